Source: an optimization exercise on an open RTL-to-GDS flow (aim: small area, a short achievable clock period and few clock cycles). Production flows keep margins and buffers that such runs may drop.
Function was checked by simulation only, so behaviour that the tests miss may differ from the original.
Order is by start time. A run may have started before the one above it ended, and the first run may already hold edits.
The series may have gaps, and a smaller design here may also do less where the tests do not look.

==> design/flow/design.v <==
module pac_fb (
    input  wire       clk,
    input  wire       px_we,
    input  wire [5:0] px_x,
    input  wire [4:0] px_y,
    input  wire       px_s,
    input  wire       byte_we,
    input  wire [7:0] byte_addr,
    input  wire [7:0] byte_data,
    input  wire [7:0] rd_addr,
    output wire [7:0] rd_data
);
    reg [7:0] mem [0:255];
    wire [7:0] px_idx = {px_y[4:3], px_x};
    wire [2:0] px_bit = px_y[2:0];
    always @(posedge clk) begin
        if (byte_we)
            mem[byte_addr] <= byte_data;
        else if (px_we)
            mem[px_idx][px_bit] <= px_s;
    end
    assign rd_data = mem[rd_addr];
endmodule
module pac_line (
    input  wire        clk,
    input  wire        rst,
    input  wire        start,
    input  wire [15:0] x0,
    input  wire [15:0] y0,
    input  wire [15:0] x1,
    input  wire [15:0] y1,
    output reg         busy,
    output wire        px_valid,
    output wire [5:0]  px_x,
    output wire [4:0]  px_y,
    output wire        last
);
    wire [5:0] sx0 = (x0 > 16'd63) ? 6'd63 : x0[5:0];
    wire [4:0] sy0 = (y0 > 16'd31) ? 5'd31 : y0[4:0];
    wire [5:0] sx1 = (x1 > 16'd63) ? 6'd63 : x1[5:0];
    wire [4:0] sy1 = (y1 > 16'd31) ? 5'd31 : y1[4:0];
    wire [5:0] adx = (sx1 > sx0) ? (sx1 - sx0) : (sx0 - sx1);
    wire [4:0] ady = (sy1 > sy0) ? (sy1 - sy0) : (sy0 - sy1);
    wire signed [8:0] init_err = ({3'b0, adx} > {4'b0, ady}) ?
                                 $signed({4'b0, adx[5:1]}) :
                                 -$signed({5'b0, ady[4:1]});
    reg [5:0] cx, ex, dx;
    reg [4:0] cy, ey, dy;
    reg       xinc, yinc;
    reg signed [8:0] err;
    wire signed [8:0] sdx = $signed({3'b0, dx});
    wire signed [8:0] sdy = $signed({4'b0, dy});
    wire stepx = err > -sdx;
    wire stepy = err <  sdy;
    wire signed [8:0] err_nx = err - (stepx ? sdy : 9'sd0) + (stepy ? sdx : 9'sd0);
    assign px_valid = busy;
    assign px_x = cx;
    assign px_y = cy;
    assign last = busy && (cx == ex) && (cy == ey);
    always @(posedge clk) begin
        if (rst) begin
            busy <= 1'b0;
        end else if (start) begin
            busy <= 1'b1;
            cx   <= sx0;
            cy   <= sy0;
            ex   <= sx1;
            ey   <= sy1;
            dx   <= adx;
            dy   <= ady;
            xinc <= sx0 < sx1;
            yinc <= sy0 < sy1;
            err  <= init_err;
        end else if (busy) begin
            if (last) begin
                busy <= 1'b0;
            end else begin
                err <= err_nx;
                if (stepx) cx <= xinc ? cx + 6'd1 : cx - 6'd1;
                if (stepy) cy <= yinc ? cy + 5'd1 : cy - 5'd1;
            end
        end
    end
endmodule
module pac_circle (
    input  wire        clk,
    input  wire        init,
    input  wire        step,
    input  wire [15:0] r,
    output wire        valid,
    output wire [15:0] x,
    output wire [15:0] y
);
    reg signed [20:0] cx, cy, cdx, cdy, cerr;
    reg        [16:0] r2;
    wire signed [20:0] sr2 = $signed({4'b0, r2});
    wire               ystep = cerr <= 0;
    wire signed [20:0] err1  = ystep ? cerr + cdy : cerr;
    wire               xstep = err1 > 0;
    wire signed [20:0] dx1   = cdx + 21'sd2;
    assign valid = cx >= cy;
    assign x = cx[15:0];
    assign y = cy[15:0];
    always @(posedge clk) begin
        if (init) begin
            cx   <= $signed({5'b0, r}) - 21'sd1;
            cy   <= 21'sd0;
            cdx  <= 21'sd1;
            cdy  <= 21'sd1;
            cerr <= 21'sd1 - $signed({4'b0, r, 1'b0});
            r2   <= {r, 1'b0};
        end else if (step) begin
            if (ystep) begin
                cy  <= cy + 21'sd1;
                cdy <= cdy + 21'sd2;
            end
            if (xstep) begin
                cx   <= cx - 21'sd1;
                cdx  <= dx1;
                cerr <= err1 + dx1 - sr2;
            end else begin
                cerr <= err1;
            end
        end
    end
endmodule
module pac_raster (
    input  wire        clk,
    input  wire        rst,
    input  wire        cmd_valid,
    output wire        cmd_ready,
    input  wire [7:0]  cmd_op,
    input  wire [7:0]  cmd_v,
    input  wire [15:0] cmd_a,
    input  wire [15:0] cmd_b,
    input  wire [15:0] cmd_c,
    input  wire [15:0] cmd_d,
    input  wire [7:0]  rd_addr,
    output wire [7:0]  rd_data
);
    localparam [7:0] OP_SETPX = 8'h01, OP_FILL = 8'h02, OP_CLEAR = 8'h03,
                     OP_LINE  = 8'h10, OP_RECT = 8'h11, OP_RECTF = 8'h12,
                     OP_CIRC  = 8'h13, OP_CIRCF = 8'h14;
    localparam [3:0] S_IDLE      = 4'd0,
                     S_SETPX     = 4'd1,
                     S_FILL      = 4'd2,
                     S_LSTART    = 4'd3,   
                     S_LWAIT     = 4'd4,   
                     S_CCHECK    = 4'd5,   
                     S_CPOINT    = 4'd6;   
    reg [3:0]  state;
    reg [7:0]  op;
    reg        s;
    reg [15:0] a, b, c, d;
    reg [7:0]  cnt;       
    reg [5:0]  xl, xh, xi;
    reg [4:0]  yl, yh, yi;
    reg        cols;
    function [5:0] clamp_x(input [15:0] v);
        clamp_x = (v > 16'd63) ? 6'd63 : v[5:0];
    endfunction
    function [4:0] clamp_y(input [15:0] v);
        clamp_y = (v > 16'd31) ? 5'd31 : v[4:0];
    endfunction
    wire        circ_init = (state == S_IDLE) && cmd_valid &&
                            (cmd_op == OP_CIRC || cmd_op == OP_CIRCF);
    reg         circ_step;
    wire        circ_valid;
    wire [15:0] cxo, cyo;
    pac_circle u_circle (
        .clk(clk), .init(circ_init), .step(circ_step), .r(cmd_c),
        .valid(circ_valid), .x(cxo), .y(cyo)
    );
    wire [15:0] xpx = a + cxo, xmx = a - cxo, xpy = a + cyo, xmy = a - cyo;
    wire [15:0] ypx = b + cxo, ymx = b - cxo, ypy = b + cyo, ymy = b - cyo;
    reg [15:0] cpt_x, cpt_y;
    always @(*) begin
        case (cnt[2:0])
            3'd0: begin cpt_x = xpx; cpt_y = ypy; end
            3'd1: begin cpt_x = xpy; cpt_y = ypx; end
            3'd2: begin cpt_x = xmy; cpt_y = ypx; end
            3'd3: begin cpt_x = xmx; cpt_y = ypy; end
            3'd4: begin cpt_x = xmx; cpt_y = ymy; end
            3'd5: begin cpt_x = xmy; cpt_y = ymx; end
            3'd6: begin cpt_x = xpy; cpt_y = ymx; end
            default: begin cpt_x = xpx; cpt_y = ymy; end
        endcase
    end
    reg [15:0] seg_x0, seg_y0, seg_x1, seg_y1;
    always @(*) begin
        seg_x0 = a; seg_y0 = b; seg_x1 = c; seg_y1 = d;
        case (op)
            OP_RECT: begin
                case (cnt[1:0])
                    2'd0: begin seg_x0 = a; seg_y0 = b; seg_x1 = c; seg_y1 = b; end
                    2'd1: begin seg_x0 = c; seg_y0 = b; seg_x1 = c; seg_y1 = d; end
                    2'd2: begin seg_x0 = c; seg_y0 = d; seg_x1 = a; seg_y1 = d; end
                    default: begin seg_x0 = a; seg_y0 = d; seg_x1 = a; seg_y1 = b; end
                endcase
            end
            OP_RECTF: begin
                if (cols) begin
                    seg_x0 = {10'd0, xi}; seg_y0 = {11'd0, yl};
                    seg_x1 = {10'd0, xi}; seg_y1 = {11'd0, yh};
                end else begin
                    seg_x0 = {10'd0, xl}; seg_y0 = {11'd0, yi};
                    seg_x1 = {10'd0, xh}; seg_y1 = {11'd0, yi};
                end
            end
            OP_CIRCF: begin
                case (cnt[1:0])
                    2'd0: begin seg_x0 = xmx; seg_y0 = ypy; seg_x1 = xpx; seg_y1 = ypy; end
                    2'd1: begin seg_x0 = xmy; seg_y0 = ypx; seg_x1 = xpy; seg_y1 = ypx; end
                    2'd2: begin seg_x0 = xmx; seg_y0 = ymy; seg_x1 = xpx; seg_y1 = ymy; end
                    default: begin seg_x0 = xmy; seg_y0 = ymx; seg_x1 = xpy; seg_y1 = ymx; end
                endcase
            end
            default: ;
        endcase
    end
    wire       line_start = (state == S_LSTART);
    wire       line_busy, line_pv, line_last;
    wire [5:0] line_x;
    wire [4:0] line_y;
    pac_line u_line (
        .clk(clk), .rst(rst), .start(line_start),
        .x0(seg_x0), .y0(seg_y0), .x1(seg_x1), .y1(seg_y1),
        .busy(line_busy), .px_valid(line_pv), .px_x(line_x), .px_y(line_y),
        .last(line_last)
    );
    reg        px_we;
    reg [5:0]  px_x;
    reg [4:0]  px_y;
    always @(*) begin
        px_we = 1'b0;
        px_x  = line_x;
        px_y  = line_y;
        case (state)
            S_SETPX: begin
                px_we = 1'b1; px_x = clamp_x(a); px_y = clamp_y(b);
            end
            S_CPOINT: begin
                px_we = 1'b1; px_x = clamp_x(cpt_x); px_y = clamp_y(cpt_y);
            end
            S_LWAIT: px_we = line_pv;
            default: ;
        endcase
    end
    wire byte_we = (state == S_FILL);
    pac_fb u_fb (
        .clk(clk), .px_we(px_we), .px_x(px_x), .px_y(px_y), .px_s(s),
        .byte_we(byte_we), .byte_addr(cnt), .byte_data({8{s}}),
        .rd_addr(rd_addr), .rd_data(rd_data)
    );
    assign cmd_ready = (state == S_IDLE);
    wire [5:0] ax = clamp_x(cmd_a), cx_ = clamp_x(cmd_c);
    wire [4:0] by = clamp_y(cmd_b), dy_ = clamp_y(cmd_d);
    wire [5:0] nxl = (ax < cx_) ? ax : cx_;
    wire [5:0] nxh = (ax < cx_) ? cx_ : ax;
    wire [4:0] nyl = (by < dy_) ? by : dy_;
    wire [4:0] nyh = (by < dy_) ? dy_ : by;
    wire rectf_more = cols ? (xi != xh) : (yi != yh);
    always @(*) begin
        circ_step = 1'b0;
        if (state == S_CPOINT && cnt[2:0] == 3'd7)
            circ_step = 1'b1;
        if (state == S_LWAIT && line_last && op == OP_CIRCF && cnt[1:0] == 2'd3)
            circ_step = 1'b1;
    end
    always @(posedge clk) begin
        if (rst) begin
            state <= S_IDLE;
        end else begin
            case (state)
                S_IDLE: begin
                    if (cmd_valid) begin
                        op  <= cmd_op;
                        s   <= |cmd_v;
                        a   <= cmd_a;
                        b   <= cmd_b;
                        c   <= cmd_c;
                        d   <= cmd_d;
                        cnt <= 8'd0;
                        xl  <= nxl; xh <= nxh; xi <= nxl;
                        yl  <= nyl; yh <= nyh; yi <= nyl;
                        cols <= (nxh - nxl) <= {1'b0, nyh - nyl};
                        case (cmd_op)
                            OP_SETPX: state <= S_SETPX;
                            OP_FILL:  state <= S_FILL;
                            OP_CLEAR: begin state <= S_FILL; s <= 1'b0; end
                            OP_LINE, OP_RECT, OP_RECTF: state <= S_LSTART;
                            OP_CIRC, OP_CIRCF: state <= S_CCHECK;
                            default: state <= S_IDLE;
                        endcase
                    end
                end
                S_SETPX: state <= S_IDLE;
                S_FILL: begin
                    cnt <= cnt + 8'd1;
                    if (cnt == 8'd255) state <= S_IDLE;
                end
                S_LSTART: state <= S_LWAIT;
                S_LWAIT: begin
                    if (line_last) begin
                        case (op)
                            OP_RECT: begin
                                cnt <= cnt + 8'd1;
                                state <= (cnt[1:0] == 2'd3) ? S_IDLE : S_LSTART;
                            end
                            OP_RECTF: begin
                                if (cols) xi <= xi + 6'd1;
                                else      yi <= yi + 5'd1;
                                state <= rectf_more ? S_LSTART : S_IDLE;
                            end
                            OP_CIRCF: begin
                                cnt <= cnt + 8'd1;
                                state <= (cnt[1:0] == 2'd3) ? S_CCHECK : S_LSTART;
                            end
                            default: state <= S_IDLE;
                        endcase
                    end
                end
                S_CCHECK: begin
                    cnt <= 8'd0;
                    if (!circ_valid)        state <= S_IDLE;
                    else if (op == OP_CIRC) state <= S_CPOINT;
                    else                    state <= S_LSTART;
                end
                S_CPOINT: begin
                    cnt <= cnt + 8'd1;
                    if (cnt[2:0] == 3'd7) state <= S_CCHECK;
                end
                default: state <= S_IDLE;
            endcase
        end
    end
endmodule
==> design/flow/run.sh <==
#!/bin/bash
# synth_recipe.tcl (not shown) runs the flow's synth.tcl, then flattens the netlist and writes it again
# the make line also repeats each setting of config.mk as NAME=value (left out here)
make -C /OpenROAD-flow-scripts/flow DESIGN_CONFIG=/design/flow/config.mk WORK_HOME=/design/flow/orfs CLKGATE_MAP_FILE= SYNTH_SCRIPT=/design/flow/synth_recipe.tcl finish
==> design/flow/config.mk <==
export PLATFORM = sky130hd
export DESIGN_NAME = pac_raster
export DESIGN_NICKNAME = pac_raster
export VERILOG_FILES = /design/flow/design.v
export SDC_FILE = /design/flow/constraint.sdc
export NUM_CORES = 4
export LEC_CHECK = 0
export CAP_MARGIN = 20
export CORE_MARGIN = 2
export CORE_UTILIZATION = 30
export SLEW_MARGIN = 20
==> design/flow/constraint.sdc <==
create_clock -name core_clock -period 12.0 [get_ports {clk}]
set_input_delay 2.4000 -clock core_clock [delete_from_list [all_inputs] [get_ports {clk}]]
set_output_delay 2.4000 -clock core_clock [all_outputs]
set_load 0.01 [all_outputs]
==> impl_metrics.csv, run 1 <==
group,metric,value,unit
outcome,status,"no timing/DRC/antenna violations",
synthesis,syn_inst,8728,
floorplanning,dieArea,0.387,mm^2
synthesis,yosysTopAreaCellShare,59.3,%
layout,seq_area,0.0693,mm^2
critical_path,crit_required,12.58,ns
route,vias,73500,
route,drt_wl_total,318,mm
timing,final.setup.tns,0,ns
critical_path,worstReg2RegStart,"a[0]$_DFFE_PP_",
critical_path,critPathKind,"flop to flop",
route,post_drt_wl_per_cell,23.0,um
critical_path,crit_family,"compound AO/OA/AOI/OAI gates",
clock_tree,tritoncts,"done",
timing,rsz0062_at_grt,"no",
layout,fillers,36900,
synthesis,yosysWarningCount,4,
grt,grt_pass1_vias,73400,
layout,final_core_util,33.9,%
route,postRouteAntennaNets,0,
grt,antenna_found_initial,13,
placement,hpwl,184,mm
timing,fin_skew,0.0605,ns
timing,finalSetupViolations,0,
timing,fin_crit_sh,80.7,%
grt,grt_pass1_wl,471,mm
placement,numPortBuffers,99,
timing,tightest_slew,1.15,ns
synthesis,synth_area,0.115,mm^2
synthesis,seq_area_frac_synth,60.4,%
synthesis,syn_avg_cell_area,13.1,um^2
critical_path,crit_buf_inv,3,
flow_run,maxCapViolCount,0,
synthesis,ys.flop_type,"edfxtp_1",
synthesis,synthArstFlopShare,0,%
clock_tree,path_clk_slew,0.06,ns
critical_path,r2r.worst_path.cells,36,
floorplanning,die_y,622,um
timing,max_slew_margin,23.1,%
layout,areaGrowthSynthToFinish,12.9,%
clock_tree,ctsHtreeMaxLevel,5,
synthesis,ys_types,91,
critical_path,cp.depth,36,
worst_hold_path,hold_depth,2,
synthesis,synthTopCellsByArea,"edfxtp_1, mux4_2, nor2_1",
synthesis,synth_top_area_cell,"edfxtp_1",
timing,fin_crit,9.69,ns
clock_tree,cts_sinks,2330,
layout,layout_commonest_cell,"nor2_1",
timing,slew_viol_final,0,
critical_path,path_max_fanout,9,
floorplanning,die_w,622,um
grt,grt_max_degree,257,
clock_tree,clockRootBuffer,"clkbuf_16",
floorplanning,core_area,0.381,mm^2
critical_path,r2r_slack,2.31,ns
route,vias_per_cell,5.31,
route,drcViolationCount,0,
placement,place.gp.congestion,0.919,
clock_tree,cts_setup_buffers,0,
layout,layout_common_cells,"nor2_1, edfxtp_1, mux4_2, nand2_1, clkbuf_16",
floorplanning,start_util,30.1,%
layout,multi_input_area,0.0424,mm^2
route,first_pass_iters,6,
critical_path,end_kind,"flop",
layout,final_nets,8979,
synthesis,ys_seq_elements,2330,
route,drt-initial-drc-count,8076,
critical_path,critPathLaunchType,"flop",
floorplanning,ioPinCount,100,
grt,grt_usage,15.9,%
clock_tree,cts_resized,0,
worst_hold_path,hp-start,"u_circle.cdx[4]$_SDFFE_PP0P_",
layout,drive_above_1_share,14.3,%
clock_tree,numCtsBuffers,264,
grt,grt-ovfl-total,0,
clock_tree,clk_path_buf_depth,4,
synthesis,synth_edf_count,2265,
worst_hold_path,min_to,"u_circle.cdx[4]$_SDFFE_PP0P_",
floorplanning,fp-row-count,227,
timing,hold_viol_final,0,
critical_path,critPathSlowestCell,"a2111oi_1",
clock_tree,cts_hold_buf,0,
critical_path,slowest_delay,0.84,ns
worst_hold_path,worst_hold_path_type,"flop to flop",
clock_tree,worstSkewPairLatency,0.88,ns
timing,max_freq,103,MHz
critical_path,arrival,10.27,ns
critical_path,r2r-end,"u_line.err[1]$_DFFE_PP_",
-- per-stage QoR --
step | worst slack [ns] | hold WS (ns) | std cells | area, um^2
after floorplan | 0.548 | 0.479 | 8728 | 115000
after global placement | 2.19 | 0.495 | 13400 | 121000
after detailed placement | 2.32 | 0.513 | 13400 | 121000
after CTS | 2.29 | 0.520 | 13800 | 129000
after global routing | 1.66 | 0.565 | 13800 | 129000
final | 2.31 | 0.514 | 13800 | 129000
-- how the worst max path moves through the flow --
stage | slack [ns] | start | to
global route | 1.66 | u_circle.cx[1]$_DFFE_PP_ | u_line.err[1]$_DFFE_PP_
floorplan | 0.55 | b[1]$_DFFE_PP_ | u_fb.mem[0][6]$_DFFE_PP_
finish | 2.31 | a[0]$_DFFE_PP_ | u_line.err[1]$_DFFE_PP_
global placement | 2.19 | a[0]$_DFFE_PP_ | u_line.err[1]$_DFFE_PP_
CTS | 2.29 | u_circle.cx[1]$_DFFE_PP_ | u_line.err[1]$_DFFE_PP_
detailed placement | 2.32 | u_circle.cx[1]$_DFFE_PP_ | u_line.err[1]$_DFFE_PP_
-- routing by layer --
| metal | vias to the layer above | wire length, um | track usage, % |
|---|---|---|---|
| met5 | - | 112 | 0 |
| met4 | 18 | 8040 | 4.27 |
| met3 | 497 | 25300 | 2.48 |
| met2 | 2929 | 153000 | 26.4 |
| met1 | 38100 | 131000 | 21.6 |
| li1 | 32000 | - | - |
-- worst min-delay path, stage by stage, from the launching register on --
cell and delay [ns]:
dfxtp_1 0.35, nand2_1 0.07, a21oi_1 0.05
-- registers in the layout (all words and copies together), names as in the netlist, 8 cells and up --
| signal | flops |
|---|---|
| a | 16 |
| cnt | 8 |
| u_circle.cy | 21 |
| u_circle.r2 | 16 |
| u_line.err | 9 |
| op | 8 |
| b | 16 |
| u_circle.cdx | 20 |
| c | 16 |
| u_circle.cdy | 20 |
| u_circle.cerr | 21 |
| u_circle.cx | 21 |
| d | 16 |
| u_fb.mem | 2048 |
-- final cells by class --
| cell class | instances | share of cell area (%) |
|---|---|---|
| flip-flops and latches | 2330 | 53.5 |
| inverters | 254 | 0.737 |
| multi-input cells | 5515 | 32.8 |
| well taps | 5038 | 4.87 |
| repair buffers | 217 | 1.68 |
| diodes | 12 | 0.0232 |
| clock buffers | 331 | 5.47 |
| clock inverters | 132 | 0.907 |
-- kinds of logic after synthesis --
logic type | after synthesis | synth area share (%)
simple gates | 3336 | 12.2
flops | 2330 | 60.4
buf+inv | 883 | 2.89
compound gates | 850 | 4.89
mux | 753 | 14.0
fa+ha+maj | 306 | 3.56
xor+xnor | 270 | 2.06
-- Yosys cell counts, types with 12 or more instances --
| master | count |
|---|---|
| nand3b_1 | 12 |
| a21oi_1 | 233 |
| o22ai_1 | 27 |
| nand2_1 | 302 |
| xor2_1 | 80 |
| and3_1 | 49 |
| or3_1 | 34 |
| nand2b_1 | 49 |
| nor4_1 | 43 |
| a211oi_1 | 32 |
| o21a_1 | 38 |
| clkbuf_1 | 542 |
| nor2_1 | 2375 |
| a31oi_1 | 19 |
| and2_1 | 59 |
| mux2i_1 | 64 |
| xnor2_1 | 190 |
| nand4_1 | 33 |
| buf_1 | 85 |
| a211o_1 | 12 |
| edfxtp_1 | 2265 |
| or2_2 | 13 |
| a2111oi_0 | 17 |
| nor3_1 | 110 |
| o221ai_1 | 17 |
| o21bai_1 | 20 |
| mux4_2 | 680 |
| dfxtp_1 | 65 |
| o31ai_1 | 19 |
| ha_1 | 272 |
| fa_1 | 34 |
| nor2b_1 | 45 |
| or4_1 | 17 |
| inv_1 | 251 |
| nand3_1 | 158 |
| o21ai_0 | 177 |
| o211ai_1 | 21 |
| a21o_1 | 63 |
| a221oi_1 | 16 |
Testbench counts, summed over its fixed seeds: cycles 291,893.
Power of run 1 is not shown: the default activity estimate is doubtful for this run.
==> inputs of run 2 (changes only) <==
==> design/flow/design.v (replaced) <==
module pac_fb (
    input  wire        clk,
    input  wire [63:0] col1,
    input  wire [31:0] row1,
    input  wire [63:0] col2,
    input  wire [31:0] row2,
    input  wire        s,
    input  wire [7:0]  rd_addr,
    output wire [7:0]  rd_data
);
    reg [63:0] pc1, pc2;
    reg [31:0] pr1, pr2;
    reg        ps;
    always @(posedge clk) begin
        pc1 <= col1;
        pr1 <= row1;
        pc2 <= col2;
        pr2 <= row2;
        ps  <= s;
    end
    wire [63:0] rows [0:31];
    genvar gy;
    generate
        for (gy = 0; gy < 32; gy = gy + 1) begin : g_row
            reg  [63:0] bits;
            wire [63:0] we = (pc1 & {64{pr1[gy]}}) | (pc2 & {64{pr2[gy]}});
            always @(posedge clk)
                bits <= (bits & ~we) | ({64{ps}} & we);
            assign rows[gy] = bits;
        end
    endgenerate
    wire c1 = pc1[rd_addr[5:0]];
    wire c2 = pc2[rd_addr[5:0]];
    genvar gb;
    generate
        for (gb = 0; gb < 8; gb = gb + 1) begin : g_rd
            wire [4:0]  ry  = {rd_addr[7:6], gb[2:0]};
            wire [63:0] r   = rows[ry];
            wire        hit = (c1 & pr1[ry]) | (c2 & pr2[ry]);
            assign rd_data[gb] = hit ? ps : r[rd_addr[5:0]];
        end
    endgenerate
endmodule
module pac_line (
    input  wire       clk,
    input  wire       load,     
    input  wire       div,      
    input  wire [5:0] x0,
    input  wire [4:0] y0,
    input  wire [5:0] x1,
    input  wire [4:0] y1,
    output wire       xmaj,     
    output wire [5:0] alo,      
    output wire [5:0] ahi,
    output wire [5:0] amn,
    output wire [5:0] blo,      
    output wire [5:0] bhi,
    output wire [5:0] bmn,
    output wire       bv,       
    output wire       last      
);
    wire [5:0] adx = (x1 > x0) ? (x1 - x0) : (x0 - x1);
    wire [4:0] ady = (y1 > y0) ? (y1 - y0) : (y0 - y1);
    wire       nxmaj = {1'b0, adx} > {2'b0, ady};
    reg       xm;
    reg [5:0] mM;           
    reg [4:0] mm;           
    reg [5:0] pj, ej;       
    reg [5:0] pn, en;       
    reg       ij, in_;      
    reg [5:0] q, Q;
    reg [4:0] rm, R;
    reg [5:0] dq;
    reg [5:0] dr;
    reg [6:0] t;
    integer i;
    always @(*) begin
        dr = 6'd0;
        for (i = 5; i >= 0; i = i - 1) begin
            t = {dr, mM[i]} - {2'b0, mm};
            if (!t[6]) begin
                dr = t[5:0];
                dq[i] = 1'b1;
            end else begin
                dr = {dr[4:0], mM[i]};
                dq[i] = 1'b0;
            end
        end
    end
    wire [5:0] sum_r = {1'b0, mm} + {1'b0, dr[4:0]};
    wire [4:0] r0    = dq[0] ? sum_r[5:1] : dr[5:1];
    wire [5:0] q0    = {1'b0, dq[5:1]};
    wire       la   = (pn == en);
    wire [5:0] aend = la ? ej : (ij ? pj + Q : pj - Q);
    wire [5:0] ca   = {1'b0, R} + {1'b0, rm};
    wire       cya  = ca >= {1'b0, mm};
    wire [4:0] rb   = cya ? (ca[4:0] - mm) : ca[4:0];
    wire [5:0] qb   = cya ? q : q - 6'd1;
    wire [5:0] pjb  = ij ? aend + 6'd1 : aend - 6'd1;
    wire [5:0] pnb  = in_ ? pn + 6'd1 : pn - 6'd1;
    wire       lb   = (pnb == en);
    wire [5:0] bend = lb ? ej : (ij ? pjb + qb : pjb - qb);
    wire [5:0] cb   = {1'b0, rb} + {1'b0, rm};
    wire       cyb  = cb >= {1'b0, mm};
    wire [4:0] rn   = cyb ? (cb[4:0] - mm) : cb[4:0];
    wire [5:0] qn   = cyb ? q : q - 6'd1;
    assign xmaj = xm;
    assign alo  = ij ? pj : aend;
    assign ahi  = ij ? aend : pj;
    assign amn  = pn;
    assign blo  = ij ? pjb : bend;
    assign bhi  = ij ? bend : pjb;
    assign bmn  = pnb;
    assign bv   = !la;
    assign last = la || lb;
    always @(posedge clk) begin
        if (load) begin
            xm  <= nxmaj;
            mM  <= nxmaj ? adx : {1'b0, ady};
            mm  <= nxmaj ? ady : adx[4:0];
            pj  <= nxmaj ? x0 : {1'b0, y0};
            ej  <= nxmaj ? x1 : {1'b0, y1};
            pn  <= nxmaj ? {1'b0, y0} : x0;
            en  <= nxmaj ? {1'b0, y1} : x1;
            ij  <= nxmaj ? (x0 < x1) : (y0 < y1);
            in_ <= nxmaj ? (y0 < y1) : (x0 < x1);
        end else if (div) begin
            q  <= dq;
            rm <= dr[4:0];
            Q  <= q0;
            R  <= r0;
        end else begin
            pj <= ij ? bend + 6'd1 : bend - 6'd1;
            pn <= in_ ? pnb + 6'd1 : pnb - 6'd1;
            Q  <= qn;
            R  <= rn;
        end
    end
endmodule
module pac_circle (
    input  wire        clk,
    input  wire        init,
    input  wire        step,
    input  wire [15:0] r,
    output wire        pair,
    output wire        nvalid,    
    output wire [15:0] x,
    output wire [15:0] y
);
    reg signed [17:0] cx, cy;
    reg signed [19:0] cerr;
    wire               ys1  = cerr <= 0;
    wire signed [19:0] e1a  = ys1 ? cerr + {cy, 1'b1} : cerr;
    wire               xs1  = e1a > 0;
    wire signed [19:0] e1   = xs1 ? e1a + 20'sd1 - {cx, 1'b0} : e1a;
    wire signed [17:0] x1   = xs1 ? cx - 18'sd1 : cx;
    wire signed [17:0] y1   = ys1 ? cy + 18'sd1 : cy;
    wire               v1   = x1 >= y1;
    wire               ys2  = e1 <= 0;
    wire signed [19:0] e2a  = ys2 ? e1 + {y1, 1'b1} : e1;
    wire               xs2  = e2a > 0;
    wire signed [19:0] e2   = xs2 ? e2a + 20'sd1 - {x1, 1'b0} : e2a;
    wire signed [17:0] x2   = xs2 ? x1 - 18'sd1 : x1;
    wire signed [17:0] y2   = ys2 ? y1 + 18'sd1 : y1;
    wire               v2   = x2 >= y2;
    assign pair   = ys1 && !xs1 && v1;
    assign nvalid = pair ? v2 : v1;
    assign x = cx[15:0];
    assign y = cy[15:0];
    always @(posedge clk) begin
        if (init) begin
            cx   <= $signed({2'b0, r}) - 18'sd1;
            cy   <= 18'sd2;
            cerr <= 20'sd5 - $signed({3'b0, r, 1'b0});
        end else if (step) begin
            if (pair) begin
                cx   <= x2;
                cy   <= y2;
                cerr <= e2;
            end else begin
                cx   <= x1;
                cy   <= y1;
                cerr <= e1;
            end
        end
    end
endmodule
module pac_raster (
    input  wire        clk,
    input  wire        rst,
    input  wire        cmd_valid,
    output wire        cmd_ready,
    input  wire [7:0]  cmd_op,
    input  wire [7:0]  cmd_v,
    input  wire [15:0] cmd_a,
    input  wire [15:0] cmd_b,
    input  wire [15:0] cmd_c,
    input  wire [15:0] cmd_d,
    input  wire [7:0]  rd_addr,
    output wire [7:0]  rd_data
);
    localparam [7:0] OP_SETPX = 8'h01, OP_FILL = 8'h02, OP_CLEAR = 8'h03,
                     OP_LINE  = 8'h10, OP_RECT = 8'h11, OP_RECTF = 8'h12,
                     OP_CIRC  = 8'h13, OP_CIRCF = 8'h14;
    localparam [2:0] S_IDLE = 3'd0, S_LDIV = 3'd1, S_LRUN = 3'd2,
                     S_CIRC = 3'd3, S_CIRCF = 3'd4;
    reg [2:0]  state;
    reg        s;
    reg [15:0] a, b;
    function [5:0] clamp_x(input [15:0] v);
        clamp_x = (v > 16'd63) ? 6'd63 : v[5:0];
    endfunction
    function [4:0] clamp_y(input [15:0] v);
        clamp_y = (v > 16'd31) ? 5'd31 : v[4:0];
    endfunction
    wire idle   = (state == S_IDLE);
    wire accept = !rst && cmd_valid && idle;
    wire s_cmd  = (cmd_op != OP_CLEAR) && (|cmd_v);
    wire [5:0] ax = clamp_x(cmd_a), cx_ = clamp_x(cmd_c);
    wire [4:0] by = clamp_y(cmd_b), dy_ = clamp_y(cmd_d);
    wire       xlt = ax < cx_;
    wire       ylt = by < dy_;
    wire [5:0] nxl = xlt ? ax : cx_;
    wire [5:0] nxh = xlt ? cx_ : ax;
    wire [4:0] nyl = ylt ? by : dy_;
    wire [4:0] nyh = ylt ? dy_ : by;
    wire       line_axis = (ax == cx_) || (by == dy_);
    wire       l_xmaj, l_bv, l_last;
    wire [5:0] l_alo, l_ahi, l_amn, l_blo, l_bhi, l_bmn;
    pac_line u_line (
        .clk(clk), .load(idle), .div(state == S_LDIV),
        .x0(ax), .y0(by), .x1(cx_), .y1(dy_),
        .xmaj(l_xmaj),
        .alo(l_alo), .ahi(l_ahi), .amn(l_amn),
        .blo(l_blo), .bhi(l_bhi), .bmn(l_bmn),
        .bv(l_bv), .last(l_last)
    );
    wire        circ_init = idle;
    wire        circ_step = (state == S_CIRC) || (state == S_CIRCF);
    wire        c_pair, c_nvalid;
    wire [15:0] cxo, cyo;
    pac_circle u_circle (
        .clk(clk), .init(circ_init), .step(circ_step), .r(cmd_c),
        .pair(c_pair), .nvalid(c_nvalid), .x(cxo), .y(cyo)
    );
    wire [15:0] ca   = idle ? cmd_a : a;
    wire [15:0] cb   = idle ? cmd_b : b;
    wire [15:0] cxv  = idle ? cmd_c - 16'd1 : cxo;
    wire [15:0] cyv  = idle ? 16'd0 : cyo;
    wire [15:0] cyo1 = cyv + 16'd1;
    wire [5:0] xpx = clamp_x(ca + cxv),  xmx = clamp_x(ca - cxv);
    wire [5:0] xpy = clamp_x(ca + cyv),  xmy = clamp_x(ca - cyv);
    wire [5:0] xpy1 = clamp_x(ca + cyo1), xmy1 = clamp_x(ca - cyo1);
    wire [4:0] ypx = clamp_y(cb + cxv),  ymx = clamp_y(cb - cxv);
    wire [4:0] ypy = clamp_y(cb + cyv),  ymy = clamp_y(cb - cyv);
    wire [4:0] ypy1 = clamp_y(cb + cyo1), ymy1 = clamp_y(cb - cyo1);
    wire is_circ  = (cmd_op == OP_CIRC) || (cmd_op == OP_CIRCF);
    wire c_draw   = idle ? (is_circ && cmd_c != 16'd0) :
                           (state == S_CIRC || state == S_CIRCF);
    wire c_outl   = idle ? (cmd_op == OP_CIRC) : (state == S_CIRC);
    wire c_pr     = idle ? (cmd_c > 16'd1) : c_pair;
    reg        p1v, p2v;
    reg [5:0]  c1l, c1h, c1q, c2l, c2h, c2m, c2n, c2q, c2s;
    reg [4:0]  r1l, r1h, r1q, r1s, r1t, r2l, r2h, r2q;
    reg        c1qv, r1qv, r1pv, c2mv, c2qv, c2pv, r2qv;
    reg        wr_s;
    wire [5:0] sxl = (xmx < xpx) ? xmx : xpx, sxh = (xmx < xpx) ? xpx : xmx;
    wire [5:0] syl = (xmy < xpy) ? xmy : xpy, syh = (xmy < xpy) ? xpy : xmy;
    wire [5:0] syl1 = (xmy1 < xpy1) ? xmy1 : xpy1, syh1 = (xmy1 < xpy1) ? xpy1 : xmy1;
    always @(*) begin
        p1v = 1'b0; p2v = 1'b0;
        c1l = ax;  c1h = ax;  c1q = xmx; c1qv = 1'b0;
        r1l = by;  r1h = by;  r1q = ymy; r1s = ypy1; r1t = ymy1; r1qv = 1'b0; r1pv = 1'b0;
        c2l = ax;  c2h = ax;  c2m = syl1; c2n = syh1; c2mv = 1'b0;
        c2q = cx_; c2s = xmy1; c2qv = 1'b0; c2pv = 1'b0;
        r2l = nyl; r2h = nyh; r2q = ymx; r2qv = 1'b0;
        wr_s = s;
        case (state)
            S_IDLE: begin
                wr_s = s_cmd;
                case (cmd_op)
                    OP_SETPX: p1v = 1'b1;
                    OP_FILL, OP_CLEAR: begin
                        p1v = 1'b1;
                        c1l = 6'd0; c1h = 6'd63; r1l = 5'd0; r1h = 5'd31;
                    end
                    OP_LINE: begin
                        p1v = line_axis;
                        c1l = nxl; c1h = nxh; r1l = nyl; r1h = nyh;
                    end
                    OP_RECT: begin
                        p1v = 1'b1; p2v = 1'b1;
                        c1l = nxl; c1h = nxh; r1q = dy_; r1qv = 1'b1;
                        c2q = cx_; c2qv = 1'b1;
                    end
                    OP_RECTF: begin
                        p1v = 1'b1;
                        c1l = nxl; c1h = nxh; r1l = nyl; r1h = nyh;
                    end
                    default: ;
                endcase
                p1v = p1v & accept;
                p2v = p2v & accept;
            end
            S_LRUN: begin
                p1v = 1'b1; p2v = l_bv;
                if (l_xmaj) begin
                    c1l = l_alo; c1h = l_ahi; r1l = l_amn[4:0]; r1h = l_amn[4:0];
                    c2l = l_blo; c2h = l_bhi; r2l = l_bmn[4:0]; r2h = l_bmn[4:0];
                end else begin
                    c1l = l_amn; c1h = l_amn; r1l = l_alo[4:0]; r1h = l_ahi[4:0];
                    c2l = l_bmn; c2h = l_bmn; r2l = l_blo[4:0]; r2h = l_bhi[4:0];
                end
            end
            default: ;
        endcase
        if (c_draw) begin
            p1v = !idle || accept; p2v = !idle || accept;
            r1l = ypy; r1h = ypy; r1qv = 1'b1; r1pv = c_pr;
            r2l = ypx; r2h = ypx; r2qv = 1'b1;
            if (c_outl) begin
                c1l = xpx; c1h = xpx; c1qv = 1'b1;
                c2l = xpy; c2h = xpy; c2q = xmy; c2qv = 1'b1;
                c2m = xpy1; c2n = xpy1; c2mv = c_pr; c2pv = c_pr;
            end else begin
                c1l = sxl; c1h = sxh;
                c2l = syl; c2h = syh; c2mv = c_pr;
            end
        end
        if (rst) begin
            p1v = 1'b0; p2v = 1'b0;
        end
    end
    function [63:0] rng64(input [5:0] lo, input [5:0] hi);
        rng64 = ({64{1'b1}} << lo) & ({64{1'b1}} >> (6'd63 - hi));
    endfunction
    function [31:0] rng32(input [4:0] lo, input [4:0] hi);
        rng32 = ({32{1'b1}} << lo) & ({32{1'b1}} >> (5'd31 - hi));
    endfunction
    wire [63:0] col1 = rng64(c1l, c1h) | ({64{c1qv}} & (64'd1 << c1q));
    wire [31:0] row1 = {32{p1v}} & (rng32(r1l, r1h) | ({32{r1qv}} & (32'd1 << r1q)) |
                       ({32{r1pv}} & ((32'd1 << r1s) | (32'd1 << r1t))));
    wire [63:0] col2 = rng64(c2l, c2h) | ({64{c2mv}} & rng64(c2m, c2n)) |
                       ({64{c2qv}} & (64'd1 << c2q)) | ({64{c2pv}} & (64'd1 << c2s));
    wire [31:0] row2 = {32{p2v}} & (rng32(r2l, r2h) | ({32{r2qv}} & (32'd1 << r2q)));
    pac_fb u_fb (
        .clk(clk), .col1(col1), .row1(row1), .col2(col2), .row2(row2),
        .s(wr_s), .rd_addr(rd_addr), .rd_data(rd_data)
    );
    assign cmd_ready = idle;
    always @(posedge clk) begin
        if (rst) begin
            state <= S_IDLE;
        end else begin
            case (state)
                S_IDLE: begin
                    if (cmd_valid) begin
                        s <= s_cmd;
                        a <= cmd_a;
                        b <= cmd_b;
                        case (cmd_op)
                            OP_LINE:  if (!line_axis) state <= S_LDIV;
                            OP_CIRC:  if (cmd_c > 16'd2) state <= S_CIRC;
                            OP_CIRCF: if (cmd_c > 16'd2) state <= S_CIRCF;
                            default: ;
                        endcase
                    end
                end
                S_LDIV: state <= S_LRUN;
                S_LRUN: if (l_last) state <= S_IDLE;
                S_CIRC, S_CIRCF: if (!c_nvalid) state <= S_IDLE;
                default: state <= S_IDLE;
            endcase
        end
    end
endmodule
==> run 2 against run 1 <==
Compared with the run above: cell area grew 25%; synthesized cell count grew 38%; core utilization down 0.40 points; fmax decreased by 15%; sequential share of layout area fell by 10 points; cell count increased by 31%.
==> impl_metrics.csv, run 2 <==
group,metric,value,unit
floorplanning,core_area,0.481,mm^2
floorplanning,die_w,698,um
clock_tree,ctsHtreeMaxLevel,5,
route,drcViolationCount,0,
floorplanning,start_util,30.1,%
layout,stdcell_count,18100,
floorplanning,dieArea,0.488,mm^2
synthesis,synthTopCellsByCount,"edfxtp_1, a22o_1, clkbuf_1, mux4_2, nand2_1",
outcome,status,"no timing/DRC/antenna violations",
timing,hold_viol_final,0,
placement,post-place-cells,17600,
clock_tree,path_clk_slew,0.06,ns
clock_tree,tritoncts,"done",
layout,final_nets,12000,
route,post_drt_wl_per_cell,31.0,um
synthesis,yosysWarningCount,4,
critical_path,end_kind,"flop",
critical_path,slowest_delay,0.72,ns
timing,max_slew_margin,17.0,%
worst_hold_path,worst_hold_path_type,"flop to flop",
flow_run,maxCapViolCount,0,
floorplanning,ioPinCount,100,
route,drt_wl_total,561,mm
synthesis,yosysTopAreaCellShare,45.2,%
route,vias,112000,
synthesis,seq_area_frac_synth,48.2,%
synthesis,synth_top_area_cell,"edfxtp_1",
synthesis,syn_avg_cell_area,12.0,um^2
critical_path,crit_required,12.78,ns
synthesis,synth_area,0.145,mm^2
layout,drive_above_1_share,16.1,%
timing,fin_crit,11.46,ns
timing,max_freq,87.3,MHz
floorplanning,die_y,698,um
placement,numPortBuffers,99,
clock_tree,worstSkewPairLatency,0.95,ns
timing,fin_skew,0.0913,ns
critical_path,path_max_fanout,18,
clock_tree,clk_path_buf_depth,4,
layout,design_area,0.161,mm^2
synthesis,ys_types,119,
synthesis,ys.flop_type,"edfxtp_1",
synthesis,ys_seq_elements,2393,
clock_tree,clockRootBuffer,"clkbuf_16",
critical_path,critPathLaunchType,"flop",
timing,fin_crit_sh,95.5,%
critical_path,critPathSlowestCell,"or4b_4",
route,drt-initial-drc-count,15600,
critical_path,timing.critical_path.mode_cell,"o21a_1",
floorplanning,fp-row-count,255,
critical_path,arrival,12.23,ns
placement,hpwl,362,mm
route,postRouteAntennaNets,0,
route,vias_per_cell,6.19,
placement,place.gp.congestion,0.990,
grt,grt_pass1_vias,107000,
route,first_pass_iters,9,
clock_tree,cts_sinks,2393,
synthesis,synth_edf_count,2179,
layout,layout_common_cells,"edfxtp_1, a22o_1, mux4_2, nand2_1, nor2_1",
timing,finalSetupViolations,0,
timing,slew_viol_final,0,
timing,tightest_slew,1.23,ns
grt,antenna_found_initial,30,
grt,grt_usage,21.9,%
layout,layout_commonest_cell,"edfxtp_1",
synthesis,synthArstFlopShare,0,%
layout,areaGrowthSynthToFinish,11.6,%
grt,grt_max_degree,120,
placement,post_dp_cell_area,0.152,mm^2
synthesis,synthTopCellsByArea,"edfxtp_1, a22o_1, mux4_2",
grt,grt_pass1_wl,793,mm
synthesis,syn_inst,12000,
clock_tree,numCtsBuffers,275,
synthesis,post-synth-top-count-cell,"edfxtp_1",
grt,grt-ovfl-total,0,
critical_path,critPathKind,"flop to flop",
[run 2: cell types whose count changed after synthesis, moves of 55 or more]
cell / delta
a22o_1: +2053
nor2_1: -1814
clkbuf_1: +695
nand2_1: +361
o21ai_0: +264
a21oi_1: +222
ha_1: +183
dfxtp_1: +149
inv_1: +128
edfxtp_1: -86
o211ai_1: +76
xnor2_1: +55
[run 2: layout make-up]
| class | instances | area [um^2] |
|---|---|---|
| multi-input combinational | 7848 | 68500 |
| clock inverter | 126 | 1340 |
| sequential | 2393 | 70000 |
| antenna | 20 | 50.0 |
| inverter | 387 | 1460 |
| tap | 6425 | 8040 |
| timing repair buffer | 546 | 4550 |
| fill | 47200 | 320000 |
| clock buffer | 357 | 7550 |
[run 2: repair_timing]
item	4_1_cts	5_1_grt
pin swaps	0	15
setup buffers	1	10
hold buffers	0	0
resized for setup	3	53
endpoints found under the setup margin	3	8
[run 2: cell families (layout without fill, tap and decap cells)]
kind of cell / after synthesis / after routing / synth area share [%]
buffers and inverters: 1780 / 1416 / 4.67
AOI/OAI and AO/OA: 3917 / 3917 / 20.8
other: 1 / 21 / 0.00259
DFF: 2393 / 2393 / 48.2
xor gates and xnor gates: 367 / 367 / 2.26
adders and majority gates: 490 / 490 / 4.42
and+or+nand+nor: 2185 / 2185 / 7.21
muxes: 888 / 888 / 12.4
[run 2: through the flow]
stage                     utilization (%)  hold WS (ns)  worst slack [ns]  setup TNS [ns]
after global routing                 33.5         0.581           -0.0927          -0.194
after detailed placement             31.6         0.551            -0.104          -0.183
after CTS                            33.5         0.559            0.0529               0
after floorplan                         -         0.415            -0.139          -0.214
after global placement               31.6         0.547            -0.112          -0.239
final                                33.5         0.566             0.544               0
[run 2: final timing paths]
check / cells past startpoint / from / endpoint / slack, ns
max: 43 / u_circle.cy[0]$_SDFFE_PP0P_ / state[2]$_SDFFE_PP0P_ / 0.54
min: 2 / u_circle.cy[17]$_SDFFE_PP0P_ / u_circle.cy[17]$_SDFFE_PP0P_ / 0.57
max reg2reg: 43 / u_circle.cy[0]$_SDFFE_PP0P_ / state[2]$_SDFFE_PP0P_ / 0.54
min reg2reg: 2 / u_circle.cy[17]$_SDFFE_PP0P_ / u_circle.cy[17]$_SDFFE_PP0P_ / 0.57
[run 2: per-layer routing]
metal  wire [um]  GRT usage, %
met5         110             0
met4       29700          10.1
met3       61500          5.19
met2      247000          33.7
met1      223000          29.2
[run 2: critical path: cells and delay by family, from the launching register on]
kind	cells	cell delay, ns
buf+inv	1	0.32
xor+xnor	3	0.67
flops	1	0.56
mux	2	0.39
simple gates	10	2.88
compound gates	24	5.49
fa+ha+maj	3	0.98
Testbench counts for the RTL of run 2, summed over its fixed seeds: cycles 5,699.
Power of run 2 is not shown: the default activity estimate is doubtful for this run.
==> inputs of run 3 (changes only) <==
--- a/design/flow/design.v
+++ b/design/flow/design.v
@@ -9,13 +9,13 @@
     output wire [7:0]  rd_data
 );
-    reg [63:0] pc1, pc2;
-    reg [31:0] pr1, pr2;
+    reg [63:0] pc1n, pc2n;
+    reg [31:0] pr1n, pr2n;
     reg        ps;
     always @(posedge clk) begin
-        pc1 <= col1;
-        pr1 <= row1;
-        pc2 <= col2;
-        pr2 <= row2;
-        ps  <= s;
+        pc1n <= ~col1;
+        pr1n <= ~row1;
+        pc2n <= ~col2;
+        pr2n <= ~row2;
+        ps   <= s;
     end
     wire [63:0] rows [0:31];
@@ -24,5 +24,5 @@
         for (gy = 0; gy < 32; gy = gy + 1) begin : g_row
             reg  [63:0] bits;
-            wire [63:0] we = (pc1 & {64{pr1[gy]}}) | (pc2 & {64{pr2[gy]}});
+            wire [63:0] we = ~((pc1n | {64{pr1n[gy]}}) & (pc2n | {64{pr2n[gy]}}));
             always @(posedge clk)
                 bits <= (bits & ~we) | ({64{ps}} & we);
@@ -30,6 +30,6 @@
         end
     endgenerate
-    wire c1 = pc1[rd_addr[5:0]];
-    wire c2 = pc2[rd_addr[5:0]];
+    wire c1n = pc1n[rd_addr[5:0]];
+    wire c2n = pc2n[rd_addr[5:0]];
     genvar gb;
     generate
@@ -37,5 +37,5 @@
             wire [4:0]  ry  = {rd_addr[7:6], gb[2:0]};
             wire [63:0] r   = rows[ry];
-            wire        hit = (c1 & pr1[ry]) | (c2 & pr2[ry]);
+            wire        hit = ~((c1n | pr1n[ry]) & (c2n | pr2n[ry]));
             assign rd_data[gb] = hit ? ps : r[rd_addr[5:0]];
         end
@@ -71,24 +71,20 @@
     reg [5:0] q, Q;
     reg [4:0] rm, R;
-    reg [5:0] dq;
-    reg [5:0] dr;
-    reg [6:0] t;
-    integer i;
-    always @(*) begin
-        dr = 6'd0;
-        for (i = 5; i >= 0; i = i - 1) begin
-            t = {dr, mM[i]} - {2'b0, mm};
-            if (!t[6]) begin
-                dr = t[5:0];
-                dq[i] = 1'b1;
-            end else begin
-                dr = {dr[4:0], mM[i]};
-                dq[i] = 1'b0;
+    function [11:0] divmod(input [5:0] n, input [4:0] d);    
+        reg [5:0] qq, rr;
+        reg [6:0] tt;
+        integer k;
+        begin
+            rr = 6'd0;
+            for (k = 5; k >= 0; k = k - 1) begin
+                tt = {rr, n[k]} - {2'b0, d};
+                qq[k] = !tt[6];
+                rr = tt[6] ? {rr[4:0], n[k]} : tt[5:0];
             end
+            divmod = {qq, rr};
         end
-    end
-    wire [5:0] sum_r = {1'b0, mm} + {1'b0, dr[4:0]};
-    wire [4:0] r0    = dq[0] ? sum_r[5:1] : dr[5:1];
-    wire [5:0] q0    = {1'b0, dq[5:1]};
+    endfunction
+    wire [11:0] dv_m = divmod(mM, mm);
+    wire [11:0] dv_h = divmod({1'b0, mM[5:1]}, mm);
     wire       la   = (pn == en);
     wire [5:0] aend = la ? ej : (ij ? pj + Q : pj - Q);
@@ -126,8 +122,8 @@
             in_ <= nxmaj ? (y0 < y1) : (x0 < x1);
         end else if (div) begin
-            q  <= dq;
-            rm <= dr[4:0];
-            Q  <= q0;
-            R  <= r0;
+            q  <= dv_m[11:6];
+            rm <= dv_m[4:0];
+            Q  <= dv_h[11:6];
+            R  <= dv_h[4:0];
         end else begin
             pj <= ij ? bend + 6'd1 : bend - 6'd1;
==> run 3 against run 2 <==
Compared with the run above: cell area fell by 3.3%; register-to-register slack got worse by 0.16 ns; die area is 2.7% lower; largest cell class unchanged; critical path type unchanged; first-iteration DRC count increased by 12%; core utilization decreased by 0.13 points; global-route usage up 0.59 points.
==> impl_metrics.csv, run 3 <==
group,metric,value,unit
outcome,status,"no timing/DRC/antenna violations",
route,drt_wl_total,557,mm
route,vias_per_cell,6.30,
synthesis,synth_area,0.141,mm^2
synthesis,synthTopCellsByArea,"edfxtp_1, mux4_2, o22ai_1",
critical_path,arrival,12.32,ns
timing,slew_viol_final,0,
grt,grt_pass1_wl,789,mm
layout,final_nets,12100,
timing,final.setup.tns,0,ns
floorplanning,dieArea,0.475,mm^2
route,vias,113000,
layout,drive_above_1_share,14.7,%
route,postRouteAntennaNets,0,
clock_tree,cts_setup_buffers,0,
synthesis,yosysWarningCount,4,
timing,finalSetupViolations,0,
timing,max_freq,86.1,MHz
synthesis,synth_edf_count,2179,
floorplanning,die_w,689,um
critical_path,crit_required,12.71,ns
route,drt-initial-drc-count,17500,
grt,grt_pass1_vias,107000,
timing,fin_crit,11.61,ns
layout,layout_commonest_cell,"edfxtp_1",
floorplanning,core_area,0.467,mm^2
synthesis,yosysTopAreaCellShare,46.5,%
timing,hold_viol_final,0,
critical_path,crit_buf_inv,6,
placement,numPortBuffers,99,
synthesis,post-synth-top-count-cell,"edfxtp_1",
layout,layout_common_cells,"edfxtp_1, o22ai_1, mux4_2, nand2_1, nor2_1",
timing,fin_crit_sh,96.8,%
synthesis,syn_avg_cell_area,11.6,um^2
grt,grt_usage,22.5,%
critical_path,crit_family,"simple AND/OR/NAND/NOR gates",
synthesis,syn_inst,12200,
floorplanning,start_util,30.1,%
flow_run,maxCapViolCount,0,
floorplanning,ioPinCount,100,
floorplanning,die_y,689,um
critical_path,critPathLaunchType,"flop",
synthesis,synthArstFlopShare,0,%
timing,hold_ws,0.455,ns
critical_path,slowest_delay,0.74,ns
layout,final_core_util,33.4,%
clock_tree,numCtsBuffers,275,
layout,stdcell_count,17900,
synthesis,ys_types,119,
critical_path,path_max_fanout,27,
grt,grt_max_degree,268,
synthesis,ys.flop_type,"edfxtp_1",
route,drcViolationCount,0,
critical_path,end_kind,"flop",
critical_path,critPathKind,"flop to flop",
floorplanning,fp-row-count,251,
timing,tightest_slew,1.21,ns
placement,post-place-cells,17400,
timing,rsz0062_at_grt,"no",
clock_tree,worstSkewPairLatency,0.93,ns
grt,antenna_found_initial,33,
clock_tree,tritoncts,"done",
synthesis,synth_top_area_cell,"edfxtp_1",
layout,areaGrowthSynthToFinish,11.0,%
route,post_drt_wl_per_cell,31.1,um
worst_hold_path,worst_hold_path_type,"flop to flop",
clock_tree,clockRootBuffer,"clkbuf_16",
grt,grt-ovfl-total,0,
clock_tree,clk_path_buf_depth,4,
route,first_pass_iters,7,
clock_tree,cts_sinks,2393,
placement,place.gp.congestion,1.00,
clock_tree,path_clk_slew,0.07,ns
clock_tree,ctsHtreeMaxLevel,5,
critical_path,critPathSlowestCell,"a211oi_1",
placement,hpwl,359,mm
synthesis,ys_seq_elements,2393,
timing,max_slew_margin,19.3,%
synthesis,seq_area_frac_synth,49.5,%
layout,fillers,46500,
timing,fin_skew,0.0745,ns
synthesis,synthTopCellsByCount,"edfxtp_1, o22ai_1, clkbuf_1, mux4_2, nand2_1",
[run 3: changes by cell type after synthesis, moves of 46 or more]
cell,change
buf_1,+62
nand3_1,-46
clkbuf_1,-53
nor3_1,+59
a211oi_1,+59
a21oi_1,+138
a22o_1,-2052
o22ai_1,+2132
o21ai_0,-95
[run 3: logic make-up (layout without fill, tap and decap cells)]
group	Yosys count	count (layout)	share of synthesized area, %
compound gates	4024	4024	18.2
xor+xnor	408	408	2.59
fa+ha+maj	511	511	4.75
buf+inv	1802	1349	4.85
flops	2393	2393	49.5
mux	905	905	12.9
other cells	1	23	0.00267
simple gates	2133	2133	7.17
[run 3: layout make-up]
type                       instances  area (um^2)  area share [%]
sequential                      2393        70000            44.8
clock buffer                     355         7400            4.74
timing repair buffer             461         4000            2.56
antenna                           19         47.5          0.0304
tap                             6198         7750            4.97
clock inverter                   133         1210           0.772
multi-input combinational       7985        64300            41.2
inverter                         400         1500           0.963
[run 3: what timing repair did]
action	4_1_cts	5_1_grt
setup endpoints to repair	0	2
hold buffers	0	0
resized for setup	0	2
hold endpoints to repair	0	0
[run 3: worst register-to-register path: cells and delay by family (launching register included)]
kind / cells / cell delay (ns)
mux: 2 / 0.74
flops: 1 / 0.30
fa+ha+maj: 3 / 1.48
buf+inv: 6 / 2.02
xor+xnor: 1 / 0.61
simple gates: 12 / 4.07
compound gates: 8 / 2.21
[run 3: worst paths after layout]
path                                       startpoint               endpoint  slack (ns)  cells after the start
worst min-delay path                      s$_DFFE_PP_        u_fb.ps$_DFF_P_        0.46                      2
worst max register to register  state[1]$_SDFFE_PP0P_  u_fb.pc2n[50]$_DFF_P_        0.39                     32
worst min register to register            s$_DFFE_PP_        u_fb.ps$_DFF_P_        0.46                      2
worst max-delay path            state[1]$_SDFFE_PP0P_  u_fb.pc2n[50]$_DFF_P_        0.39                     32
[run 3: stage by stage]
stage,area (um^2),worst slack (ns)
finish,156000,0.389
global route,156000,0.0911
CTS,156000,0.329
detailed placement,147000,0.380
global placement,147000,0.343
floorplan,141000,0.638
[run 3: metal layers]
layer	share of wire [%]	wire [um]	track usage [%]	up-vias
met1	39	219000	30.6	57400
met5	0.019	108	0	-
li1	-	-	-	46900
met3	12	64100	5.18	1231
met4	5.3	29600	10.3	10
met2	44	244000	34.0	7494
Testbench counts for the RTL of run 3, summed over its fixed seeds: cycles 5,699.
Power of run 3 is not shown: the default activity estimate is doubtful for this run.
==> inputs of run 4 (changes only) <==
--- a/design/flow/design.v
+++ b/design/flow/design.v
@@ -144,29 +144,27 @@
     output wire [15:0] y
 );
-    reg signed [17:0] cx, cy;
-    reg signed [19:0] cerr;
-    wire               ys1  = cerr <= 0;
-    wire signed [19:0] e1a  = ys1 ? cerr + {cy, 1'b1} : cerr;
-    wire               xs1  = e1a > 0;
-    wire signed [19:0] e1   = xs1 ? e1a + 20'sd1 - {cx, 1'b0} : e1a;
-    wire signed [17:0] x1   = xs1 ? cx - 18'sd1 : cx;
-    wire signed [17:0] y1   = ys1 ? cy + 18'sd1 : cy;
-    wire               v1   = x1 >= y1;
-    wire               ys2  = e1 <= 0;
-    wire signed [19:0] e2a  = ys2 ? e1 + {y1, 1'b1} : e1;
-    wire               xs2  = e2a > 0;
-    wire signed [19:0] e2   = xs2 ? e2a + 20'sd1 - {x1, 1'b0} : e2a;
-    wire signed [17:0] x2   = xs2 ? x1 - 18'sd1 : x1;
-    wire signed [17:0] y2   = ys2 ? y1 + 18'sd1 : y1;
-    wire               v2   = x2 >= y2;
-    assign pair   = ys1 && !xs1 && v1;
+    reg        [15:0] cx, cy;
+    reg signed [18:0] cerr;
+    wire signed [18:0] e1a = cerr + $signed({2'b0, cy, 1'b1});
+    wire               xs1 = e1a > 0;
+    wire signed [18:0] e1  = xs1 ? e1a + 19'sd1 - $signed({2'b0, cx, 1'b0}) : e1a;
+    wire        [15:0] x1  = xs1 ? cx - 16'd1 : cx;
+    wire        [15:0] y1  = cy + 16'd1;
+    wire               v1  = x1 >= y1;
+    wire signed [18:0] e2a = e1a + $signed({2'b0, y1, 1'b1});
+    wire               xs2 = e2a > 0;
+    wire signed [18:0] e2  = xs2 ? e2a + 19'sd1 - $signed({2'b0, cx, 1'b0}) : e2a;
+    wire        [15:0] x2  = xs2 ? cx - 16'd1 : cx;
+    wire        [15:0] y2  = cy + 16'd2;
+    wire               v2  = x2 >= y2;
+    assign pair   = !xs1 && v1;
     assign nvalid = pair ? v2 : v1;
-    assign x = cx[15:0];
-    assign y = cy[15:0];
+    assign x = cx;
+    assign y = cy;
     always @(posedge clk) begin
         if (init) begin
-            cx   <= $signed({2'b0, r}) - 18'sd1;
-            cy   <= 18'sd2;
-            cerr <= 20'sd5 - $signed({3'b0, r, 1'b0});
+            cx   <= r - 16'd1;
+            cy   <= 16'd2;
+            cerr <= 19'sd5 - $signed({2'b0, r, 1'b0});
         end else if (step) begin
             if (pair) begin
--- a/design/flow/config.mk
+++ b/design/flow/config.mk
@@ -9,3 +9,5 @@
 export CORE_MARGIN = 2
 export CORE_UTILIZATION = 30
+export SETUP_SLACK_MARGIN = 3.5
 export SLEW_MARGIN = 20
+export TNS_END_PERCENT = 100
==> run 4 against run 3 <==
Compared with the run above: still clean on timing, DRC and antenna; sequential cell count shrank 5; via count grew 1.4%; clock skew grew 0.027 ns; die area shrank 0.53%; setup slack gained 2.2 ns; core utilization grew 1.2 points; worst hold slack gained 0.16 ns; area after synthesis shrank 0.53%; critical path type unchanged; largest cell class unchanged.
==> impl_metrics.csv, run 4 <==
group,metric,value,unit
timing,max_slew_margin,9.91,%
floorplanning,start_util,30.2,%
placement,numPortBuffers,99,
route,drt-initial-drc-count,17800,
synthesis,synth_top_area_cell,"edfxtp_1",
synthesis,synthArstFlopShare,0,%
floorplanning,die_w,687,um
layout,drive_above_1_share,19.9,%
timing,fin_skew,0.102,ns
critical_path,arrival,10.07,ns
layout,final_core_util,34.6,%
grt,grt_pass1_vias,108000,
route,drt_wl_total,558,mm
synthesis,ys_types,115,
route,vias,115000,
grt,antenna_found_initial,35,
clock_tree,path_clk_slew,0.05,ns
placement,hpwl,345,mm
synthesis,synth_area,0.140,mm^2
timing,fin_crit,9.39,ns
critical_path,critPathKind,"flop to flop",
grt,grt_usage,22.4,%
timing,fin_crit_sh,78.2,%
placement,post_dp_cell_area,0.147,mm^2
grt,grt-ovfl-total,0,
floorplanning,core_area,0.464,mm^2
route,first_pass_iters,9,
critical_path,end_kind,"flop",
clock_tree,tritoncts,"done",
timing,hold_viol_final,0,
route,drcViolationCount,0,
route,post_drt_wl_per_cell,31.0,um
route,vias_per_cell,6.38,
clock_tree,cts_hold_buf,0,
timing,max_freq,107,MHz
critical_path,slowest_delay,0.58,ns
route,wl_met2,245,mm
critical_path,crit_required,12.68,ns
clock_tree,worstSkewPairLatency,1.02,ns
layout,final_nets,12200,
clock_tree,ctsHtreeMaxLevel,5,
synthesis,seq_area_frac_synth,49.7,%
route,wl_met3,70.4,mm
synthesis,synthTopCellsByCount,"edfxtp_1, o22ai_1, clkbuf_1, mux4_2, nor2_1",
worst_hold_path,hold_depth,2,
critical_path,critPathLaunchType,"flop",
timing,slew_viol_final,0,
worst_hold_path,worst_hold_path_type,"flop to flop",
grt,grt_max_degree,289,
layout,design_area,0.161,mm^2
flow_run,maxCapViolCount,0,
clock_tree,numCtsBuffers,276,
layout,fillers,45800,
layout,layout_commonest_cell,"edfxtp_1",
critical_path,timing.critical_path.mode_cell,"a21oi_2",
synthesis,syn_inst,12000,
synthesis,ys.flop_type,"edfxtp_1",
outcome,status,"no timing/DRC/antenna violations",
synthesis,yosysTopAreaCellShare,46.7,%
floorplanning,dieArea,0.472,mm^2
route,top_layer_used,"met5",
timing,tightest_slew,1.34,ns
synthesis,syn_avg_cell_area,11.7,um^2
clock_tree,cts_sinks,2388,
critical_path,critPathSlowestCell,"or4_4",
clock_tree,clockRootBuffer,"clkbuf_16",
synthesis,yosysWarningCount,4,
layout,layout_common_cells,"edfxtp_1, o22ai_1, mux4_2, nor2_1, buf_4",
floorplanning,die_y,687,um
placement,place.gp.congestion,0.968,
timing,rsz0062_at_grt,"yes",
clock_tree,clk_path_buf_depth,4,
critical_path,path_max_fanout,7,
grt,grt_pass1_wl,786,mm
floorplanning,fp-row-count,250,
route,postRouteAntennaNets,0,
layout,areaGrowthSynthToFinish,14.7,%
synthesis,ys_seq_elements,2388,
critical_path,r2r.worst_path.cells,50,
route,met1_length,213,mm
synthesis,post-synth-top-count-cell,"edfxtp_1",
timing,finalSetupViolations,0,
floorplanning,ioPinCount,100,
synthesis,synthTopCellsByArea,"edfxtp_1, mux4_2, o22ai_1",
synthesis,synth_edf_count,2176,
## run 4: cell count changes in the layout (fill, tap and decap cells not counted), moves of 33 or more
cell | before | now
inv_1 | 393 | 354
nor2_1 | 596 | 563
mux2i_1 | 125 | 91
nand3_1 | 148 | 109
o22ai_1 | 2167 | 2112
buf_4 | 339 | 523
ha_1 | 471 | 423
buf_6 | 1 | 38
nand2_1 | 620 | 481
a21oi_1 | 592 | 508
xnor2_1 | 288 | 229
## run 4: repair_timing
item                                    in CTS  in global routing
pin swaps                                   59                 75
cloned                                      22                  6
endpoints found under the hold margin        0                  0
endpoints found under the setup margin     183                197
gates resized for setup                    424                248
setup buffers                              117                110
## run 4: cells by family after synthesis
kind of cell,Yosys count,share of synthesized area [%]
buffers and inverters,1797,4.85
multiplexers,879,12.9
AO/OA/AOI/OAI,4067,18.8
flip-flops,2388,49.7
AND/OR/NAND/NOR,2011,6.89
other,1,0.00268
adder cells (fa/ha/maj),496,4.64
XOR/XNOR,347,2.25
## run 4: worst paths after layout
check | end | from | slack, ns
worst min-delay path | state[2]$_SDFFE_PP0P_ | state[2]$_SDFFE_PP0P_ | 0.62
worst max-delay path | u_line.R[0]$_DFFE_PN_ | u_line.mm[2]$_DFFE_PP_ | 2.61
worst min register to register | state[2]$_SDFFE_PP0P_ | state[2]$_SDFFE_PP0P_ | 0.62
worst max register to register | u_line.R[0]$_DFFE_PN_ | u_line.mm[2]$_DFFE_PP_ | 2.61
## run 4: critical path, delay by kind of cell, from the launching register on
family / cells / cell delay [ns]
buf+inv: 5 / 0.75
compound gates: 17 / 2.39
flops: 1 / 0.38
mux: 7 / 1.36
xor+xnor: 3 / 0.61
fa+ha+maj: 5 / 1.57
simple gates: 13 / 2.02
## run 4: per-stage QoR
stage / setup slack, ns / hold WS [ns] / std cells / setup TNS, ns
after global placement: -0.313 / 0.609 / 17200 / -4.97
final: 2.61 / 0.618 / 18000 / 0
after floorplan: 0.639 / 0.415 / 12000 / 0
after CTS: 2.46 / 0.612 / 17800 / 0
after global routing: 2.15 / 0.674 / 18000 / 0
after detailed placement: -0.376 / 0.628 / 17200 / -6.03
## run 4: metal layers
layer / vias to the layer above / global-route usage (%)
met1: 58000 / 30.0
met4: 14 / 10.2
met2: 8133 / 34.1
met3: 1424 / 5.91
met5: - / 0
li1: 47100 / -
## run 4: final cells by class
class	count	area (um^2)	area share, %
multi-input combinational	7807	66000	41.1
clock buffer	372	7580	4.72
tap	6174	7720	4.81
antenna	19	47.5	0.0296
inverter	377	1450	0.905
sequential	2388	69900	43.5
clock inverter	115	1030	0.640
timing repair buffer	725	6910	4.30
Testbench counts for the RTL of run 4, summed over its fixed seeds: cycles 5,699.
Power of run 4 is not shown: the default activity estimate is doubtful for this run.
==> inputs of run 5 (changes only) <==
--- a/design/flow/design.v
+++ b/design/flow/design.v
@@ -52,5 +52,5 @@
     output wire       xmaj,     
     output wire [5:0] alo,      
-    output wire [5:0] ahi,
+    output wire [5:0] ahi,      
     output wire [5:0] amn,
     output wire [5:0] blo,      
@@ -60,52 +60,101 @@
     output wire       last      
 );
-    wire [5:0] adx = (x1 > x0) ? (x1 - x0) : (x0 - x1);
-    wire [4:0] ady = (y1 > y0) ? (y1 - y0) : (y0 - y1);
-    wire       nxmaj = {1'b0, adx} > {2'b0, ady};
-    reg       xm;
-    reg [5:0] mM;           
-    reg [4:0] mm;           
-    reg [5:0] pj, ej;       
-    reg [5:0] pn, en;       
-    reg       ij, in_;      
-    reg [5:0] q, Q;
-    reg [4:0] rm, R;
-    function [11:0] divmod(input [5:0] n, input [4:0] d);    
-        reg [5:0] qq, rr;
-        reg [6:0] tt;
-        integer k;
+    function [7:0] pfx(input [7:0] x, input [7:0] y, input cin);
+        reg [7:0] g, p, g1, p1;
+        integer i, st;
         begin
-            rr = 6'd0;
-            for (k = 5; k >= 0; k = k - 1) begin
-                tt = {rr, n[k]} - {2'b0, d};
-                qq[k] = !tt[6];
-                rr = tt[6] ? {rr[4:0], n[k]} : tt[5:0];
+            g = x & y;
+            p = x ^ y;
+            g[0] = g[0] | (p[0] & cin);
+            g1 = g; p1 = p;
+            for (st = 1; st < 8; st = st * 2) begin
+                for (i = 7; i >= st; i = i - 1) begin
+                    g1[i] = g1[i] | (p1[i] & g1[i - st]);
+                    p1[i] = p1[i] & p1[i - st];
+                end
             end
-            divmod = {qq, rr};
+            pfx = p ^ {g1[6:0], cin};
+        end
+    endfunction
+    function [7:0] add3(input [7:0] a, input [7:0] b, input [7:0] c, input cin);
+        add3 = pfx(a ^ b ^ c, ((a & b) | (a & c) | (b & c)) << 1, cin);
+    endfunction
+    function [7:0] add4(input [7:0] a, input [7:0] b, input [7:0] c, input [7:0] k);
+        add4 = add3(a ^ b ^ c, ((a & b) | (a & c) | (b & c)) << 1, k, 1'b0);
+    endfunction
+    function [9:0] r4(input [7:0] x, input [7:0] d1, input [7:0] d2, input [7:0] d3);
+        reg [7:0] t1, t2, t3;
+        begin
+            t1 = pfx(x, ~d1, 1'b1);
+            t2 = pfx(x, ~d2, 1'b1);
+            t3 = pfx(x, ~d3, 1'b1);
+            r4 = !t3[7] ? {2'd3, t3} : !t2[7] ? {2'd2, t2} : !t1[7] ? {2'd1, t1} : {2'd0, x};
         end
     endfunction
-    wire [11:0] dv_m = divmod(mM, mm);
-    wire [11:0] dv_h = divmod({1'b0, mM[5:1]}, mm);
-    wire       la   = (pn == en);
-    wire [5:0] aend = la ? ej : (ij ? pj + Q : pj - Q);
-    wire [5:0] ca   = {1'b0, R} + {1'b0, rm};
-    wire       cya  = ca >= {1'b0, mm};
-    wire [4:0] rb   = cya ? (ca[4:0] - mm) : ca[4:0];
-    wire [5:0] qb   = cya ? q : q - 6'd1;
-    wire [5:0] pjb  = ij ? aend + 6'd1 : aend - 6'd1;
-    wire [5:0] pnb  = in_ ? pn + 6'd1 : pn - 6'd1;
-    wire       lb   = (pnb == en);
-    wire [5:0] bend = lb ? ej : (ij ? pjb + qb : pjb - qb);
-    wire [5:0] cb   = {1'b0, rb} + {1'b0, rm};
-    wire       cyb  = cb >= {1'b0, mm};
-    wire [4:0] rn   = cyb ? (cb[4:0] - mm) : cb[4:0];
-    wire [5:0] qn   = cyb ? q : q - 6'd1;
+    function [16:0] r2(input [7:0] x, input [7:0] d1, input [7:0] d2);
+        reg [7:0] t1, t2;
+        begin
+            t1 = pfx(x, ~d1, 1'b1);
+            t2 = pfx(x, ~d2, 1'b1);
+            r2 = !t1[7] ? {1'b1, t1, t2} : {1'b0, x, t1};
+        end
+    endfunction
+    wire [5:0] dxp = x1 - x0, dxn = x0 - x1;
+    wire [4:0] dyp = y1 - y0, dyn = y0 - y1;
+    wire       xup = x1 > x0, yup = y1 > y0;
+    wire [5:0] adx = xup ? dxp : dxn;
+    wire [4:0] ady = yup ? dyp : dyn;
+    wire       nxmaj = {1'b0, adx} > {2'b0, ady};
+    wire [5:0] mj0 = nxmaj ? x0 : {1'b0, y0};
+    wire [5:0] mj1 = nxmaj ? x1 : {1'b0, y1};
+    wire [5:0] mn0 = nxmaj ? {1'b0, y0} : x0;
+    wire [5:0] mn1 = nxmaj ? {1'b0, y1} : x1;
+    wire       nij = nxmaj ? xup : yup;
+    wire       nin = nxmaj ? yup : xup;
+    wire [5:0] nw  = nin ? mn0 : ~mn0;
+    wire [5:0] nwn = nin ? mn0 + 6'd1 : ~mn0 + 6'd1;
+    reg       xm;
+    reg [5:0] mM;           
+    reg [7:0] m1, m2, m3;   
+    reg [5:0] u, eu;        
+    reg [5:0] w, wn, ew;    
+    reg       ij, in_;      
+    reg [5:0] q, Qr;
+    reg       cr;
+    reg [7:0] rm, rmm, R;   
+    wire [9:0]  d5 = r4({6'd0, mM[5:4]}, m1, m2, m3);
+    wire [9:0]  d3 = r4({d5[5:0], mM[3:2]}, m1, m2, m3);
+    wire [16:0] d1 = r2({d3[6:0], mM[1]}, m1, m2);
+    wire [16:0] d0 = r2({d1[14:8], mM[0]}, m1, m2);
+    wire [5:0]  Q0 = {d5[9:8], d3[9:8], d1[16]};    
+    wire [7:0]  R0 = d1[15:8];
+    wire [7:0] P1 = pfx(R, rmm, 1'b0);
+    wire [7:0] P2 = add3(R, rm, rmm, 1'b0);
+    wire [7:0] P3 = pfx(R, {rmm[6:0], 1'b0}, 1'b0);
+    wire [7:0] P5 = pfx(R, {rm[6:0], 1'b0}, 1'b0);
+    wire       cya = !P1[7];
+    wire       cyb = cya ? !P3[7] : !P2[7];
+    wire [7:0] rn  = cya ? (cyb ? P3 : P2) : (cyb ? P2 : P5);
+    wire [7:0] ue = {2'b0, u}, Qe = {2'b0, Qr}, qe = {2'b0, q};
+    wire [7:0] s0 = pfx(ue, Qe, 1'b0);                        
+    wire [7:0] sm = add3(ue, Qe, 8'hff, 1'b0);                
+    wire [7:0] sp = pfx(ue, Qe, 1'b1);                        
+    wire [7:0] tm = add4(ue, Qe, qe, 8'hff);                  
+    wire [7:0] t0 = add3(ue, Qe, qe, 1'b0);                   
+    wire [7:0] tp = add3(ue, Qe, qe, 1'b1);                   
+    wire [7:0] t2 = add4(ue, Qe, qe, 8'd2);                   
+    wire       la   = (w == ew);
+    wire       lb   = (wn == ew);
+    wire [5:0] aend = la ? eu : (cr ? s0[5:0] : sm[5:0]);
+    wire [5:0] bst  = cr ? sp[5:0] : s0[5:0];
+    wire [5:0] bend = lb ? eu : ((cr && cya) ? tp[5:0] : (cr || cya) ? t0[5:0] : tm[5:0]);
+    wire [5:0] nu   = (cr && cya) ? t2[5:0] : (cr || cya) ? tp[5:0] : t0[5:0];
     assign xmaj = xm;
-    assign alo  = ij ? pj : aend;
-    assign ahi  = ij ? aend : pj;
-    assign amn  = pn;
-    assign blo  = ij ? pjb : bend;
-    assign bhi  = ij ? bend : pjb;
-    assign bmn  = pnb;
+    assign alo  = ij ? u : ~u;
+    assign ahi  = ij ? aend : ~aend;
+    assign amn  = in_ ? w : ~w;
+    assign blo  = ij ? bst : ~bst;
+    assign bhi  = ij ? bend : ~bend;
+    assign bmn  = in_ ? wn : ~wn;
     assign bv   = !la;
     assign last = la || lb;
@@ -114,20 +163,28 @@
             xm  <= nxmaj;
             mM  <= nxmaj ? adx : {1'b0, ady};
-            mm  <= nxmaj ? ady : adx[4:0];
-            pj  <= nxmaj ? x0 : {1'b0, y0};
-            ej  <= nxmaj ? x1 : {1'b0, y1};
-            pn  <= nxmaj ? {1'b0, y0} : x0;
-            en  <= nxmaj ? {1'b0, y1} : x1;
-            ij  <= nxmaj ? (x0 < x1) : (y0 < y1);
-            in_ <= nxmaj ? (y0 < y1) : (x0 < x1);
+            m1  <= nxmaj ? {3'b0, ady} : {3'b0, adx[4:0]};
+            m2  <= nxmaj ? {2'b0, ady, 1'b0} : {2'b0, adx[4:0], 1'b0};
+            m3  <= nxmaj ? {2'b0, ady, 1'b0} + {3'b0, ady} :
+                           {2'b0, adx[4:0], 1'b0} + {3'b0, adx[4:0]};
+            ij  <= nij;
+            in_ <= nin;
+            u   <= nij ? mj0 : ~mj0;
+            eu  <= nij ? mj1 : ~mj1;
+            w   <= nw;
+            wn  <= nwn;
+            ew  <= nin ? mn1 : ~mn1;
         end else if (div) begin
-            q  <= dv_m[11:6];
-            rm <= dv_m[4:0];
-            Q  <= dv_h[11:6];
-            R  <= dv_h[4:0];
+            q   <= {Q0[4:0], d0[16]};
+            rm  <= d0[15:8];
+            rmm <= d0[7:0];
+            Qr  <= Q0;
+            cr  <= 1'b1;
+            R   <= R0;
         end else begin
-            pj <= ij ? bend + 6'd1 : bend - 6'd1;
-            pn <= in_ ? pnb + 6'd1 : pnb - 6'd1;
-            Q  <= qn;
+            u  <= nu;
+            w  <= w + 6'd2;
+            wn <= wn + 6'd2;
+            Qr <= q;
+            cr <= cyb;
             R  <= rn;
         end
@@ -144,19 +201,46 @@
     output wire [15:0] y
 );
-    reg        [15:0] cx, cy;
-    reg signed [18:0] cerr;
-    wire signed [18:0] e1a = cerr + $signed({2'b0, cy, 1'b1});
-    wire               xs1 = e1a > 0;
-    wire signed [18:0] e1  = xs1 ? e1a + 19'sd1 - $signed({2'b0, cx, 1'b0}) : e1a;
-    wire        [15:0] x1  = xs1 ? cx - 16'd1 : cx;
-    wire        [15:0] y1  = cy + 16'd1;
-    wire               v1  = x1 >= y1;
-    wire signed [18:0] e2a = e1a + $signed({2'b0, y1, 1'b1});
-    wire               xs2 = e2a > 0;
-    wire signed [18:0] e2  = xs2 ? e2a + 19'sd1 - $signed({2'b0, cx, 1'b0}) : e2a;
-    wire        [15:0] x2  = xs2 ? cx - 16'd1 : cx;
-    wire        [15:0] y2  = cy + 16'd2;
-    wire               v2  = x2 >= y2;
-    assign pair   = !xs1 && v1;
+    function [18:0] pfx(input [18:0] x, input [18:0] y, input cin);
+        reg [18:0] g, p, g1, p1;
+        integer i, st;
+        begin
+            g = x & y;
+            p = x ^ y;
+            g[0] = g[0] | (p[0] & cin);
+            g1 = g; p1 = p;
+            for (st = 1; st < 19; st = st * 2) begin
+                for (i = 18; i >= st; i = i - 1) begin
+                    g1[i] = g1[i] | (p1[i] & g1[i - st]);
+                    p1[i] = p1[i] & p1[i - st];
+                end
+            end
+            pfx = p ^ {g1[17:0], cin};
+        end
+    endfunction
+    function [18:0] add3(input [18:0] a, input [18:0] b, input [18:0] c, input cin);
+        add3 = pfx(a ^ b ^ c, ((a & b) | (a & c) | (b & c)) << 1, cin);
+    endfunction
+    function [18:0] add4(input [18:0] a, input [18:0] b, input [18:0] c,
+                         input [18:0] k);
+        add4 = add3(a ^ b ^ c, ((a & b) | (a & c) | (b & c)) << 1, k, 1'b0);
+    endfunction
+    reg [15:0] cx, cy;
+    reg [16:0] cd;         
+    reg [18:0] cerr;       
+    wire [18:0] y2e  = {2'b0, cy, 1'b0};                  
+    wire [18:0] y4e  = {1'b0, cy, 2'b0};                  
+    wire [18:0] nd2  = ~{cd[16], cd, 1'b0};               
+    wire [18:0] e1a = pfx(cerr, y2e, 1'b1);                   
+    wire [18:0] e1x = add3(cerr, nd2, 19'd2, 1'b1);           
+    wire [18:0] e2a = add3(cerr, y4e, 19'd4, 1'b0);           
+    wire [18:0] e2x = add4(cerr, y2e, nd2, 19'd6);            
+    wire xs1 = !e1a[18] && (|e1a[17:0]);
+    wire xs2 = !e2a[18] && (|e2a[17:0]);
+    wire d_ge1 = !cd[16] && (|cd[15:0]);
+    wire d_ge2 = !cd[16] && (|cd[15:1]);
+    wire d_ge3 = !cd[16] && ((|cd[15:2]) || (&cd[1:0]));
+    wire v1 = xs1 ? d_ge2 : d_ge1;
+    wire v2 = xs2 ? d_ge3 : d_ge2;
+    assign pair   = !xs1 && d_ge1;
     assign nvalid = pair ? v2 : v1;
     assign x = cx;
@@ -166,14 +250,17 @@
             cx   <= r - 16'd1;
             cy   <= 16'd2;
-            cerr <= 19'sd5 - $signed({2'b0, r, 1'b0});
+            cd   <= {1'b0, r} - 17'd3;
+            cerr <= 19'd5 - {2'b0, r, 1'b0};
         end else if (step) begin
             if (pair) begin
-                cx   <= x2;
-                cy   <= y2;
-                cerr <= e2;
+                cx   <= xs2 ? cx - 16'd1 : cx;
+                cy   <= cy + 16'd2;
+                cd   <= cd - (xs2 ? 17'd3 : 17'd2);
+                cerr <= xs2 ? e2x : e2a;
             end else begin
-                cx   <= x1;
-                cy   <= y1;
-                cerr <= e1;
+                cx   <= xs1 ? cx - 16'd1 : cx;
+                cy   <= cy + 16'd1;
+                cd   <= cd - (xs1 ? 17'd2 : 17'd1);
+                cerr <= xs1 ? e1x : e1a;
             end
         end
@@ -202,4 +289,39 @@
     reg        s;
     reg [15:0] a, b;
+    function [15:0] add3(input [15:0] a, input [15:0] b, input [15:0] k, input cin);
+        reg [15:0] s0, c0, g, p, g1, p1;
+        integer i, st;
+        begin
+            s0 = a ^ b ^ k;
+            c0 = ((a & b) | (a & k) | (b & k)) << 1;
+            g = s0 & c0;
+            p = s0 ^ c0;
+            g[0] = g[0] | (p[0] & cin);
+            g1 = g; p1 = p;
+            for (st = 1; st < 16; st = st * 2) begin
+                for (i = 15; i >= st; i = i - 1) begin
+                    g1[i] = g1[i] | (p1[i] & g1[i - st]);
+                    p1[i] = p1[i] & p1[i - st];
+                end
+            end
+            add3 = p ^ {g1[14:0], cin};
+        end
+    endfunction
+    function [31:0] add2p(input [15:0] a, input [15:0] b);
+        reg [15:0] g, p, g1, p1;
+        integer i, st;
+        begin
+            g = a & b;
+            p = a ^ b;
+            g1 = g; p1 = p;
+            for (st = 1; st < 16; st = st * 2) begin
+                for (i = 15; i >= st; i = i - 1) begin
+                    g1[i] = g1[i] | (p1[i] & g1[i - st]);
+                    p1[i] = p1[i] & p1[i - st];
+                end
+            end
+            add2p = {p ^ {g1[14:0] | p1[14:0], 1'b1}, p ^ {g1[14:0], 1'b0}};
+        end
+    endfunction
     function [5:0] clamp_x(input [15:0] v);
         clamp_x = (v > 16'd63) ? 6'd63 : v[5:0];
@@ -213,10 +335,4 @@
     wire [5:0] ax = clamp_x(cmd_a), cx_ = clamp_x(cmd_c);
     wire [4:0] by = clamp_y(cmd_b), dy_ = clamp_y(cmd_d);
-    wire       xlt = ax < cx_;
-    wire       ylt = by < dy_;
-    wire [5:0] nxl = xlt ? ax : cx_;
-    wire [5:0] nxh = xlt ? cx_ : ax;
-    wire [4:0] nyl = ylt ? by : dy_;
-    wire [4:0] nyh = ylt ? dy_ : by;
     wire       line_axis = (ax == cx_) || (by == dy_);
     wire       l_xmaj, l_bv, l_last;
@@ -240,13 +356,24 @@
     wire [15:0] ca   = idle ? cmd_a : a;
     wire [15:0] cb   = idle ? cmd_b : b;
-    wire [15:0] cxv  = idle ? cmd_c - 16'd1 : cxo;
+    wire [15:0] cxv  = idle ? cmd_c : cxo;
+    wire [15:0] kx   = idle ? 16'hffff : 16'h0000;
+    wire [15:0] knx  = idle ? 16'h0001 : 16'h0000;
     wire [15:0] cyv  = idle ? 16'd0 : cyo;
-    wire [15:0] cyo1 = cyv + 16'd1;
-    wire [5:0] xpx = clamp_x(ca + cxv),  xmx = clamp_x(ca - cxv);
-    wire [5:0] xpy = clamp_x(ca + cyv),  xmy = clamp_x(ca - cyv);
-    wire [5:0] xpy1 = clamp_x(ca + cyo1), xmy1 = clamp_x(ca - cyo1);
-    wire [4:0] ypx = clamp_y(cb + cxv),  ymx = clamp_y(cb - cxv);
-    wire [4:0] ypy = clamp_y(cb + cyv),  ymy = clamp_y(cb - cyv);
-    wire [4:0] ypy1 = clamp_y(cb + cyo1), ymy1 = clamp_y(cb - cyo1);
+    wire [5:0] xpx  = clamp_x(add3(ca, cxv, kx, 1'b0));
+    wire [5:0] xmx  = clamp_x(add3(ca, ~cxv, knx, 1'b1));
+    wire [31:0] apy = add2p(ca, cyv);      
+    wire [31:0] amy = add2p(ca, ~cyv);     
+    wire [31:0] bpy = add2p(cb, cyv);
+    wire [31:0] bmy = add2p(cb, ~cyv);
+    wire [5:0] xpy  = clamp_x(apy[15:0]);
+    wire [5:0] xmy  = clamp_x(amy[31:16]);
+    wire [5:0] xpy1 = clamp_x(apy[31:16]);
+    wire [5:0] xmy1 = clamp_x(amy[15:0]);
+    wire [4:0] ypx  = clamp_y(add3(cb, cxv, kx, 1'b0));
+    wire [4:0] ymx  = clamp_y(add3(cb, ~cxv, knx, 1'b1));
+    wire [4:0] ypy  = clamp_y(bpy[15:0]);
+    wire [4:0] ymy  = clamp_y(bmy[31:16]);
+    wire [4:0] ypy1 = clamp_y(bpy[31:16]);
+    wire [4:0] ymy1 = clamp_y(bmy[15:0]);
     wire is_circ  = (cmd_op == OP_CIRC) || (cmd_op == OP_CIRCF);
     wire c_draw   = idle ? (is_circ && cmd_c != 16'd0) :
@@ -259,14 +386,11 @@
     reg        c1qv, r1qv, r1pv, c2mv, c2qv, c2pv, r2qv;
     reg        wr_s;
-    wire [5:0] sxl = (xmx < xpx) ? xmx : xpx, sxh = (xmx < xpx) ? xpx : xmx;
-    wire [5:0] syl = (xmy < xpy) ? xmy : xpy, syh = (xmy < xpy) ? xpy : xmy;
-    wire [5:0] syl1 = (xmy1 < xpy1) ? xmy1 : xpy1, syh1 = (xmy1 < xpy1) ? xpy1 : xmy1;
     always @(*) begin
         p1v = 1'b0; p2v = 1'b0;
         c1l = ax;  c1h = ax;  c1q = xmx; c1qv = 1'b0;
         r1l = by;  r1h = by;  r1q = ymy; r1s = ypy1; r1t = ymy1; r1qv = 1'b0; r1pv = 1'b0;
-        c2l = ax;  c2h = ax;  c2m = syl1; c2n = syh1; c2mv = 1'b0;
+        c2l = ax;  c2h = ax;  c2m = xmy1; c2n = xpy1; c2mv = 1'b0;
         c2q = cx_; c2s = xmy1; c2qv = 1'b0; c2pv = 1'b0;
-        r2l = nyl; r2h = nyh; r2q = ymx; r2qv = 1'b0;
+        r2l = by;  r2h = dy_; r2q = ymx; r2qv = 1'b0;
         wr_s = s;
         case (state)
@@ -281,14 +405,14 @@
                     OP_LINE: begin
                         p1v = line_axis;
-                        c1l = nxl; c1h = nxh; r1l = nyl; r1h = nyh;
+                        c1l = ax; c1h = cx_; r1l = by; r1h = dy_;
                     end
                     OP_RECT: begin
                         p1v = 1'b1; p2v = 1'b1;
-                        c1l = nxl; c1h = nxh; r1q = dy_; r1qv = 1'b1;
+                        c1l = ax; c1h = cx_; r1q = dy_; r1qv = 1'b1;
                         c2q = cx_; c2qv = 1'b1;
                     end
                     OP_RECTF: begin
                         p1v = 1'b1;
-                        c1l = nxl; c1h = nxh; r1l = nyl; r1h = nyh;
+                        c1l = ax; c1h = cx_; r1l = by; r1h = dy_;
                     end
                     default: ;
@@ -318,6 +442,6 @@
                 c2m = xpy1; c2n = xpy1; c2mv = c_pr; c2pv = c_pr;
             end else begin
-                c1l = sxl; c1h = sxh;
-                c2l = syl; c2h = syh; c2mv = c_pr;
+                c1l = xmx; c1h = xpx;
+                c2l = xmy; c2h = xpy; c2mv = c_pr;
             end
         end
@@ -326,9 +450,19 @@
         end
     end
-    function [63:0] rng64(input [5:0] lo, input [5:0] hi);
-        rng64 = ({64{1'b1}} << lo) & ({64{1'b1}} >> (6'd63 - hi));
+    function [63:0] rng64(input [5:0] p, input [5:0] q);
+        reg [63:0] tp, tq;
+        begin
+            tp = {64{1'b1}} << p;
+            tq = {64{1'b1}} << q;
+            rng64 = (tp ^ tq) | (64'd1 << p) | (64'd1 << q);
+        end
     endfunction
-    function [31:0] rng32(input [4:0] lo, input [4:0] hi);
-        rng32 = ({32{1'b1}} << lo) & ({32{1'b1}} >> (5'd31 - hi));
+    function [31:0] rng32(input [4:0] p, input [4:0] q);
+        reg [31:0] tp, tq;
+        begin
+            tp = {32{1'b1}} << p;
+            tq = {32{1'b1}} << q;
+            rng32 = (tp ^ tq) | (32'd1 << p) | (32'd1 << q);
+        end
     endfunction
     wire [63:0] col1 = rng64(c1l, c1h) | ({64{c1qv}} & (64'd1 << c1q));
--- a/design/flow/config.mk
+++ b/design/flow/config.mk
@@ -9,5 +9,3 @@
 export CORE_MARGIN = 2
 export CORE_UTILIZATION = 30
-export SETUP_SLACK_MARGIN = 3.5
 export SLEW_MARGIN = 20
-export TNS_END_PERCENT = 100
==> run 5 against run 4 <==
Compared with the run above: still clean on timing, DRC and antenna; critical path depth fell by 39; sequential cell count is 44 higher; synthesized cell count rose by 7.7%; sequential share of layout area is 0.39 points higher; global-route usage up 0.68 points; cell area grew 0.97%; clock-buffer cell count fell by 21; via count grew 4.5%; clock skew is 0.013 ns lower; wire length grew 6.5%; worst hold slack got worse by 0.12 ns; critical endpoint is now rd_data[0]; largest cell class unchanged.
==> impl_metrics.csv, run 5 <==
group,metric,value,unit
timing,hold_ws,0.497,ns
clock_tree,clk_path_buf_depth,4,
critical_path,path_max_fanout,66,
timing,max_slew_margin,17.8,%
critical_path,end_kind,"primary output",
layout,areaGrowthSynthToFinish,10.9,%
clock_tree,worstSkewPairLatency,0.96,ns
clock_tree,numCtsBuffers,278,
synthesis,synth_mux_area_share,12.2,%
layout,drive_above_1_share,14.7,%
synthesis,synthTopCellsByCount,"edfxtp_1, o22ai_1, clkbuf_1, nand2_1, mux4_2",
synthesis,syn_avg_cell_area,11.3,um^2
floorplanning,core_area,0.486,mm^2
clock_tree,clockRootBuffer,"clkbuf_16",
grt,antenna_found_initial,33,
clock_tree,tritoncts,"done",
synthesis,synth_edf_count,2220,
synthesis,syn_inst,12900,
clock_tree,cts_resized,0,
route,post_drt_wl_per_cell,31.4,um
route,drt_wl_total,594,mm
grt,grt-ovfl-total,0,
synthesis,synthTopCellsByArea,"edfxtp_1, mux4_2, o22ai_1",
synthesis,synthAdderAreaFrac,4.85,%
synthesis,post-synth-top-count-cell,"edfxtp_1",
grt,grt_usage,23.1,%
flow_run,maxCapViolCount,0,
critical_path,crit_required,9.60,ns
timing,rsz0062_at_grt,"no",
route,vias_per_cell,6.34,
critical_path,critPathLaunchType,"input pin",
placement,post-place-ws,1.73,ns
placement,place.gp.congestion,1.03,
placement,numPortBuffers,99,
timing,tightest_slew,1.23,ns
synthesis,synth_top_area_cell,"edfxtp_1",
synthesis,synthArstFlopShare,0,%
route,drcViolationCount,0,
synthesis,yosysTopAreaCellShare,45.6,%
floorplanning,start_util,30.1,%
critical_path,arrival,7.25,ns
floorplanning,die_y,702,um
floorplanning,die_w,702,um
outcome,status,"no timing/DRC/antenna violations",
clock_tree,cts_hold_buf,0,
synthesis,yosysWarningCount,4,
floorplanning,ioPinCount,100,
synthesis,synth_area,0.146,mm^2
layout,final_nets,12800,
layout,layout_common_cells,"edfxtp_1, o22ai_1, nand2_1, mux4_2, nor2_1",
timing,finalSetupViolations,0,
floorplanning,fp-row-count,256,
synthesis,ys.flop_type,"edfxtp_1",
worst_hold_path,worst_hold_path_type,"flop to flop",
synthesis,synth_compound_area_share,18.8,%
critical_path,critPathKind,"input pin to primary output",
layout,layout_commonest_cell,"edfxtp_1",
grt,grt_pass1_vias,115000,
timing,fin_crit_sh,80.4,%
timing,final.setup.tns,0,ns
timing,hold_viol_final,0,
synthesis,ys_types,124,
layout,fillers,48600,
clock_tree,path_clk_slew,0.06,ns
synthesis,seq_area_frac_synth,48.5,%
synthesis,synth_comb_area_leader,"compound AO/OA/AOI/OAI gates",
timing,slew_viol_final,0,
placement,hpwl,389,mm
clock_tree,ctsHtreeMaxLevel,5,
synthesis,synth_xor_xnor_area_share,2.67,%
route,vias,120000,
clock_tree,cts_setup_buffers,0,
timing,fin_skew,0.0891,ns
timing,fin_ws,2.35,ns
timing,fin_crit,9.65,ns
timing,max_freq,104,MHz
route,drt-initial-drc-count,17100,
grt,grt_max_degree,264,
floorplanning,dieArea,0.493,mm^2
clock_tree,cts_sinks,2432,
grt,grt_pass1_wl,845,mm
synthesis,ys_seq_elements,2432,
route,postRouteAntennaNets,0,
synthesis,synth-simple-area-share,8.00,%
route,first_pass_iters,8,
## run 5: changes by cell type after synthesis, sizes merged, moves of 48 or more
cell    before   now
nand3      115   205
a31oi       56   118
fa          38    96
clkbuf    1196  1263
nand2      511   782
o21ai      367   487
nor2       589   666
xnor2      235   301
inv        370   418
o211ai      51   100
## run 5: path summary, 6_finish.rpt
path	start	end	slack, ns	cells after the start
worst max register to register	u_line.m1[1]$_DFFE_PP_	u_line.rm[6]$_DFFE_PP_	2.41	36
worst max-delay path	rd_addr[6]	rd_data[0]	2.35	11
worst min register to register	s$_DFFE_PP_	u_fb.ps$_DFF_P_	0.50	2
worst min-delay path	s$_DFFE_PP_	u_fb.ps$_DFF_P_	0.50	2
## run 5: per-layer routing
| layer | vias up | GRT usage (%) | routed length [um] | part of all wire (%) |
|---|---|---|---|---|
| li1 | 49600 | - | - | - |
| met1 | 60800 | 30.5 | 228000 | 38 |
| met2 | 7960 | 35.3 | 261000 | 44 |
| met3 | 1435 | 6.05 | 71300 | 12 |
| met4 | 30 | 11.2 | 33300 | 5.6 |
| met5 | - | 0 | 240 | 0.040 |
## run 5: cell families (layout without fill, tap and decap cells)
| kind of cell | after synthesis | count (layout) |
|---|---|---|
| adder cells (fa/ha/maj) | 509 | 509 |
| other | 1 | 10 |
| AO/OA/AOI/OAI | 4268 | 4268 |
| flip-flops | 2432 | 2432 |
| buffers and inverters | 1901 | 1435 |
| XOR/XNOR | 444 | 444 |
| multiplexers | 868 | 868 |
| AND/OR/NAND/NOR | 2487 | 2487 |
## run 5: critical path, stage by stage
cell and delay, ns:
buf_8 0.65, buf_4 0.49, mux4_2 0.55, mux4_2 0.51, mux2i_1 0.83, nand2_1 0.15, o211ai_1 0.24, o211ai_1 0.15
o21ai_0 0.17, o21ai_0 0.24, clkdlybuf4s50_1 0.68
## run 5: metrics by stage
stage / util [%] / area (um^2) / instances
detailed placement: 31.6 / 153000 / 18400
floorplan: - / 146000 / 12900
CTS: 33.4 / 162000 / 18900
global placement: 31.6 / 153000 / 18400
finish: 33.4 / 162000 / 18900
global route: 33.4 / 162000 / 18900
## run 5: area by class of cell
cell class,instances,area [um^2],share of cell area (%)
clock buffers,351,7480,4.61
flip-flops and latches,2432,71200,43.9
well taps,6450,8070,4.98
clock inverters,152,1200,0.738
diodes,8,20.0,0.0123
inverters,425,1600,0.987
repair buffers,507,4270,2.63
multi-input cells,8578,68300,42.2
Testbench counts for the RTL of run 5, summed over its fixed seeds: cycles 5,699.
Power of run 5 is not shown: the default activity estimate is doubtful for this run.
==> inputs of run 6 (changes only) <==
--- a/design/flow/config.mk
+++ b/design/flow/config.mk
@@ -9,3 +9,5 @@
 export CORE_MARGIN = 2
 export CORE_UTILIZATION = 30
+export SETUP_SLACK_MARGIN = 4
 export SLEW_MARGIN = 20
+export TNS_END_PERCENT = 100
==> run 6 against run 5 <==
Compared with the run above: still clean; synthesized cell count stayed put; cell count is 0.98% higher; register-to-register slack better by 1.8 ns; non-clock buffer count is 175 higher; area after synthesis stayed put; core utilization is 0.80 points higher; cell area is 2.4% higher; wire length is 2.7% higher; die area stayed put.
==> impl_metrics.csv, run 6 <==
group,metric,value,unit
clock_tree,worstSkewPairLatency,0.97,ns
route,drt-initial-drc-count,18500,
worst_hold_path,worst_hold_path_type,"flop to flop",
critical_path,r2r.worst_path.cells,22,
floorplanning,fp-row-count,256,
critical_path,r2r_slack,4.16,ns
clock_tree,cts_hold_buf,0,
layout,drive_above_1_share,16.9,%
timing,fin_crit,8.19,ns
timing,fin_skew,0.0830,ns
layout,fillers,48200,
grt,grt_usage,23.7,%
critical_path,path_max_fanout,7,
critical_path,worstReg2RegStart,"state[2]$_SDFFE_PP0P_",
layout,final_nets,13000,
timing,finalSetupViolations,0,
clock_tree,clk_path_buf_depth,4,
route,postRouteAntennaNets,0,
timing,slew_viol_final,0,
placement,hpwl,389,mm
worst_hold_path,hp-start,"s$_DFFE_PP_",
floorplanning,die_y,702,um
synthesis,ys_seq_elements,2432,
grt,grt_pass1_vias,116000,
timing,rsz0062_at_grt,"yes",
critical_path,critPathSlowestCell,"mux4_2",
grt,grt_max_degree,264,
worst_hold_path,min_to,"u_fb.ps$_DFF_P_",
synthesis,ys.flop_type,"edfxtp_1",
timing,max_freq,122,MHz
synthesis,synth_area,0.146,mm^2
route,vias,122000,
layout,multi_input_area,0.0690,mm^2
clock_tree,tritoncts,"done",
synthesis,seq_area_frac_synth,48.5,%
synthesis,synth_top_area_cell,"edfxtp_1",
floorplanning,core_area,0.486,mm^2
critical_path,critPathLaunchType,"input pin",
timing,max_slew_margin,17.9,%
synthesis,syn_inst,12900,
floorplanning,dieArea,0.493,mm^2
critical_path,crit_family,"multiplexers",
placement,numPortBuffers,99,
layout,areaGrowthSynthToFinish,13.6,%
floorplanning,start_util,30.1,%
critical_path,r2r-end,"u_fb.pr1n[1]$_DFF_P_",
synthesis,synth_edf_count,2220,
placement,place.gp.congestion,1.03,
synthesis,synthTopCellsByArea,"edfxtp_1, mux4_2, o22ai_1",
clock_tree,clockRootBuffer,"clkbuf_16",
synthesis,synthTopCellsByCount,"edfxtp_1, o22ai_1, clkbuf_1, nand2_1, mux4_2",
timing,final.setup.tns,0,ns
floorplanning,ioPinCount,100,
clock_tree,numCtsBuffers,278,
timing,tightest_slew,1.23,ns
synthesis,synthArstFlopShare,0,%
route,first_pass_iters,6,
clock_tree,ctsHtreeMaxLevel,5,
timing,hold_viol_final,0,
critical_path,cp_cell_sequence,"buf_16, buf_16, buf_12, mux4_2, mux4_2, mux4_2, mux4_2, mux2_4, buf_6",
critical_path,arrival,5.79,ns
critical_path,crit_required,9.60,ns
clock_tree,cts_sinks,2432,
layout,seq_area,0.0712,mm^2
layout,layout_commonest_cell,"edfxtp_1",
critical_path,critPathKind,"input pin to primary output",
grt,grt-ovfl-total,0,
route,post_drt_wl_per_cell,31.9,um
critical_path,crit_buf_inv,4,
synthesis,yosysTopAreaCellShare,45.6,%
floorplanning,die_w,702,um
route,vias_per_cell,6.38,
flow_run,maxCapViolCount,0,
route,drt_wl_total,610,mm
synthesis,ys_types,124,
synthesis,yosysWarningCount,4,
layout,layout_common_cells,"edfxtp_1, o22ai_1, nand2_1, mux4_2, nor2_1",
route,drcViolationCount,0,
clock_tree,path_clk_slew,0.06,ns
critical_path,timing.critical_path.mode_cell,"mux4_2",
synthesis,syn_avg_cell_area,11.3,um^2
grt,antenna_found_initial,42,
critical_path,slowest_delay,0.70,ns
grt,grt_pass1_wl,860,mm
outcome,status,"no timing/DRC/antenna violations",
worst_hold_path,hold_depth,2,
critical_path,end_kind,"primary output",
timing,fin_crit_sh,68.3,%
synthesis,post-synth-top-count-cell,"edfxtp_1",
[run 6: cell counts after synthesis]
No cell type changed its count.
[run 6: routing by layer]
metal  GRT usage, %  routed length (um)
met5              0                 219
met1           31.1              230000
met4           11.7               35400
met3           6.31               76600
met2           36.0              267000
[run 6: timing repair]
| action | 4_1_cts | 5_1_grt |
|---|---|---|
| cloned | 41 | 8 |
| setup buffers | 69 | 58 |
| resized for setup | 232 | 135 |
| endpoints found under the setup margin | 195 | 209 |
| pin swaps | 7 | 17 |
[run 6: worst register-to-register path: stages (launching register included)]
cell and delay [ns]:
dfxtp_1 0.30, buf_4 0.20, or3_4 0.66, inv_8 0.44
buf_12 0.37, nand2_1 0.11, nand2_1 0.40, ha_2 0.45
clkinvlp_4 0.32, a21o_1 0.30, a21o_1 0.20, a2111oi_0 0.53
nand4_1 0.20, a2111o_1 0.46, nor4_4 0.22, buf_4 0.30
a31oi_1 0.17, buf_4 0.24, nand2b_1 0.38, nor2_1 0.42
and4b_1 0.25, o22ai_1 0.12, o21ai_0 0.56
[run 6: area by class of cell]
cell class | instances | area share (%)
flip-flops and latches | 2432 | 42.9
repair inverters | 1 | 0.00301
repair buffers | 682 | 4.48
clock inverters | 152 | 0.720
multi-input cells | 8578 | 41.6
inverters | 425 | 0.972
well taps | 6450 | 4.86
clock buffers | 351 | 4.50
diodes | 18 | 0.0271
[run 6: cells by family (layout without fill, tap and decap cells)]
| kind of cell | after synthesis | after routing | share of synthesized area (%) |
|---|---|---|---|
| AO/OA/AOI/OAI | 4268 | 4268 | 18.8 |
| AND/OR/NAND/NOR | 2487 | 2487 | 8.00 |
| flip-flops | 2432 | 2432 | 48.5 |
| buffers and inverters | 1901 | 1611 | 4.97 |
| multiplexers | 868 | 868 | 12.2 |
| adder cells (fa/ha/maj) | 509 | 509 | 4.85 |
| XOR/XNOR | 444 | 444 | 2.67 |
| other | 1 | 20 | 0.00257 |
[run 6: worst max-delay path by stage]
stage                    startpoint                endpoint  cells after the start
CTS                      rd_addr[6]              rd_data[0]                     11
floorplan           u_fb.ps$_DFF_P_              rd_data[1]                      1
global route             rd_addr[6]              rd_data[3]                     10
finish                   rd_addr[6]              rd_data[3]                      9
detailed placement         cmd_c[0]   u_fb.pc1n[18]$_DFF_P_                     23
global placement           cmd_c[8]  u_line.wn[4]$_DFFE_PN_                     30
[run 6: through the flow]
stage	setup WS (ns)	instances	instance area (um^2)	util, %	hold slack [ns]
2_1_floorplan	0.638	12900	146000	-	0.415
3_3_place_gp	1.61	18400	153000	31.6	0.473
3_5_place_dp	1.73	18400	153000	31.6	0.474
4_1_cts	3.71	19000	165000	33.9	0.517
5_1_grt	3.81	19100	166000	34.2	0.544
6_report	3.81	19100	166000	34.2	0.503
Power of run 6 is not shown: the default activity estimate is doubtful for this run.
==> inputs of run 7 (changes only) <==
--- a/design/flow/design.v
+++ b/design/flow/design.v
@@ -25,18 +25,15 @@
             reg  [63:0] bits;
             wire [63:0] we = ~((pc1n | {64{pr1n[gy]}}) & (pc2n | {64{pr2n[gy]}}));
+            wire [63:0] nxt = (bits & ~we) | ({64{ps}} & we);
             always @(posedge clk)
-                bits <= (bits & ~we) | ({64{ps}} & we);
-            assign rows[gy] = bits;
+                bits <= nxt;
+            assign rows[gy] = nxt;
         end
     endgenerate
-    wire c1n = pc1n[rd_addr[5:0]];
-    wire c2n = pc2n[rd_addr[5:0]];
     genvar gb;
     generate
         for (gb = 0; gb < 8; gb = gb + 1) begin : g_rd
-            wire [4:0]  ry  = {rd_addr[7:6], gb[2:0]};
-            wire [63:0] r   = rows[ry];
-            wire        hit = ~((c1n | pr1n[ry]) & (c2n | pr2n[ry]));
-            assign rd_data[gb] = hit ? ps : r[rd_addr[5:0]];
+            wire [63:0] r = rows[{rd_addr[7:6], gb[2:0]}];
+            assign rd_data[gb] = r[rd_addr[5:0]];
         end
     endgenerate
--- a/design/flow/config.mk
+++ b/design/flow/config.mk
@@ -9,5 +9,5 @@
 export CORE_MARGIN = 2
 export CORE_UTILIZATION = 30
-export SETUP_SLACK_MARGIN = 4
+export SETUP_SLACK_MARGIN = 4.5
 export SLEW_MARGIN = 20
 export TNS_END_PERCENT = 100
==> run 7 against run 6 <==
Compared with the run above: wire length rose by 8.4%; still clean; setup slack improved by 0.22 ns; sequential cell count did not move; die area rose by 2.9%; core utilization rose by 0.44 points; sequential share of layout area fell by 14 points; clock skew rose by 0.0049 ns; register-to-register slack improved by 0.57 ns; cell count rose by 25%.
==> impl_metrics.csv, run 7 <==
group,metric,value,unit
grt,grt_pass1_vias,136000,
grt,grt_pass1_wl,947,mm
placement,hpwl,395,mm
grt,grt_usage,24.4,%
critical_path,end_kind,"primary output",
layout,reg_top3,"u_fb.g_row.bits x2048, u_fb.pc1n x64, u_fb.pc2n x64",
critical_path,critPathSlowestCell,"mux4_2",
grt,grt-ovfl-total,0,
layout,layout_commonest_cell,"nor2_1",
route,postRouteAntennaNets,0,
synthesis,post-synth-top-count-cell,"nor2_1",
critical_path,cp_cell_sequence,"buf_16, inv_16, buf_16, buf_16, buf_8, nor2_4, a22oi_2, nand2_1, mux4_2, mux4_2, mux4_2, mux2_4, buf_6",
timing,final.setup.tns,0,ns
synthesis,yosysWarningCount,4,
synthesis,synthAdderAreaFrac,4.72,%
timing,finalSetupViolations,0,
timing,fin_crit_sh,66.4,%
timing,hold_viol_final,0,
floorplanning,start_util,30.1,%
layout,areaGrowthSynthToFinish,15.1,%
synthesis,synthTopCellsByArea,"dfxtp_1, mux2_2, o22ai_1",
route,wl_met3,72.0,mm
clock_tree,ctsHtreeMaxLevel,5,
timing,tightest_slew,1.21,ns
synthesis,seq_area_frac_synth,33.5,%
critical_path,crit_required,9.60,ns
flow_run,maxCapViolCount,0,
synthesis,yosysTopAreaCellShare,30.1,%
grt,antenna_found_initial,46,
synthesis,synth_mux_area_share,20.6,%
layout,layout_common_cells,"nor2_1, dfxtp_1, mux2_2, o22ai_1, nor3_1",
clock_tree,tritoncts,"done",
grt,grt_max_degree,230,
critical_path,r2r.worst_path.cells,30,
route,vias,144000,
critical_path,arrival,5.57,ns
worst_hold_path,hold_depth,1,
floorplanning,core_area,0.500,mm^2
clock_tree,numCtsBuffers,278,
synthesis,syn_avg_cell_area,8.55,um^2
layout,final_nets,17500,
synthesis,synth-simple-area-share,15.3,%
route,wl_met2,280,mm
route,first_pass_iters,7,
critical_path,critPathKind,"input pin to primary output",
synthesis,ys.flop_type,"dfxtp_1",
floorplanning,die_w,712,um
timing,slew_viol_final,0,
layout,drive_above_1_share,23.0,%
placement,numPortBuffers,99,
floorplanning,die_y,712,um
outcome,status,"no timing/DRC/antenna violations",
timing,rsz0062_at_grt,"yes",
critical_path,crit_family,"multiplexers",
critical_path,worstReg2RegStart,"u_line.mM[5]$_SDFFCE_PN0P_",
synthesis,syn_inst,17600,
synthesis,synth_edf_count,172,
route,vias_per_cell,6.06,
route,met1_length,265,mm
critical_path,cp-startpoint,"rd_addr[6]",
synthesis,ys_seq_elements,2432,
synthesis,synthArstFlopShare,0,%
critical_path,path_max_fanout,7,
synthesis,synth_comb_area_leader,"multiplexers",
layout,fillers,51200,
timing,fin_crit,7.97,ns
floorplanning,ioPinCount,100,
clock_tree,clk_path_buf_depth,4,
critical_path,crit_buf_inv,6,
layout,seq_area,0.0507,mm^2
route,post_drt_wl_per_cell,27.8,um
layout,multi_input_area,0.0934,mm^2
clock_tree,worstSkewPairLatency,0.98,ns
timing,fin_skew,0.0878,ns
clock_tree,cts_sinks,2432,
synthesis,synthTopCellsByCount,"nor2_1, dfxtp_1, mux2_2, o22ai_1, clkbuf_1",
synthesis,synth_top_area_cell,"dfxtp_1",
synthesis,synth_compound_area_share,17.8,%
timing,max_slew_margin,19.1,%
floorplanning,fp-row-count,260,
worst_hold_path,hp-start,"u_fb.g_row[3].bits[44]$_DFF_P_",
timing,max_freq,125,MHz
critical_path,slowest_delay,0.58,ns
clock_tree,clockRootBuffer,"clkbuf_16",
critical_path,critPathLaunchType,"input pin",
placement,post_dp_cell_area,0.157,mm^2
route,top_layer_used,"met5",
layout,regMostFlops,"u_fb.g_row.bits",
synthesis,synth_area,0.150,mm^2
placement,place.gp.congestion,0.986,
clock_tree,path_clk_slew,0.05,ns
floorplanning,dieArea,0.507,mm^2
route,drt-initial-drc-count,18500,
worst_hold_path,worst_hold_path_type,"flop to flop",
route,drcViolationCount,0,
critical_path,cp.depth,13,
synthesis,ys_types,110,
layout,design_area,0.173,mm^2
route,drt_wl_total,661,mm
synthesis,synth_xor_xnor_area_share,2.56,%
layout,largest_reg_flops,2048,
[run 7: changes by cell type after synthesis, sizes merged, moves of 16 or more]
| cell | delta |
|---|---|
| inv | -25 |
| mux2 | +2118 |
| nor2 | +1975 |
| mux2i | +168 |
| clkbuf | +361 |
| a21o | -20 |
| o221ai | +33 |
| a31o | -16 |
| a31oi | -18 |
| mux4 | -544 |
| edfxtp | -2048 |
| nor3 | +771 |
| dfxtp | +2048 |
| buf | -92 |
[run 7: routing by layer]
layer  vias up  track usage (%)
met1     70900             32.0
met4        28             13.7
met2      8787             37.0
li1      62800                -
met3      1933             5.47
met5         -                0
[run 7: cell type report]
class                   count  share of cell area (%)
flip-flops and latches   2432                    29.3
multi-input cells       13000                    53.9
clock buffers             414                    4.77
inverters                 403                   0.923
well taps                6681                    4.82
diodes                     30                  0.0433
repair buffers            741                    5.60
repair inverters            8                  0.0469
clock inverters            78                   0.578
[run 7: final timing paths]
path	endpoint	slack, ns
worst max-delay path	rd_data[0]	4.03
worst min-delay path	u_fb.g_row[3].bits[44]$_DFF_P_	0.47
worst min register to register	u_fb.g_row[3].bits[44]$_DFF_P_	0.47
worst max register to register	u_line.rm[2]$_DFFE_PP_	4.73
[run 7: stage by stage]
step	setup WS [ns]	instances	utilization [%]	hold slack (ns)
after floorplan	4.50	17600	-	0.415
after global placement	2.11	23000	31.3	0.453
after detailed placement	2.22	23000	31.3	0.458
after CTS	4.12	23700	34.3	0.472
after global routing	4.06	23800	34.6	0.481
final	4.03	23800	34.6	0.471
[run 7: what timing repair did]
action	4_1_cts	5_1_grt
pin swaps	66	51
resized for setup	418	208
hold buffers	0	0
setup buffers	116	54
setup endpoints to repair	267	228
gates cloned	109	21
[run 7: cell families after synthesis]
| family | after synthesis |
|---|---|
| compound gates | 4199 |
| xor+xnor | 438 |
| fa+ha+maj | 510 |
| buf+inv | 2148 |
| flops | 2432 |
| mux | 2610 |
| other cells | 1 |
| simple gates | 5260 |
Testbench counts for the RTL of run 7, summed over its fixed seeds: cycles 5,699.
Power of run 7 is not shown: the default activity estimate is doubtful for this run.
==> inputs of run 8 (changes only) <==
--- a/design/flow/design.v
+++ b/design/flow/design.v
@@ -25,15 +25,18 @@
             reg  [63:0] bits;
             wire [63:0] we = ~((pc1n | {64{pr1n[gy]}}) & (pc2n | {64{pr2n[gy]}}));
-            wire [63:0] nxt = (bits & ~we) | ({64{ps}} & we);
             always @(posedge clk)
-                bits <= nxt;
-            assign rows[gy] = nxt;
+                bits <= (bits & ~we) | ({64{ps}} & we);
+            assign rows[gy] = bits;
         end
     endgenerate
+    wire c1n = pc1n[rd_addr[5:0]];
+    wire c2n = pc2n[rd_addr[5:0]];
     genvar gb;
     generate
         for (gb = 0; gb < 8; gb = gb + 1) begin : g_rd
-            wire [63:0] r = rows[{rd_addr[7:6], gb[2:0]}];
-            assign rd_data[gb] = r[rd_addr[5:0]];
+            wire [4:0]  ry  = {rd_addr[7:6], gb[2:0]};
+            wire [63:0] r   = rows[ry];
+            wire        hit = ~((c1n | pr1n[ry]) & (c2n | pr2n[ry]));
+            assign rd_data[gb] = hit ? ps : r[rd_addr[5:0]];
         end
     endgenerate
@@ -147,12 +150,19 @@
     wire [5:0] bend = lb ? eu : ((cr && cya) ? tp[5:0] : (cr || cya) ? t0[5:0] : tm[5:0]);
     wire [5:0] nu   = (cr && cya) ? t2[5:0] : (cr || cya) ? tp[5:0] : t0[5:0];
+    wire [7:0] Q0e = {2'b0, Q0};
+    wire [7:0] d_end = pfx(ue, Q0e, 1'b0);                    
+    wire [7:0] d_nu  = pfx(ue, Q0e, 1'b1);                    
+    wire [7:0] d_p1  = pfx(R0, d0[7:0], 1'b0);                
+    wire [7:0] d_p4  = pfx(R0, d0[15:8], 1'b0);               
+    wire       d_c   = !d_p1[7];
+    wire [5:0] a_end = div ? d_end[5:0] : aend;
     assign xmaj = xm;
     assign alo  = ij ? u : ~u;
-    assign ahi  = ij ? aend : ~aend;
+    assign ahi  = ij ? a_end : ~a_end;
     assign amn  = in_ ? w : ~w;
     assign blo  = ij ? bst : ~bst;
     assign bhi  = ij ? bend : ~bend;
     assign bmn  = in_ ? wn : ~wn;
-    assign bv   = !la;
+    assign bv   = !la && !div;
     assign last = la || lb;
     always @(posedge clk) begin
@@ -175,7 +185,10 @@
             rm  <= d0[15:8];
             rmm <= d0[7:0];
-            Qr  <= Q0;
-            cr  <= 1'b1;
-            R   <= R0;
+            u   <= d_nu[5:0];
+            w   <= wn;
+            wn  <= wn + 6'd1;
+            Qr  <= {Q0[4:0], d0[16]};
+            cr  <= d_c;
+            R   <= d_c ? d_p1 : d_p4;
         end else begin
             u  <= nu;
@@ -418,5 +431,5 @@
                 p2v = p2v & accept;
             end
-            S_LRUN: begin
+            S_LDIV, S_LRUN: begin
                 p1v = 1'b1; p2v = l_bv;
                 if (l_xmaj) begin
--- a/design/flow/config.mk
+++ b/design/flow/config.mk
@@ -9,5 +9,5 @@
 export CORE_MARGIN = 2
 export CORE_UTILIZATION = 30
-export SETUP_SLACK_MARGIN = 4.5
+export SETUP_SLACK_MARGIN = 4
 export SLEW_MARGIN = 20
 export TNS_END_PERCENT = 100
==> run 8 against run 7 <==
Compared with the run above: largest cell class unchanged; core utilization shrank 0.27 points; via count shrank 13%; critical path type is now flop to flop; cell area shrank 2.3%; wire length shrank 8.1%; cell count shrank 18%; setup slack lost 0.50 ns; non-clock buffer count grew 27; sequential share of layout area grew 13 points.
==> impl_metrics.csv, run 8 <==
group,metric,value,unit
grt,grt_max_degree,274,
synthesis,synthArstFlopShare,0,%
critical_path,crit_buf_inv,3,
synthesis,ys.flop_type,"edfxtp_1",
clock_tree,clk_path_buf_depth,4,
timing,rsz0062_at_grt,"yes",
worst_hold_path,hold_depth,1,
floorplanning,dieArea,0.499,mm^2
synthesis,synth_edf_count,2198,
flow_run,maxCapViolCount,0,
synthesis,yosysTopAreaCellShare,44.6,%
outcome,status,"no timing/DRC/antenna violations",
route,vias,125000,
timing,max_slew_margin,4.80,%
critical_path,worstReg2RegStart,"u_line.m1[0]$_DFFE_PP_",
grt,grt_pass1_wl,858,mm
synthesis,syn_avg_cell_area,11.3,um^2
timing,finalSetupViolations,0,
layout,final_nets,13300,
critical_path,path_max_fanout,8,
timing,fin_skew,0.0992,ns
placement,numPortBuffers,99,
synthesis,post-synth-top-count-cell,"edfxtp_1",
route,vias_per_cell,6.44,
timing,fin_crit_sh,70.6,%
timing,slew_viol_final,0,
critical_path,critPathKind,"flop to flop",
clock_tree,cts_sinks,2426,
placement,hpwl,380,mm
worst_hold_path,hp-start,"u_circle.cy[6]$_SDFFE_PP0P_",
critical_path,arrival,9.19,ns
route,drt-initial-drc-count,19100,
critical_path,crit_required,12.72,ns
clock_tree,numCtsBuffers,274,
critical_path,timing.critical_path.mode_cell,"ha_4",
worst_hold_path,min_to,"u_circle.cy[6]$_SDFFE_PP0P_",
grt,grt_pass1_vias,118000,
floorplanning,die_y,707,um
clock_tree,path_clk_slew,0.06,ns
clock_tree,clockRootBuffer,"clkbuf_16",
floorplanning,start_util,30.1,%
floorplanning,core_area,0.493,mm^2
worst_hold_path,worst_hold_path_type,"flop to flop",
critical_path,r2r-end,"u_line.R[1]$_DFFE_PN_",
layout,drive_above_1_share,18.2,%
route,drt_wl_total,607,mm
grt,antenna_found_initial,35,
placement,place.gp.congestion,0.998,
critical_path,r2r_slack,3.53,ns
synthesis,ys_types,118,
critical_path,end_kind,"flop",
grt,grt-ovfl-total,0,
synthesis,synth_top_area_cell,"edfxtp_1",
synthesis,seq_area_frac_synth,47.7,%
clock_tree,tritoncts,"done",
timing,fin_crit,8.47,ns
critical_path,crit_family,"compound AO/OA/AOI/OAI gates",
timing,final.setup.tns,0,ns
layout,layout_common_cells,"edfxtp_1, o22ai_1, mux4_2, nand2_1, nor2_1",
grt,grt_usage,23.0,%
clock_tree,cts_hold_buf,0,
floorplanning,fp-row-count,258,
layout,layout_commonest_cell,"edfxtp_1",
synthesis,synthTopCellsByCount,"edfxtp_1, o22ai_1, clkbuf_1, mux4_2, nand2_1",
timing,max_freq,118,MHz
synthesis,syn_inst,13200,
synthesis,yosysWarningCount,4,
route,postRouteAntennaNets,0,
timing,hold_viol_final,0,
clock_tree,ctsHtreeMaxLevel,5,
layout,areaGrowthSynthToFinish,14.3,%
critical_path,slowest_delay,0.49,ns
synthesis,synth_area,0.148,mm^2
synthesis,synthTopCellsByArea,"edfxtp_1, mux4_2, o22ai_1",
timing,tightest_slew,1.43,ns
critical_path,critPathSlowestCell,"fa_1",
route,first_pass_iters,9,
synthesis,ys_seq_elements,2426,
critical_path,r2r.worst_path.cells,40,
floorplanning,die_w,707,um
critical_path,critPathLaunchType,"flop",
route,post_drt_wl_per_cell,31.3,um
clock_tree,worstSkewPairLatency,0.95,ns
floorplanning,ioPinCount,100,
route,drcViolationCount,0,
run 8: cell types whose count changed after synthesis, moves of 30 or more:
cell,previous run,this run
edfxtp_1,172,2198
nor2_1,2637,649
nor3_1,1021,294
buf_1,90,217
nand2_1,772,697
buf_2,24,61
mux2_2,2149,47
dfxtp_1,2260,228
clkbuf_1,1622,1229
o21ai_0,480,450
mux2i_1,279,150
mux4_2,179,724
run 8: worst max-delay path by stage:
| stage | cells after the start | end | from |
|---|---|---|---|
| final | 40 | u_line.R[1]$_DFFE_PN_ | u_line.m1[0]$_DFFE_PP_ |
| after global routing | 46 | u_line.R[0]$_DFFE_PP_ | u_line.m3[2]$_DFFE_PP_ |
| after CTS | 43 | u_line.R[0]$_DFFE_PP_ | u_line.mM[5]$_SDFFCE_PN0P_ |
| after detailed placement | 42 | u_line.R[1]$_DFFE_PN_ | u_line.m1[0]$_DFFE_PP_ |
| after global placement | 41 | u_line.R[1]$_DFFE_PN_ | u_line.m1[0]$_DFFE_PP_ |
| after floorplan | 1 | rd_data[1] | u_fb.ps$_DFF_P_ |
run 8: what timing repair did:
action / CTS / global route
pin swaps: 59 / 66
resized for setup: 339 / 270
gates cloned: 29 / 11
setup buffers: 129 / 100
endpoints found under the setup margin: 261 / 227
run 8: cells by family (layout without fill, tap and decap cells):
| group | after synthesis | count (layout) | synth area share, % |
|---|---|---|---|
| fa+ha+maj | 524 | 524 | 4.91 |
| simple gates | 2565 | 2571 | 8.41 |
| flops | 2426 | 2426 | 47.7 |
| xor+xnor | 461 | 461 | 2.76 |
| mux | 923 | 924 | 12.4 |
| buf+inv | 1932 | 1671 | 5.00 |
| compound gates | 4326 | 4326 | 18.9 |
| other cells | 1 | 29 | 0.00253 |
run 8: metrics by stage:
step	instance area [um^2]	std cells	worst slack (ns)	hold slack, ns	util [%]
after detailed placement	155000	18600	0.641	0.572	31.5
after global placement	155000	18600	0.643	0.558	31.5
after global routing	169000	19400	3.11	0.618	34.3
final	169000	19400	3.53	0.578	34.4
after CTS	167000	19300	3.52	0.595	33.9
after floorplan	148000	13200	0.638	0.415	-
run 8: metal layers:
layer / vias up / track usage, % / part of all wire (%)
li1: 51200 / - / -
met1: 62800 / 30.3 / 38
met2: 9308 / 35.1 / 44
met3: 1797 / 6.27 / 13
met4: 16 / 10.8 / 5.7
met5: - / 0 / 0.020
run 8: area by class of cell:
type                            count  area [um^2]
Antenna cell                       27         67.6
Clock buffer                      348         7310
Clock inverter                    144         1290
Fill cell                       48700       323000
Inverter                          411         1570
Multi-Input combinational cell   8808        72200
Sequential cell                  2426        70800
Tap cell                         6500         8130
Timing Repair Buffer              768         7840
Testbench counts for the RTL of run 8, summed over its fixed seeds: cycles 5,536.
Power of run 8 is not shown: the default activity estimate is doubtful for this run.
==> inputs of run 9 (changes only) <==
--- a/design/flow/design.v
+++ b/design/flow/design.v
@@ -153,7 +153,9 @@
     wire [7:0] d_end = pfx(ue, Q0e, 1'b0);                    
     wire [7:0] d_nu  = pfx(ue, Q0e, 1'b1);                    
-    wire [7:0] d_p1  = pfx(R0, d0[7:0], 1'b0);                
-    wire [7:0] d_p4  = pfx(R0, d0[15:8], 1'b0);               
-    wire       d_c   = !d_p1[7];
+    wire [7:0] d_y   = add3(R0, {R0[6:0], 1'b0}, {7'd0, mM[0]}, 1'b0);
+    wire [7:0] d_y1  = pfx(d_y, ~m1, 1'b1);                   
+    wire [7:0] d_y2  = pfx(d_y, ~m2, 1'b1);                   
+    wire [7:0] d_r   = !d_y2[7] ? d_y2 : !d_y1[7] ? d_y1 : d_y;
+    wire       d_c   = !d_y2[7] ? 1'b1 : !d_y1[7] ? !d0[16] : 1'b0;
     wire [5:0] a_end = div ? d_end[5:0] : aend;
     assign xmaj = xm;
@@ -190,5 +192,5 @@
             Qr  <= {Q0[4:0], d0[16]};
             cr  <= d_c;
-            R   <= d_c ? d_p1 : d_p4;
+            R   <= d_r;
         end else begin
             u  <= nu;
@@ -259,7 +261,7 @@
         if (init) begin
             cx   <= r - 16'd1;
-            cy   <= 16'd2;
-            cd   <= {1'b0, r} - 17'd3;
-            cerr <= 19'd5 - {2'b0, r, 1'b0};
+            cy   <= 16'd3;
+            cd   <= {1'b0, r} - 17'd4;
+            cerr <= 19'd10 - {2'b0, r, 1'b0};
         end else if (step) begin
             if (pair) begin
@@ -391,8 +393,15 @@
     wire c_outl   = idle ? (cmd_op == OP_CIRC) : (state == S_CIRC);
     wire c_pr     = idle ? (cmd_c > 16'd1) : c_pair;
+    wire c_tr     = idle && (cmd_c > 16'd2);
+    wire [31:0] ap2 = add2p(cmd_a, 16'd1);        
+    wire [31:0] am2 = add2p(cmd_a, 16'hfffe);     
+    wire [31:0] bp2 = add2p(cmd_b, 16'd1);
+    wire [31:0] bm2 = add2p(cmd_b, 16'hfffe);
+    wire [5:0] xp2 = clamp_x(ap2[31:16]), xm2 = clamp_x(am2[15:0]);
+    wire [4:0] yp2 = clamp_y(bp2[31:16]), ym2 = clamp_y(bm2[15:0]);
     reg        p1v, p2v;
-    reg [5:0]  c1l, c1h, c1q, c2l, c2h, c2m, c2n, c2q, c2s;
-    reg [4:0]  r1l, r1h, r1q, r1s, r1t, r2l, r2h, r2q;
-    reg        c1qv, r1qv, r1pv, c2mv, c2qv, c2pv, r2qv;
+    reg [5:0]  c1l, c1h, c1q, c2l, c2h, c2m, c2n, c2q, c2s, c2u;
+    reg [4:0]  r1l, r1h, r1q, r1s, r1t, r1u, r2l, r2h, r2q;
+    reg        c1qv, r1qv, r1pv, r1uv, c2mv, c2qv, c2pv, c2uv, r2qv;
     reg        wr_s;
     always @(*) begin
@@ -400,4 +409,5 @@
         c1l = ax;  c1h = ax;  c1q = xmx; c1qv = 1'b0;
         r1l = by;  r1h = by;  r1q = ymy; r1s = ypy1; r1t = ymy1; r1qv = 1'b0; r1pv = 1'b0;
+        r1u = ym2; r1uv = 1'b0; c2u = xm2; c2uv = 1'b0;
         c2l = ax;  c2h = ax;  c2m = xmy1; c2n = xpy1; c2mv = 1'b0;
         c2q = cx_; c2s = xmy1; c2qv = 1'b0; c2pv = 1'b0;
@@ -455,4 +465,12 @@
                 c2l = xmy; c2h = xpy; c2mv = c_pr;
             end
+            if (c_tr) begin
+                r1q = yp2; r1u = ym2; r1uv = 1'b1;
+                if (c_outl) begin
+                    c2q = xp2; c2u = xm2; c2uv = 1'b1;
+                end else begin
+                    c2l = xm2; c2h = xp2; c2q = xpy; c2qv = 1'b1;
+                end
+            end
         end
         if (rst) begin
@@ -478,7 +496,9 @@
     wire [63:0] col1 = rng64(c1l, c1h) | ({64{c1qv}} & (64'd1 << c1q));
     wire [31:0] row1 = {32{p1v}} & (rng32(r1l, r1h) | ({32{r1qv}} & (32'd1 << r1q)) |
-                       ({32{r1pv}} & ((32'd1 << r1s) | (32'd1 << r1t))));
+                       ({32{r1pv}} & ((32'd1 << r1s) | (32'd1 << r1t))) |
+                       ({32{r1uv}} & (32'd1 << r1u)));
     wire [63:0] col2 = rng64(c2l, c2h) | ({64{c2mv}} & rng64(c2m, c2n)) |
-                       ({64{c2qv}} & (64'd1 << c2q)) | ({64{c2pv}} & (64'd1 << c2s));
+                       ({64{c2qv}} & (64'd1 << c2q)) | ({64{c2pv}} & (64'd1 << c2s)) |
+                       ({64{c2uv}} & (64'd1 << c2u));
     wire [31:0] row2 = {32{p2v}} & (rng32(r2l, r2h) | ({32{r2qv}} & (32'd1 << r2q)));
     pac_fb u_fb (
@@ -499,6 +519,6 @@
                         case (cmd_op)
                             OP_LINE:  if (!line_axis) state <= S_LDIV;
-                            OP_CIRC:  if (cmd_c > 16'd2) state <= S_CIRC;
-                            OP_CIRCF: if (cmd_c > 16'd2) state <= S_CIRCF;
+                            OP_CIRC:  if (cmd_c > 16'd4) state <= S_CIRC;
+                            OP_CIRCF: if (cmd_c > 16'd4) state <= S_CIRCF;
                             default: ;
                         endcase
==> run 9 against run 8 <==
Compared with the run above: still clean; cell area up 0.25%; critical path depth decreased by 1; clock skew up 0.032 ns; die area is 0.25% lower; register-to-register slack improved by 0.02 ns; via count decreased by 0.67%; non-clock buffer count up 33; sequential share of layout area shrank 0.096 points; sequential cell count is the same.
==> impl_metrics.csv, run 9 <==
group,metric,value,unit
synthesis,seq_area_frac_synth,47.8,%
synthesis,synth_top_area_cell,"edfxtp_1",
worst_hold_path,min_to,"u_line.w[1]$_DFF_P_",
grt,grt_max_degree,261,
layout,seq_area,0.0708,mm^2
critical_path,critPathKind,"flop to flop",
synthesis,syn_inst,13200,
timing,slew_viol_final,0,
timing,fin_crit_sh,70.4,%
grt,grt_pass1_wl,860,mm
critical_path,timing.critical_path.mode_cell,"ha_4",
floorplanning,die_y,706,um
layout,areaGrowthSynthToFinish,14.9,%
critical_path,r2r_slack,3.55,ns
worst_hold_path,hp-start,"u_line.w[1]$_DFF_P_",
floorplanning,fp-row-count,257,
placement,numPortBuffers,99,
critical_path,slowest_delay,0.54,ns
layout,layout_commonest_cell,"edfxtp_1",
grt,grt_pass1_vias,118000,
clock_tree,clk_path_buf_depth,4,
critical_path,end_kind,"flop",
critical_path,crit_required,12.66,ns
synthesis,synthTopCellsByArea,"edfxtp_1, mux4_2, o22ai_1",
critical_path,r2r.worst_path.cells,39,
critical_path,path_max_fanout,6,
clock_tree,numCtsBuffers,273,
synthesis,post-synth-top-count-cell,"edfxtp_1",
floorplanning,core_area,0.490,mm^2
layout,design_area,0.170,mm^2
floorplanning,die_w,706,um
worst_hold_path,worst_hold_path_type,"flop to flop",
floorplanning,dieArea,0.498,mm^2
critical_path,cp-startpoint,"u_line.m1[0]$_DFFE_PP_",
critical_path,arrival,9.11,ns
timing,max_freq,118,MHz
timing,hold_viol_final,0,
route,postRouteAntennaNets,0,
grt,grt_usage,23.1,%
route,vias_per_cell,6.35,
timing,max_slew_margin,14.3,%
grt,antenna_found_initial,42,
layout,final_nets,13500,
synthesis,synth_compound_area_share,18.9,%
synthesis,synth_area,0.148,mm^2
route,first_pass_iters,9,
flow_run,maxCapViolCount,0,
placement,post_dp_cell_area,0.155,mm^2
synthesis,synth_mux_area_share,12.1,%
critical_path,critPathLaunchType,"flop",
synthesis,synth_edf_count,2198,
placement,place.gp.congestion,1.02,
floorplanning,start_util,30.1,%
clock_tree,tritoncts,"done",
route,drcViolationCount,0,
route,post_drt_wl_per_cell,31.0,um
clock_tree,worstSkewPairLatency,1.05,ns
synthesis,yosysWarningCount,4,
synthesis,synthArstFlopShare,0,%
layout,fillers,48600,
critical_path,critPathSlowestCell,"fa_2",
worst_hold_path,hold_depth,1,
clock_tree,path_clk_slew,0.06,ns
timing,finalSetupViolations,0,
synthesis,synth_comb_area_leader,"compound AO/OA/AOI/OAI gates",
layout,multi_input_area,0.0722,mm^2
synthesis,synthTopCellsByCount,"edfxtp_1, o22ai_1, clkbuf_1, nand2_1, mux4_2",
outcome,status,"no timing/DRC/antenna violations",
route,vias,124000,
synthesis,syn_avg_cell_area,11.2,um^2
layout,drive_above_1_share,18.4,%
synthesis,yosysTopAreaCellShare,44.7,%
route,drt-initial-drc-count,17200,
critical_path,r2r-end,"u_line.R[6]$_DFFE_PN_",
synthesis,ys_types,120,
timing,final.setup.tns,0,ns
synthesis,synth_xor_xnor_area_share,2.95,%
synthesis,ys.flop_type,"edfxtp_1",
synthesis,ys_seq_elements,2426,
synthesis,synthAdderAreaFrac,5.09,%
placement,hpwl,382,mm
grt,grt-ovfl-total,0,
clock_tree,cts_sinks,2426,
floorplanning,ioPinCount,100,
clock_tree,ctsHtreeMaxLevel,5,
timing,rsz0062_at_grt,"yes",
clock_tree,clockRootBuffer,"clkbuf_16",
critical_path,worstReg2RegStart,"u_line.m1[0]$_DFFE_PP_",
timing,fin_skew,0.131,ns
route,drt_wl_total,606,mm
timing,tightest_slew,1.29,ns
timing,fin_crit,8.45,ns
layout,layout_common_cells,"edfxtp_1, o22ai_1, nand2_1, mux4_2, nor2_1",
synthesis,synth-simple-area-share,8.27,%
==> run 9: cell count changes after synthesis, moves of 27 or more <==
cell      change
a211oi_1     -53
a21oi_1      +97
buf_1        -27
inv_1        +27
mux2i_1      -52
nand2_1      +87
nor2_1       +74
nor3_1       -50
nor4_1       -32
o211ai_1     +40
o21ai_0     +105
==> run 9: worst max-delay path by stage <==
| stage | endpoint | slack [ns] | cells after the start |
|---|---|---|---|
| after global placement | u_line.R[6]$_DFFE_PN_ | 0.95 | 41 |
| final | u_line.R[6]$_DFFE_PN_ | 3.55 | 39 |
| after CTS | u_line.R[6]$_DFFE_PN_ | 3.52 | 39 |
| after detailed placement | u_line.R[6]$_DFFE_PN_ | 0.93 | 40 |
| after floorplan | rd_data[0] | 0.64 | 1 |
| after global routing | u_line.R[6]$_DFFE_PN_ | 3.21 | 40 |
==> run 9: logic make-up after synthesis <==
kind of cell,count (synthesis)
AOI/OAI and AO/OA,4398
and+or+nand+nor,2593
xor gates and xnor gates,495
DFF,2426
adders and majority gates,543
muxes,865
buffers and inverters,1910
other,1
==> run 9: through the flow <==
stage	cells	util, %	hold slack [ns]	setup slack (ns)
3_3_place_gp	18800	31.6	0.573	0.947
2_1_floorplan	13200	-	0.415	0.639
4_1_cts	19400	34.1	0.588	3.52
5_1_grt	19500	34.6	0.606	3.21
6_report	19600	34.6	0.594	3.55
3_5_place_dp	18800	31.6	0.578	0.930
==> run 9: per-layer routing <==
metal	GRT usage, %	share of wire (%)
met5	0	0.022
met4	11.4	5.6
met3	5.69	12
met2	35.0	44
met1	30.8	38
==> run 9: worst max-delay path, delay by kind of cell, from the launching register on <==
kind,cells,cell delay [ns]
AOI/OAI and AO/OA,14,1.99
adders and majority gates,10,3.11
DFF,1,0.50
muxes,2,0.47
and+or+nand+nor,8,1.66
xor gates and xnor gates,1,0.17
buffers and inverters,4,0.27
==> run 9: area by class of cell <==
| type | instances | share of cell area (%) |
|---|---|---|
| clock buffer | 369 | 4.37 |
| timing repair buffer | 801 | 4.86 |
| sequential | 2426 | 41.7 |
| antenna | 24 | 0.0354 |
| tap | 6475 | 4.78 |
| clock inverter | 126 | 0.657 |
| multi-input combinational | 8900 | 42.6 |
| inverter | 442 | 0.991 |
==> run 9: what timing repair did <==
item,4_1_cts,5_1_grt
cloned,41,10
endpoints found under the setup margin,249,223
hold buffers,0,0
resized for setup,389,341
pin swaps,72,104
setup buffers,145,92
Testbench counts for the RTL of run 9, summed over its fixed seeds: cycles 5,370.
Power of run 9 is not shown: default switching activity piles up to over one toggle a cycle in this logic, so the estimate is an artifact.

==> afterwards: timing with drivers on the ports <==
The results above use ideal ports. As a check the final layouts listed here were re-extracted and re-timed, cells and wires unchanged.
Step 1, drivers: a clkbuf_16 drives clk and a buf_2 each remaining input, both assumed.
Step 2 times the ports against the registers' clock, not the clock port: input delays grow and output delays shrink by t, the midpoint of the rising clock arrivals with the driver on.
Three values: ideal, step 1, step 2; two values: the first two.
run	shift t [ns]	setup slack, ns	worst setup path after step 2	clock arrival spread, ns	pins driven straight from the clock port
run 1	0.972	2.311 / 2.311 / 2.311	register to register	0.081 / 0.081	1
run 2	1.010	0.544 / 0.544 / 0.544	register to register	0.091 / 0.092	1
run 3	1.002	0.389 / 0.389 / 0.389	register to register	0.076 / 0.076	1
run 4	1.065	2.614 / 2.614 / 2.614	register to register	0.116 / 0.116	1
run 5	1.027	2.349 / 2.281 / 1.460	input to register	0.089 / 0.090	1
run 6	1.040	3.810 / 3.208 / 3.071	input to register	0.088 / 0.088	1
run 7	1.071	4.027 / 3.533 / 3.533	input to output	0.089 / 0.089	1
run 8	1.012	3.528 / 3.246 / 2.982	input to register	0.099 / 0.099	1
run 9	1.080	3.550 / 3.177 / 3.054	input to register	0.136 / 0.136	1
After both steps setup and hold are still met in every run listed. The setup slack of run 5, which loses most, moves by -0.068 ns with the drivers and by -0.889 ns with both steps.
